Source: an optimization exercise on an open RTL-to-GDS flow (aim: a short achievable clock period and few clock cycles). Production flows keep margins and buffers that such runs may drop. In this exercise RTL edits were held to simulation tests only and were not proved equivalent to the original. The runs stand in the order in which they began. Some may have run side by side, so a run need not build on the results above it, and the first need not be the original design. Some runs may be left out. An edit can pass the tests and still lose a function that they never use. No activity file was given, so power comes from the tool's default toggle rates.

## flow/run.sh

```bash
#!/bin/bash
# synth_recipe.tcl (not shown) runs the flow's synth.tcl, then flattens the netlist and writes it again
# the make line also repeats each setting of config.mk as NAME=value (left out here)
make -C /OpenROAD-flow-scripts/flow DESIGN_CONFIG=/design/flow/config.mk WORK_HOME=/design/flow/orfs CLKGATE_MAP_FILE= SYNTH_SCRIPT=/design/flow/synth_recipe.tcl finish
```

## flow/config.mk

```make
export PLATFORM = sky130hd
export DESIGN_NAME = gnss_frame_core
export DESIGN_NICKNAME = gnss_frame_core
export VERILOG_FILES = /design/flow/design.v
export SDC_FILE = /design/flow/constraint.sdc
export NUM_CORES = 4
export LEC_CHECK = 0
export CAP_MARGIN = 20
export CORE_MARGIN = 2
export CORE_UTILIZATION = 40
export PLACE_DENSITY = 0.6
export SLEW_MARGIN = 20
```

## flow/constraint.sdc

```tcl
create_clock -name core_clock -period 10.0 [get_ports {clk}]
set_input_delay 2.0000 -clock core_clock [delete_from_list [all_inputs] [get_ports {clk}]]
set_output_delay 2.0000 -clock core_clock [all_outputs]
set_load 0.01 [all_outputs]
```

## flow/design.v

```verilog
module gnss_frame_core #(
    parameter N  = 128,               
    parameter Q  = 8                  
) (
    input  wire        clk,
    input  wire        rst,           
    input  wire        cmd_valid,
    output wire        cmd_ready,
    input  wire [9:0]  cmd,
    output reg         resp_valid,
    output reg  [23:0] resp_data
);
    localparam AW = (N > 1) ? $clog2(N) : 1;
    localparam CW = $clog2(N + 1);
    localparam QW = (Q > 1) ? $clog2(Q) : 1;
    localparam QC = $clog2(Q + 1);
    localparam [1:0] OP_PUSH = 2'd0, OP_HAS = 2'd1, OP_NEXT = 2'd2, OP_RESET = 2'd3;
    localparam [1:0] P_RTCM3 = 2'd1, P_NMEA = 2'd2;
    localparam [2:0] R_NONE = 3'd0, R_INVLEN = 3'd1, R_CRC = 3'd2, R_TOOLONG = 3'd3,
                     R_CKSUM = 3'd4, R_NOMSG = 3'd5;
    localparam [3:0] ST_IDLE  = 4'd0,
                     ST_TEST  = 4'd1,    
                     ST_RB1   = 4'd2,    
                     ST_RB2   = 4'd3,    
                     ST_RCRC  = 4'd4,    
                     ST_RRX   = 4'd5,    
                     ST_RCMP  = 4'd6,    
                     ST_NMEA  = 4'd7,    
                     ST_OUT   = 4'd8;    
    function [23:0] crc24q_byte;
        input [23:0] c;
        input [7:0]  b;
        integer i;
        reg [23:0] v;
        begin
            v = c ^ {b, 16'h0000};
            for (i = 0; i < 8; i = i + 1)
                v = v[23] ? ((v << 1) ^ 24'h864CFB) : (v << 1);
            crc24q_byte = v;
        end
    endfunction
    function is_hex;
        input [7:0] c;
        is_hex = (c >= 8'h30 && c <= 8'h39) || (c >= 8'h41 && c <= 8'h46) ||
                 (c >= 8'h61 && c <= 8'h66);
    endfunction
    function [3:0] hex_val;
        input [7:0] c;
        begin
            if (c <= 8'h39)      hex_val = c[3:0];
            else                 hex_val = c[3:0] + 4'd9;    
        end
    endfunction
    reg [7:0]    S [0:N-1];
    reg [AW-1:0] wr_ptr, rd_ptr;
    reg [CW-1:0] avail;
    localparam DW = 2 + 1 + 3 + AW + 11;
    reg [DW-1:0] qmem [0:Q-1];
    reg [QW-1:0] q_head;
    reg [QC-1:0] q_cnt;
    reg [3:0]    state;
    reg [AW-1:0] pos;
    reg [CW-1:0] rem;
    reg [10:0]   idx;         
    reg [7:0]    b1;
    reg [10:0]   tlen;        
    reg [23:0]   crc, rx;
    reg          star_found;
    reg [6:0]    star;
    reg [7:0]    xr, h1, h2;
    reg [AW-1:0] out_ptr;
    assign cmd_ready = (state == ST_IDLE);
    wire         accept = cmd_valid && cmd_ready;
    wire [1:0]   op     = cmd[9:8];
    wire [AW-1:0] rd_addr = (state == ST_OUT)  ? out_ptr :
                            (state == ST_TEST) ? pos : pos + idx[AW-1:0];
    wire [7:0]    rbyte   = S[rd_addr];
    wire          q_has   = (q_cnt != 0);
    wire [QW-1:0] q_tail  = q_head + q_cnt[QW-1:0];
    wire [CW:0]   win     = (rem > 96) ? 96 : rem;
    wire [10:0]   n_len   = idx + 11'd1;
    wire [11:0]   rtcm_l  = {b1[3:0], rbyte};
    wire          n_ok    = star_found && ({4'd0, star} + 11'd3 <= idx) &&
                            is_hex(h1) && is_hex(h2) &&
                            (xr == {hex_val(h1), hex_val(h2)});
    reg          enq;
    reg [DW-1:0] enq_d;
    reg          adv_en;
    reg [10:0]   adv;
    always @(*) begin
        enq    = 1'b0;
        enq_d  = {DW{1'b0}};
        adv_en = 1'b0;
        adv    = 11'd1;
        case (state)
            ST_TEST: begin
                if (rem >= 6 && rbyte != 8'hD3 && rbyte != 8'h24 && rbyte != 8'h21)
                    adv_en = 1'b1;
            end
            ST_RB2: begin
                if (rtcm_l > 12'd1023) begin
                    enq    = 1'b1;
                    enq_d  = {P_RTCM3, 1'b0, R_INVLEN, pos, 11'd0};
                    adv_en = 1'b1;
                end
            end
            ST_RCMP: begin
                enq    = 1'b1;
                enq_d  = (crc == rx) ? {P_RTCM3, 1'b1, R_NONE, pos, tlen}
                                     : {P_RTCM3, 1'b0, R_CRC,  pos, tlen};
                adv_en = 1'b1;
                adv    = tlen;
            end
            ST_NMEA: begin
                if (rbyte == 8'h0A) begin
                    enq    = 1'b1;
                    enq_d  = n_ok ? {P_NMEA, 1'b1, R_NONE,  pos, n_len}
                                  : {P_NMEA, 1'b0, R_CKSUM, pos, n_len};
                    adv_en = 1'b1;
                    adv    = n_len;
                end else if (rbyte == 8'h24 || rbyte == 8'h21) begin
                    adv_en = 1'b1;
                end else if (idx == win - 1 && rem >= 96) begin
                    enq    = 1'b1;
                    enq_d  = {P_NMEA, 1'b0, R_TOOLONG, pos, 11'd0};
                    adv_en = 1'b1;
                end
            end
            default: ;
        endcase
    end
    always @(posedge clk) begin
        if (accept && op == OP_PUSH)
            S[wr_ptr] <= cmd[7:0];
        if (enq)
            qmem[(q_cnt == Q) ? q_head : q_tail] <= enq_d;
    end
    always @(posedge clk) begin
        if (rst) begin
            state      <= ST_IDLE;
            wr_ptr     <= {AW{1'b0}};
            rd_ptr     <= {AW{1'b0}};
            avail      <= {CW{1'b0}};
            q_head     <= {QW{1'b0}};
            q_cnt      <= {QC{1'b0}};
            resp_valid <= 1'b0;
            resp_data  <= 24'd0;
        end else begin
            resp_valid <= 1'b0;
            if (enq) begin
                if (q_cnt == Q) q_head <= q_head + 1'b1;
                else            q_cnt  <= q_cnt + 1'b1;
            end
            if (adv_en) begin
                pos   <= pos + adv[AW-1:0];
                rem   <= rem - adv[CW-1:0];
                state <= ST_TEST;
            end
            case (state)
                ST_IDLE: if (accept) begin
                    case (op)
                        OP_PUSH: begin
                            wr_ptr <= wr_ptr + 1'b1;
                            if (avail == N) begin
                                rd_ptr <= rd_ptr + 1'b1;
                                pos    <= rd_ptr + 1'b1;
                                rem    <= avail;
                            end else begin
                                avail  <= avail + 1'b1;
                                pos    <= rd_ptr;
                                rem    <= avail + 1'b1;
                            end
                            state <= ST_TEST;
                        end
                        OP_HAS: begin
                            resp_valid <= 1'b1;
                            resp_data  <= {23'd0, q_has};
                        end
                        OP_NEXT: begin
                            resp_valid <= 1'b1;
                            if (!q_has) begin
                                resp_data <= {2'd0, 1'b0, R_NOMSG, 18'd0};
                            end else begin
                                resp_data <= {qmem[q_head][DW-1:DW-6], 7'd0,
                                              qmem[q_head][10:0]};
                                q_head    <= q_head + 1'b1;
                                q_cnt     <= q_cnt - 1'b1;
                                if (qmem[q_head][10:0] != 11'd0) begin
                                    out_ptr <= qmem[q_head][AW+10:11];
                                    idx     <= qmem[q_head][10:0];
                                    state   <= ST_OUT;
                                end
                            end
                        end
                        OP_RESET: begin
                            wr_ptr <= {AW{1'b0}};
                            rd_ptr <= {AW{1'b0}};
                            avail  <= {CW{1'b0}};
                            q_head <= {QW{1'b0}};
                            q_cnt  <= {QC{1'b0}};
                        end
                    endcase
                end
                ST_TEST: begin
                    idx <= 11'd0;
                    if (rem < 6) begin
                        rd_ptr     <= pos;
                        avail      <= rem;
                        resp_valid <= 1'b1;
                        resp_data  <= {23'd0, q_has};
                        state      <= ST_IDLE;
                    end else if (rbyte == 8'hD3) begin
                        idx   <= 11'd1;
                        state <= ST_RB1;
                    end else if (rbyte == 8'h24 || rbyte == 8'h21) begin
                        idx        <= 11'd1;
                        star_found <= 1'b0;
                        star       <= 7'd0;
                        xr         <= 8'd0;
                        h1         <= 8'd0;
                        h2         <= 8'd0;
                        state      <= ST_NMEA;
                    end
                end
                ST_RB1: begin
                    b1    <= rbyte;
                    idx   <= 11'd2;
                    state <= ST_RB2;
                end
                ST_RB2: begin
                    if (rtcm_l <= 12'd1023) begin
                        if ({1'b0, rem} < rtcm_l + 12'd6) begin
                            rd_ptr     <= pos;
                            avail      <= rem;
                            resp_valid <= 1'b1;
                            resp_data  <= {23'd0, q_has};
                            state      <= ST_IDLE;
                        end else begin
                            tlen  <= rtcm_l[10:0] + 11'd6;
                            crc   <= 24'd0;
                            idx   <= 11'd0;
                            state <= ST_RCRC;
                        end
                    end
                end
                ST_RCRC: begin
                    crc <= crc24q_byte(crc, rbyte);
                    idx <= idx + 1'b1;
                    if (idx == tlen - 11'd4)
                        state <= ST_RRX;
                end
                ST_RRX: begin
                    rx  <= {rx[15:0], rbyte};
                    idx <= idx + 1'b1;
                    if (idx == tlen - 11'd1)
                        state <= ST_RCMP;
                end
                ST_RCMP: ;    
                ST_NMEA: begin
                    if (!adv_en) begin
                        if (!star_found) begin
                            if (rbyte == 8'h2A) begin
                                star_found <= 1'b1;
                                star       <= idx[6:0];
                            end else begin
                                xr <= xr ^ rbyte;
                            end
                        end else if (idx == {4'd0, star} + 11'd1) begin
                            h1 <= rbyte;
                        end else if (idx == {4'd0, star} + 11'd2) begin
                            h2 <= rbyte;
                        end
                        if (idx == win - 1) begin
                            rd_ptr     <= pos;
                            avail      <= rem;
                            resp_valid <= 1'b1;
                            resp_data  <= {23'd0, q_has};
                            state      <= ST_IDLE;
                        end else begin
                            idx <= idx + 1'b1;
                        end
                    end
                end
                ST_OUT: begin
                    resp_valid <= 1'b1;
                    resp_data  <= {16'd0, rbyte};
                    out_ptr    <= out_ptr + 1'b1;
                    idx        <= idx - 1'b1;
                    if (idx == 11'd1)
                        state <= ST_IDLE;
                end
                default: state <= ST_IDLE;
            endcase
            if (adv_en)
                state <= ST_TEST;
        end
    end
endmodule
```

==> results.cfg, run 1 <==
[logic_synthesis]
ys_ff_latch = 1395
synthCells = 4696
yosysSeqAreaShare = 0.6679
synth_top_area_share = 0.6514
netlist_area_um2 = 61960
synthTopCellsByArea = edfxtp_1 65%, nand2_1 4.4%, mux2i_1 3.8%
synth_area_leader_cell = edfxtp_1
netlist-cell-type-count = 97
avgSynthCellArea_um2 = 13.19
synth-edff-count = 1344
ys_warn_count = 1
synth_flop_cell = edfxtp_1
async_reset_ff_frac = 0

[sta]
slew_viol_final = 0
final-setup-viol-count = 0
finalCriticalPeriod_ns = 9.161
rsz0062_at_grt = false
fmax_ghz = 0.1092
final-hold-violation-count = 0
relSlewSlack = 0.2226
fin_skew_ns = 0.05844
worst_pin_slew_ns = 1.162
fin_crit_sh = 0.9161
fin_setup_tns_ns = 0

[global_routing]
grt_usage = 0.2256
grt_max_degree = 140
gr-total-overflow = 0
grt_pass1_vias = 38610
antenna_found_initial = 3
grt_pass1_wl_um = 265000

[floorplanning]
rows = 144
start_util = 0.4027
core_area_um2 = 153900
die_area_um2 = 158100
io_pins = 39
die_w_um = 397.6
die_h_um = 397.6

[route]
dr_total_vias = 40090
viasPerCell = 5.818
firstDrtPassIters = 6
initialDrtViolationCount = 4501
ant_nets = 0
drcViolationCount = 0
wl_per_cell_um = 26.13
finalWirelength_um = 180100

[final_layout]
layout_common_cells = 1,344 x edfxtp_1, 729 x nand2_1, 360 x nand3_1
fin_nets = 4816
area_delta_synth_final_pct = 12.44
layout_commonest_cell = edfxtp_1
final_layout_size_suffix_gt1_frac = 0.1083
fillers = 13750

[critical_path]
slowest_delay_ns = 0.84
cp_top_family = simple AND/OR/NAND/NOR gates
critPathRequiredTime_ns = 10.59
worstSetupStartpointType = flip-flop
cp.arrival_ns = 9.75
cp_max_fo = 49
crit_buf_inv = 3
end_kind = flip-flop
critPathKind = flip-flop to flip-flop
critPathSlowestCell = nor2_1

[run_status]
status = complete, no violations

[clock_network]
postCtsHoldBufs = 0
clk_transition_reported_paths_ns = 0.06
cts_tree = done
clock_latency_ns = 0.80
cts_buffers = 150
htree_levels = 4
cts.sinks = 1395
root_buffer = clkbuf_16
clock_path_buffers = 3
cts_resized = 0
cts_setup_buffers = 0

[placement]
gp_congestion = 0.9249
dp_hpwl_um = 114000
io_buffers = 31

[job]
max-cap-violations = 0

[worst_hold_path]
min_path_type = flip-flop to flip-flop
-- cells in the mapped netlist (72+ instances only) --
cell type	n
o21ai_0	74
clkbuf_1	111
buf_2	95
nand2_1	730
xnor2_1	134
mux2i_1	238
nand3_1	361
xor2_1	78
a21oi_1	134
edfxtp_1	1344
mux4_2	72
nor2_1	333
-- kinds of logic (layout without fill, tap and decap cells) --
family / count (synthesis) / after routing / share of synthesized area
and+or+nand+nor: 1738 / 1738 / 0.1271
DFF: 1395 / 1395 / 0.6679
AOI/OAI and AO/OA: 590 / 590 / 0.06529
buffers and inverters: 357 / 501 / 0.02532
muxes: 328 / 328 / 0.06814
xor gates and xnor gates: 218 / 218 / 0.03175
adders and majority gates: 69 / 69 / 0.01442
other: 1 / 8 / 0.00006053
-- worst register-to-register path, cell delays in order (launching register included) --
cell and delay (ns):
edfxtp_1 0.64, inv_1 0.34, fa_1 0.62, nor2b_1 0.06
o21ai_2 0.76, and3_4 0.78, buf_4 0.57, nand2_1 0.17
nand3_1 0.11, a32oi_1 0.13, and3_1 0.24, a311oi_1 0.69
o211ai_2 0.53, nor4_1 0.64, and2_1 0.23, xnor2_1 0.13
inv_1 0.07, ha_1 0.29, nand4_1 0.10, nor2_1 0.06
a211oi_1 0.20, o31ai_1 0.13, and2_1 0.21, a21o_1 0.24
nor2_1 0.84, a211oi_1 0.19
-- stage by stage --
step	utilization	area, um2	std cells	hold WS (ns)	setup WS (ns)
floorplan	-	61980	4702	0.4476	2.393
global placement	0.4212	64810	6623	0.4514	1.243
detailed placement	0.4214	64840	6624	0.4581	1.189
CTS	0.4524	69620	6888	0.4655	1.040
global route	0.4527	69660	6890	0.4771	0.3230
finish	0.4528	69660	6891	0.4639	0.8393
-- area by class of cell --
type	count	area [um2]	area share
diodes	1	2.502	0.00003592
flip-flops and latches	1395	41380	0.5941
multi-input cells	2950	19260	0.2764
inverters	76	285.3	0.004095
clock inverters	84	887.1	0.01273
clock buffers	180	3887	0.05580
well taps	2044	2557	0.03671
repair buffers	161	1403	0.02013
-- per-layer routing --
layer / global-route usage / share of wire / vias to the layer above
li1: - / - / 17720
met3: 0.04681 / 0.086 / 362
met2: 0.3560 / 0.47 / 1839
met1: 0.3090 / 0.41 / 20170
met5: 0 / 0.00014 / -
met4: 0.08029 / 0.034 / 4
-- registers in the layout, summed over array words and instances (netlist names), 8 cells and up --
| register | count |
|---|---|
| h2 | 8 |
| S | 1024 |
| h1 | 8 |
| qmem | 192 |
| xr | 8 |
| rx | 24 |
| resp_data | 17 |
| avail | 8 |
| rem | 8 |
| tlen | 11 |
| idx | 11 |
| crc | 24 |
-- final timing paths --
| check | slack (ns) | start | cells past startpoint | endpoint |
|---|---|---|---|---|
| max | 0.84 | idx[1] | 25 | rd_ptr[2] |
| min | 0.46 | rx[10] | 0 | rx[18] |
| max reg2reg | 0.84 | idx[1] | 25 | rd_ptr[2] |
| min reg2reg | 0.46 | rx[10] | 0 | rx[18] |
Testbench counts, summed over its fixed seeds: cycles 625,150.
Power of run 1 is not shown: default switching activity piles up to over one toggle a cycle in this logic, so the estimate is an artifact.
==> inputs of run 2 (changes only) <==
==> flow/design.v (replaced) <==
module gnss_frame_core (
    input  wire        clk,
    input  wire        rst,           
    input  wire        cmd_valid,
    output wire        cmd_ready,
    input  wire [9:0]  cmd,
    output reg         resp_valid,
    output reg  [23:0] resp_data
);
    localparam [1:0] P_RTCM3 = 2'd1, P_NMEA = 2'd2;
    localparam [2:0] R_NONE = 3'd0, R_INVLEN = 3'd1, R_CRC = 3'd2, R_TOOLONG = 3'd3,
                     R_CKSUM = 3'd4;
    localparam [1:0] K_SHORT = 2'd0, K_RTCM = 2'd1, K_NMEA = 2'd2;
    localparam       ID = 16;         
    function [23:0] crc8;
        input [23:0] c;
        input [7:0]  b;
        integer i;
        reg [23:0] v;
        begin
            v = c ^ {b, 16'h0000};
            for (i = 0; i < 8; i = i + 1)
                v = v[23] ? ((v << 1) ^ 24'h864CFB) : (v << 1);
            crc8 = v;
        end
    endfunction
    function [9:0] cls;
        input [7:0] c;
        reg hx;
        reg [3:0] hv;
        begin
            hx = (c >= 8'h30 && c <= 8'h39) || (c >= 8'h41 && c <= 8'h46) ||
                 (c >= 8'h61 && c <= 8'h66);
            hv = (c <= 8'h39) ? c[3:0] : c[3:0] + 4'd9;
            cls = {hv, hx,
                   (c == 8'h0A) || (c == 8'h24) || (c == 8'h21) || (c == 8'h2A),
                   c == 8'hD3, c == 8'h2A, (c == 8'h24) || (c == 8'h21), c == 8'h0A};
        end
    endfunction
    reg  [9:0] ib [0:3];
    reg  [1:0] ib_wr, ib_rd;
    reg  [2:0] ib_cnt;
    reg        rdy_r;
    assign cmd_ready = rdy_r;
    wire       taken = cmd_valid & rdy_r;
    reg        hv;                
    reg  [3:0] hop;               
    reg  [7:0] hbyte;
    reg  [9:0] hcls;
    reg  [23:0] hcrc;             
    reg  [6:0] hsa1;              
    wire       pop;               
    wire       restart;           
    reg        scan;
    wire       ld   = (!hv || pop) && (ib_cnt != 3'd0) && !scan && !restart;
    wire [9:0] ibh  = ib[ib_rd];
    reg        r1v;
    reg  [6:0] r1a;
    reg  [63:0] r1g;
    wire [7:0] r1b  = r1g[{r1a[6:4], 3'b000} +: 8];
    always @(posedge clk) begin
        ib[ib_wr] <= cmd;             
        if (ld) begin
            hop   <= {ibh[9:8] == 2'd3, ibh[9:8] == 2'd2, ibh[9:8] == 2'd1, ibh[9:8] == 2'd0};
            hbyte <= ibh[7:0];
            hcls  <= cls(ibh[7:0]);
            hcrc  <= crc8(24'd0, ibh[7:0]);
        end else if (r1v) begin
            hbyte <= r1b;
            hcls  <= cls(r1b);
            hcrc  <= crc8(24'd0, r1b);
            hsa1  <= r1a + 7'd1;
        end
        if (rst) begin
            ib_wr  <= 2'd0;
            ib_rd  <= 2'd0;
            ib_cnt <= 3'd0;
            rdy_r  <= 1'b1;
            hv     <= 1'b0;
        end else begin
            ib_wr  <= ib_wr + {1'b0, taken};
            ib_rd  <= ib_rd + {1'b0, ld};
            ib_cnt <= ib_cnt + {2'b0, taken} - {2'b0, ld};
            rdy_r  <= (ib_cnt + {2'b0, rdy_r} - {2'b0, ld}) <= 3'd2;
            if (ld)       hv <= 1'b1;
            else if (pop) hv <= 1'b0;
        end
    end
    reg  [1023:0] ring;
    reg  [6:0]    wp, rp;
    reg  [7:0]    av;             
    reg  [1:0]    ck;             
    reg  [23:0]   crc;
    reg  [10:0]   need;           
    reg  [7:0]    xr;             
    reg  [4:0]    h1c;            
    reg  [1:0]    sst;            
    reg           nok;
    reg           s1d3, s1dl;
    reg  [7:0]    s2, s3, s4, s5;
    reg  [7:0]    x4;             
    reg           n3, n4, n5;     
    reg           na4;            
    reg           dd2, dd3, dd4, dd5;         
    reg           ll2, ll3, ll4, ll5;         
    reg  [23:0]   cw1, cw2, cw3, cw4, cw5;    
    reg  [21:0]   qm [0:7];       
    reg  [2:0]    qh, qt;
    reg  [3:0]    qc;
    reg           sinit, rs_full;
    reg  [6:0]    fa;
    reg  [7:0]    fl;
    reg           r0v, sbv;
    reg  [6:0]    r0a;
    reg           act, hzr;
    reg  [6:0]    ua;
    reg  [7:0]    ur;
    reg  [40:0]   it [0:ID-1];
    reg  [3:0]    it_wr, it_rd;
    reg  [4:0]    it_cnt;
    wire          it_room = (it_cnt < ID - 1);    
    reg           iw;
    reg  [40:0]   iw_d;
    reg           iwr;
    reg  [40:0]   iwr_d;
    wire          it_pop;
    wire          q_has  = (qc != 4'd0);
    wire          q_full = qc[3];
    wire [21:0]   qhd    = qm[qh];
    wire          nx_slot = q_has && qhd[21];
    wire          f_push = hv && hop[0] && it_room && !hzr;
    wire          f_has  = hv && hop[1] && it_room;
    wire          f_next = hv && hop[2] && it_room && (!nx_slot || !act);
    wire          f_rst  = hv && hop[3];
    assign        pop    = f_push | f_has | f_next | f_rst;
    wire          ovf    = f_push && av[7];
    wire          stp    = f_push || sbv;                 
    wire [7:0]    b      = hbyte;
    wire [9:0]    bc     = hcls;
    wire [6:0]    sa1    = scan ? hsa1 : wp + 7'd1;       
    wire [7:0]    av1    = av + 8'd1;
    wire [6:0]    rp1    = rp + 7'd1;
    wire          b_nl   = bc[0];
    wire          b_dl   = bc[1];
    wire          b_st   = bc[2];
    wire          b_ns   = bc[4];
    wire          b_hx   = bc[5];
    wire [3:0]    b_hv   = bc[9:6];
    wire          av5    = (av == 8'd5);
    wire          av95   = (av == 8'd95);
    wire          need1  = (need == 11'd1);
    wire          rt_ok  = (crc[15:0] == 16'd0) && (b == crc[23:16]);
    wire          r6_ok  = (cw5[15:0] == 16'd0) && (b == cw5[23:16]);
    wire [9:0]    L      = {s2[1:0], s3};
    reg           n_enq;
    reg  [21:0]   n_desc;
    reg           n_rst;
    reg  [6:0]    n_rp;
    reg  [7:0]    n_av;
    reg  [1:0]    n_ck;
    reg  [23:0]   n_crc;
    reg  [10:0]   n_need;
    reg  [7:0]    n_xr;
    reg  [4:0]    n_h1c;
    reg  [1:0]    n_sst;
    reg           n_nok;
    always @(*) begin
        n_enq   = 1'b0;
        n_desc  = 22'd0;
        n_rst   = 1'b0;
        n_rp    = rp;
        n_av    = av1;
        n_ck    = ck;
        n_crc   = crc8(crc, 8'd0) ^ hcrc;
        n_need  = need - 11'd1;
        n_xr    = xr;
        n_h1c   = h1c;
        n_sst   = sst;
        n_nok   = nok;
        if (ovf) begin
            n_rst  = 1'b1;
            n_rp   = rp1;
            n_av   = 8'd0;
            n_ck   = K_SHORT;
        end else begin
            case (ck)
                K_SHORT: if (av5) begin
                    if (s1d3) begin
                        if (s2[3:2] != 2'b00) begin
                            n_enq  = 1'b1;
                            n_desc = {1'b0, P_RTCM3, 1'b0, R_INVLEN, rp, 8'd0};
                            n_rp   = rp1;
                            n_av   = 8'd5;
                        end else if (L == 10'd0) begin
                            n_enq  = 1'b1;
                            n_desc = r6_ok ? {1'b1, P_RTCM3, 1'b1, R_NONE, rp, 8'd6}
                                           : {1'b1, P_RTCM3, 1'b0, R_CRC,  rp, 8'd6};
                            n_rp   = sa1;
                            n_av   = 8'd0;
                        end else begin
                            n_ck   = K_RTCM;
                            n_crc  = crc8(cw5, 8'd0) ^ hcrc;
                            n_need = {1'b0, L};
                        end
                    end else if (s1dl) begin
                        n_ck  = K_NMEA;
                        n_sst = 2'd0;
                        if (na4 || b_ns) begin
                            n_xr  = 8'd0;
                            n_av  = 8'd1;
                            n_rst = 1'b1;
                        end else begin
                            n_xr  = x4 ^ b;
                        end
                    end else begin
                        n_rp = rp1;
                        n_av = 8'd5;
                    end
                end
                K_RTCM: begin
                    if (need1) begin
                        n_enq  = 1'b1;
                        n_desc = rt_ok ? {1'b1, P_RTCM3, 1'b1, R_NONE, rp, av1}
                                       : {1'b1, P_RTCM3, 1'b0, R_CRC,  rp, av1};
                        n_rp   = sa1;
                        n_av   = 8'd0;
                        n_ck   = K_SHORT;
                    end
                end
                K_NMEA: begin
                    if (b_nl) begin
                        n_enq  = 1'b1;
                        n_desc = (sst == 2'd3 && nok) ? {1'b1, P_NMEA, 1'b1, R_NONE,  rp, av1}
                                                      : {1'b1, P_NMEA, 1'b0, R_CKSUM, rp, av1};
                        n_rp   = sa1;
                        n_av   = 8'd0;
                        n_ck   = K_SHORT;
                    end else if (b_dl) begin
                        n_rst  = 1'b1;
                        n_rp   = rp1;
                        n_av   = 8'd0;
                        n_ck   = K_SHORT;
                    end else begin
                        case (sst)
                            2'd0: if (b_st) n_sst = 2'd1;
                                  else      n_xr  = xr ^ b;
                            2'd1: begin n_h1c = {b_hv, b_hx}; n_sst = 2'd2; end
                            2'd2: begin
                                n_nok = h1c[0] && b_hx && (xr == {h1c[4:1], b_hv});
                                n_sst = 2'd3;
                            end
                            default: ;
                        endcase
                        if (av95) begin
                            n_enq  = 1'b1;
                            n_desc = {1'b0, P_NMEA, 1'b0, R_TOOLONG, rp, 8'd0};
                            n_rst  = 1'b1;
                            n_rp   = rp1;
                            n_av   = 8'd0;
                            n_ck   = K_SHORT;
                        end
                    end
                end
                default: ;
            endcase
        end
    end
    assign restart = stp && n_rst;
    wire scan_done = scan && !sinit && !r0v && !r1v && !sbv && fl == 8'd0 && it_room;
    always @(*) begin
        iw   = 1'b0;
        iw_d = 41'd0;
        if (f_push && !ovf && !n_rst) begin
            iw   = 1'b1;
            iw_d = {17'd0, 23'd0, q_has | n_enq};
        end else if (scan_done) begin
            iw   = 1'b1;
            iw_d = {17'd0, 23'd0, q_has};
        end else if (f_has) begin
            iw   = 1'b1;
            iw_d = {17'd0, 23'd0, q_has};
        end else if (f_next) begin
            iw = 1'b1;
            if (!q_has)
                iw_d = {17'd0, 24'h140000};
            else
                iw_d = {qhd[21], 1'b0, qhd[14:8], qhd[7:0],
                        qhd[20:15], 10'd0, qhd[7:0]};
        end
    end
    wire       nx_open = f_next && nx_slot;
    reg        rw_v;
    reg  [127:0] rw_oh, wpoh;      
    genvar gi;
    generate
        for (gi = 0; gi < 128; gi = gi + 1) begin : g_ring
            always @(posedge clk)
                if (rw_v && rw_oh[gi])
                    ring[gi*8 +: 8] <= rw_d;
        end
    endgenerate
    reg  [7:0] rw_d;
    always @(posedge clk) begin
        rw_oh <= wpoh;
        rw_d  <= hbyte;
        if (stp) begin
            s1d3 <= dd2; dd2 <= dd3; dd3 <= dd4; dd4 <= dd5; dd5 <= bc[3];
            s1dl <= ll2; ll2 <= ll3; ll3 <= ll4; ll4 <= ll5; ll5 <= b_dl;
            s2 <= s3; s3 <= s4; s4 <= s5; s5 <= b;
            x4  <= s3 ^ s4 ^ s5 ^ b;
            n3  <= n4; n4 <= n5; n5 <= b_ns;
            na4 <= n3 | n4 | n5 | b_ns;
            cw1 <= hcrc;
            cw2 <= crc8(cw1, 8'd0) ^ hcrc;
            cw3 <= crc8(cw2, 8'd0) ^ hcrc;
            cw4 <= crc8(cw3, 8'd0) ^ hcrc;
            cw5 <= crc8(cw4, 8'd0) ^ hcrc;
            crc  <= n_crc;
            need <= n_need;
            xr   <= n_xr;
            h1c  <= n_h1c;
            sst  <= n_sst;
            nok  <= n_nok;
        end
        if (stp && n_enq)
            qm[qt] <= n_desc;
        iwr_d <= iw_d;
        if (iwr)
            it[it_wr] <= iwr_d;
        r1a <= r0a;
        r1g <= {ring[{3'd7, r0a[3:0], 3'b000} +: 8], ring[{3'd6, r0a[3:0], 3'b000} +: 8],
                ring[{3'd5, r0a[3:0], 3'b000} +: 8], ring[{3'd4, r0a[3:0], 3'b000} +: 8],
                ring[{3'd3, r0a[3:0], 3'b000} +: 8], ring[{3'd2, r0a[3:0], 3'b000} +: 8],
                ring[{3'd1, r0a[3:0], 3'b000} +: 8], ring[{3'd0, r0a[3:0], 3'b000} +: 8]};
    end
    always @(posedge clk) begin
        if (rst) begin
            wp      <= 7'd0;
            wpoh    <= 128'd1;
            rp      <= 7'd0;
            av      <= 8'd0;
            ck      <= K_SHORT;
            qh      <= 3'd0;
            qt      <= 3'd0;
            qc      <= 4'd0;
            scan    <= 1'b0;
            sinit   <= 1'b0;
            fl      <= 8'd0;
            r0v     <= 1'b0;
            r1v     <= 1'b0;
            sbv     <= 1'b0;
            rw_v    <= 1'b0;
        end else begin
            rw_v <= f_push;
            if (f_push) begin
                wp   <= wp + 7'd1;
                wpoh <= {wpoh[126:0], wpoh[127]};
            end
            if (stp) begin
                rp <= n_rp;
                av <= n_av;
                ck <= n_ck;
                if (n_enq) begin
                    qt <= qt + 3'd1;
                    if (q_full) qh <= qh + 3'd1;
                    else        qc <= qc + 4'd1;
                end
            end
            if (f_next && q_has) begin
                qh <= qh + 3'd1;
                qc <= qc - 4'd1;
            end
            if (f_rst) begin
                wp <= 7'd0;
                wpoh <= 128'd1;
                rp <= 7'd0;
                av <= 8'd0;
                ck <= K_SHORT;
                qh <= 3'd0;
                qt <= 3'd0;
                qc <= 4'd0;
            end
            if (restart) begin
                scan    <= 1'b1;
                sinit   <= 1'b1;
                rs_full <= ovf;
                fa      <= rp1;
                r0v     <= 1'b0;
                r1v     <= 1'b0;
                sbv     <= 1'b0;
            end else if (sinit) begin
                sinit <= 1'b0;
                fl    <= rs_full ? 8'd128 : {1'b0, wp - fa};
            end else begin
                r0v <= scan && fl != 8'd0;
                if (scan && fl != 8'd0) begin
                    r0a <= fa;
                    fa  <= fa + 7'd1;
                    fl  <= fl - 8'd1;
                end
                r1v <= r0v;
                sbv <= r1v;
                if (scan_done)
                    scan <= 1'b0;
            end
        end
    end
    wire [40:0] ith = it[it_rd];
    reg  [7:0]  o_cnt;
    reg  [6:0]  o_addr;
    reg         p1v, p1d, p2v, p2d;
    reg  [23:0] p1w, p2w;
    reg  [6:0]  p1a;
    reg  [2:0]  p2h;
    reg  [63:0] p2g;
    assign it_pop = (o_cnt == 8'd0) && (it_cnt != 5'd0);
    always @(posedge clk) begin
        if (rst) begin
            it_wr  <= 4'd0;
            it_rd  <= 4'd0;
            it_cnt <= 5'd0;
            iwr    <= 1'b0;
            o_cnt  <= 8'd0;
            act    <= 1'b0;
            hzr    <= 1'b0;
            p1v    <= 1'b0;
            p2v    <= 1'b0;
            resp_valid <= 1'b0;
        end else begin
            iwr    <= iw;
            it_wr  <= it_wr + {3'd0, iwr};
            it_rd  <= it_rd + {3'd0, it_pop};
            it_cnt <= it_cnt + {4'd0, iwr} - {4'd0, it_pop};
            if (nx_open) begin
                act <= 1'b1;
                ua  <= qhd[14:8];
                ur  <= qhd[7:0];
                hzr <= {1'b0, wp - qhd[14:8]} < qhd[7:0];
            end else begin
                if (o_cnt != 8'd0) begin
                    ua <= ua + 7'd1;
                    ur <= ur - 8'd1;
                    if (ur == 8'd1) act <= 1'b0;
                end
                hzr <= act && ({1'b0, wp - ua} < ur || {1'b0, wp + 7'd1 - ua} < ur);
            end
            p1v <= 1'b0;
            if (o_cnt != 8'd0) begin
                p1v    <= 1'b1;
                p1d    <= 1'b1;
                p1a    <= o_addr;
                o_addr <= o_addr + 7'd1;
                o_cnt  <= o_cnt - 8'd1;
            end else if (it_pop) begin
                p1v <= 1'b1;
                p1d <= 1'b0;
                p1w <= ith[23:0];
                if (ith[40]) begin
                    o_addr <= ith[38:32];
                    o_cnt  <= ith[31:24];
                end
            end
            p2v <= p1v;
            resp_valid <= p2v;
        end
        p2d <= p1d;
        p2w <= p1w;
        p2h <= p1a[6:4];
        p2g <= {ring[{3'd7, p1a[3:0], 3'b000} +: 8], ring[{3'd6, p1a[3:0], 3'b000} +: 8],
                ring[{3'd5, p1a[3:0], 3'b000} +: 8], ring[{3'd4, p1a[3:0], 3'b000} +: 8],
                ring[{3'd3, p1a[3:0], 3'b000} +: 8], ring[{3'd2, p1a[3:0], 3'b000} +: 8],
                ring[{3'd1, p1a[3:0], 3'b000} +: 8], ring[{3'd0, p1a[3:0], 3'b000} +: 8]};
        resp_data <= p2d ? {16'd0, p2g[{p2h, 3'b000} +: 8]} : p2w;
    end
endmodule
--- a/flow/config.mk
+++ b/flow/config.mk
@@ -5,8 +5,10 @@
 export SDC_FILE = /design/flow/constraint.sdc
 export NUM_CORES = 4
 export LEC_CHECK = 0
+export ABC_CLOCK_PERIOD_IN_PS = 3000
 export CAP_MARGIN = 20
 export CORE_MARGIN = 2
 export CORE_UTILIZATION = 40
 export PLACE_DENSITY = 0.6
+export SETUP_SLACK_MARGIN = 5
 export SLEW_MARGIN = 20
==> run 2 against run 1 <==
Effect of this change: die area increased by 69%; non-clock buffer count down 44; synthesized cell count grew 28%; clock-buffer cell count up 196; critical path depth shrank 14; synthesized area up 69%; global-route usage decreased by 3.2 points.
==> results.cfg, run 2 <==
[logic_synthesis]
synth-edff-count = 1939
yosysSeqAreaShare = 0.6578
yosysMostFrequentCell = edfxtp_1
synth_area_leader_cell = edfxtp_1
synth_commonest_cells = 1,939 x edfxtp_1, 838 x mux4_2, 541 x dfxtp_1
async_reset_ff_frac = 0
avgSynthCellArea_um2 = 17.48
ys_ff_latch = 2480
synth_top_area_share = 0.5546
netlist-cell-type-count = 92
synth_flop_cell = edfxtp_1
synthCells = 6006
netlist_area_um2 = 105000
synthTopCellsByArea = edfxtp_1 55%, mux4_2 18%, dfxtp_1 10%
ys_warn_count = 1

[clock_network]
cts_buffers = 275
cts_tree = done
clock_path_buffers = 4
postCtsHoldBufs = 0
root_buffer = clkbuf_16
cts.sinks = 2480
cts_setup_buffers = 0
clk_transition_reported_paths_ns = 0.06
htree_levels = 5
clock_latency_ns = 0.95

[sta]
final-setup-viol-count = 0
worst_pin_slew_ns = 1.103
fin_skew_ns = 0.07831
relSlewSlack = 0.2648
finalCriticalPeriod_ns = 4.550
fin_setup_tns_ns = 0
fmax_ghz = 0.2198
slew_viol_final = 0
worst_slack_ns = 5.450
fin_crit_sh = 0.4550
timing.hold.ws_ns = 0.3360
final-hold-violation-count = 0
rsz0062_at_grt = false

[power]
pwr-share-seq = 0.435
power.total_mw = 32.82
clockPowerShare = 0.301
cellLeakagePower_nw = 38.13
combPwrFrac = 0.264
p_int_mw = 22.84
p_per_area_nw_per_um2 = 278.0
switchingPower_mw = 9.981
vdd_drop_max_uv = 193.5
switching_share = 0.3041

[final_layout]
final_layout_size_suffix_gt1_frac = 0.2267
largest_register_ffs = 1024
design_area_um2 = 118000
fin_nets = 6148
layout_common_cells = 1,939 x edfxtp_1, 838 x mux4_2, 527 x dfxtp_1
postLayoutCoreUtil = 0.4509
layout_commonest_cell = edfxtp_1
area_delta_synth_final_pct = 12.44
largestRegisters = ring x1024, it x368, qm x176
final_cells = 9745
largest-register = ring

[placement]
placed_area_um2 = 109200
gp_congestion = 0.8035
place_inst = 9263
post-place-ws_ns = 4.774
dp_hpwl_um = 159300
io_buffers = 28

[global_routing]
antenna_found_initial = 18
gr-total-overflow = 0
grt_usage = 0.1933
grt_max_degree = 138
grt_pass1_vias = 54830
grt_pass1_wl_um = 378700

[floorplanning]
die_area_um2 = 266600
start_util = 0.4010
io_pins = 39
die_w_um = 516.3
die_h_um = 516.3
rows = 188
core_area_um2 = 261800

[critical_path]
cp.arrival_ns = 5.26
end_kind = flip-flop
rr_worst_depth = 11
worstSetupStartpointType = flip-flop
cp_max_fo = 49
critPathKind = flip-flop to flip-flop
critPathRequiredTime_ns = 10.71

[route]
viasPerCell = 5.551
ant_nets = 0
firstDrtPassIters = 5
drcViolationCount = 0
wl_per_cell_um = 26.59
initialDrtViolationCount = 5367
finalWirelength_um = 259100
dr_total_vias = 54100

[run_status]
status = complete, no violations

[worst_hold_path]
hold_depth = 0
min_path_type = flip-flop to flip-flop

[job]
max-cap-violations = 0
-- run 2: cell count changes after synthesis, moves of 53 or more --
| cell | delta |
|---|---|
| mux4_2 | +766 |
| nor2_1 | -121 |
| nand3_1 | -320 |
| a31oi_1 | -53 |
| nand2_1 | -383 |
| xnor2_1 | +348 |
| edfxtp_1 | +595 |
| and2_1 | +124 |
| mux2i_1 | -168 |
| a21oi_1 | +111 |
| clkbuf_1 | +125 |
| xor2_1 | +95 |
| dfxtp_1 | +490 |
-- run 2: cell type report --
class / instances / area (um2)
Clock buffer: 376 / 7782
Sequential cell: 2480 / 69100
Antenna cell: 5 / 12.51
Tap cell: 3515 / 4398
Fill cell: 22290 / 143800
Timing Repair Buffer: 117 / 1111
Clock inverter: 99 / 947.2
Multi-Input combinational cell: 3068 / 34370
Inverter: 85 / 326.6
-- run 2: critical path, cell delays in order (launching register included) --
cell and delay [ns]:
dfxtp_1 0.42, inv_1 0.07, ha_1 0.21, a31oi_4 0.45, and3_4 0.66, nand2_1 0.29, inv_1 0.40, a2111oi_4 0.12
nand2_4 0.49, inv_2 0.41, or4b_4 0.64, o22ai_1 0.18
-- run 2: path summary, 6_finish.rpt --
check,to,slack [ns],start
max,hcls[2],5.45,it_cnt[4]
min,p2w[20],0.34,p1w[20]
max reg2reg,hcls[2],5.45,it_cnt[4]
min reg2reg,p2w[20],0.34,p1w[20]
-- run 2: metal layers --
metal  vias up  global-route usage  share of wire
met4         4             0.05681          0.027
met2      1671              0.3101           0.48
met3       373             0.02713          0.054
li1      23390                   -              -
met5         -                   0       0.000081
met1     28660              0.2749           0.44
-- run 2: cell families (layout without fill, tap and decap cells) --
group | after synthesis | after routing | synth area share
buf+inv | 468 | 677 | 0.01788
mux | 920 | 920 | 0.1883
compound gates | 430 | 430 | 0.02404
xor+xnor | 663 | 663 | 0.05645
fa+ha+maj | 108 | 108 | 0.01337
other cells | 1 | 15 | 0.00003572
simple gates | 936 | 937 | 0.04218
flops | 2480 | 2480 | 0.6578
-- run 2: timing repair --
action                     CTS  global route
pin swaps                    0             1
gates resized for setup      1             1
gates cloned                 0             1
setup endpoints to repair   46            52
-- run 2: power groups by stage --
stage / Clock, mW / Sequential [mW] / Combinational [mW]
2_1_floorplan: 0 / 13.9 / 6.56
3_3_place_gp: 0 / 14.5 / 8.63
3_5_place_dp: 0 / 14.5 / 8.72
4_1_cts: 10.1 / 14.3 / 8.75
5_1_grt: 10.5 / 14.4 / 9.41
6_report: 9.89 / 14.3 / 8.65
Testbench counts for the RTL of run 2, summed over its fixed seeds: cycles 60,446.
==> inputs of run 3 (changes only) <==
--- a/flow/design.v
+++ b/flow/design.v
@@ -52,7 +52,8 @@
     wire       pop;               
     wire       restart;           
     reg        scan;
-    wire       ld   = (!hv || pop) && (ib_cnt != 3'd0) && !scan && !restart;
+    wire       ldh  = (!hv || pop) && (ib_cnt != 3'd0) && !scan;
+    wire       ld   = ldh && !restart;    
     wire [9:0] ibh  = ib[ib_rd];
     reg        r1v;
     reg  [6:0] r1a;
@@ -60,7 +61,7 @@
     wire [7:0] r1b  = r1g[{r1a[6:4], 3'b000} +: 8];
     always @(posedge clk) begin
         ib[ib_wr] <= cmd;             
-        if (ld) begin
+        if (ldh) begin
             hop   <= {ibh[9:8] == 2'd3, ibh[9:8] == 2'd2, ibh[9:8] == 2'd1, ibh[9:8] == 2'd0};
             hbyte <= ibh[7:0];
             hcls  <= cls(ibh[7:0]);
@@ -118,7 +119,7 @@
     reg  [40:0]   it [0:ID-1];
     reg  [3:0]    it_wr, it_rd;
     reg  [4:0]    it_cnt;
-    wire          it_room = (it_cnt < ID - 1);    
+    reg           it_room;        
     reg           iw;
     reg  [40:0]   iw_d;
     reg           iwr;
@@ -420,6 +421,7 @@
             it_rd  <= 4'd0;
             it_cnt <= 5'd0;
             iwr    <= 1'b0;
+            it_room <= 1'b1;
             o_cnt  <= 8'd0;
             act    <= 1'b0;
             hzr    <= 1'b0;
@@ -428,6 +430,7 @@
             resp_valid <= 1'b0;
         end else begin
             iwr    <= iw;
+            it_room <= ({1'b0, it_cnt} + {5'd0, iwr}) <= ID - 2;
             it_wr  <= it_wr + {3'd0, iwr};
             it_rd  <= it_rd + {3'd0, it_pop};
             it_cnt <= it_cnt + {4'd0, iwr} - {4'd0, it_pop};
==> flow/flow/run.sh (new file) <==
#!/bin/bash
set -euo pipefail
bash standard.sh SETUP_SLACK_MARGIN=6.7 finish > standard_flow.log 2>&1
==> flow/standard.sh (new file) <==
#!/bin/bash
# synth_recipe.tcl (not shown) runs the flow's synth.tcl, then flattens the netlist and writes it again
# the make line also repeats each setting of config.mk as NAME=value (left out here)
make -C /OpenROAD-flow-scripts/flow DESIGN_CONFIG=/design/flow/config.mk WORK_HOME=/design/flow/orfs CLKGATE_MAP_FILE= SYNTH_SCRIPT=/design/flow/synth_recipe.tcl "${@:-finish}"
--- a/flow/config.mk
+++ b/flow/config.mk
@@ -9,6 +9,8 @@
 export CAP_MARGIN = 20
 export CORE_MARGIN = 2
 export CORE_UTILIZATION = 40
+export CTS_BUF_LIST = sky130_fd_sc_hd__clkbuf_16
+export CTS_CLUSTER_DIAMETER = 100
+export CTS_CLUSTER_SIZE = 25
 export PLACE_DENSITY = 0.6
-export SETUP_SLACK_MARGIN = 5
 export SLEW_MARGIN = 20
removed: flow/run.sh
==> run 3 against run 2 <==
Effect of this change: global-route usage is 0.14 points lower; synthesized area about the same; worst setup slack gained 1.2 ns; critical path depth grew 2; via count decreased by 1.3%; non-clock buffer count rose by 56; hold slack got worse by 0.012 ns; combinational power grew 7.9%; flip-flop and latch count increased by 1; sequential share of layout area rose by 2.1 points; power shrank 11%; critical endpoint is now rdy_r; largest power group unchanged.
==> results.cfg, run 3 <==
[logic_synthesis]
async_reset_ff_frac = 0
ys_ff_latch = 2481
synth_area_leader_cell = edfxtp_1
synth_commonest_cells = 1,939 x edfxtp_1, 841 x mux4_2, 542 x dfxtp_1
synth_flop_cell = edfxtp_1
synth_top_area_share = 0.5549
synth-edff-count = 1939
ys_warn_count = 1
yosysSeqAreaShare = 0.6583
netlist_area_um2 = 104900
netlist-cell-type-count = 81
yosysMostFrequentCell = edfxtp_1
avgSynthCellArea_um2 = 17.46
synthCells = 6010
synthTopCellsByArea = edfxtp_1 55%, mux4_2 18%, dfxtp_1 10%

[route]
wl_per_cell_um = 27.10
firstDrtPassIters = 6
drcViolationCount = 0
initialDrtViolationCount = 5258
viasPerCell = 5.587
dr_total_vias = 53410
ant_nets = 0
finalWirelength_um = 259100

[final_layout]
largest-register = ring
largestRegisters = ring x1024, it x368, qm x176
layout_common_cells = 1,939 x edfxtp_1, 841 x mux4_2, 510 x dfxtp_1
final_cells = 9559
final_layout_size_suffix_gt1_frac = 0.2128
fin_nets = 6062
layout_commonest_cell = edfxtp_1
area_delta_synth_final_pct = 8.658
largest_register_ffs = 1024

[placement]
dp_hpwl_um = 157700
place_inst = 9268
gp_congestion = 0.8096
io_buffers = 28

[clock_network]
clock_path_buffers = 3
clock_latency_ns = 0.81
cts_buffers = 112
cts_tree = done
htree_levels = 3
clk_transition_reported_paths_ns = 0.10
cts.sinks = 2481
root_buffer = clkbuf_16

[worst_hold_path]
min_from = p1w[2]
min_path_type = flip-flop to flip-flop
hold_end = p2w[2]
hold_depth = 0

[global_routing]
grt_pass1_vias = 53460
grt_max_degree = 132
grt_usage = 0.1919
antenna_found_initial = 17
gr-total-overflow = 0
grt_pass1_wl_um = 375200

[sta]
finalCriticalPeriod_ns = 3.364
fmax_ghz = 0.2973
fin_setup_tns_ns = 0
slew_viol_final = 0
fin_skew_ns = 0.05511
fin_crit_sh = 0.3364
rsz0062_at_grt = true
relSlewSlack = 0.2314
timing.hold.ws_ns = 0.3237
final-hold-violation-count = 0
final-setup-viol-count = 0
worst_pin_slew_ns = 1.150

[power]
p_per_area_nw_per_um2 = 256.2
cellLeakagePower_nw = 35.82
vdd_drop_max_uv = 226.7
power.total_mw = 29.21

[critical_path]
cp_max_fo = 5
rr_worst_depth = 13
rrSetupSlack_ns = 6.64
cp.arrival_ns = 4.08
worstSetupStartpointType = flip-flop
r2r_end = rdy_r
critPathKind = flip-flop to flip-flop
critPathRequiredTime_ns = 10.71
end_kind = flip-flop

[floorplanning]
rows = 188
die_w_um = 516.2
io_pins = 39
start_util = 0.4012
die_h_um = 516.2
core_area_um2 = 261600
die_area_um2 = 266500

[run_status]
status = complete, no violations

[job]
max-cap-violations = 0
run 3: changes by cell type after synthesis, sizes merged, moves of 7 or more:
cell	previous run	this run
a21oi	245	226
buf	147	126
clkbuf	236	248
inv	85	92
nand2	349	376
nor2	213	202
nor3	53	31
o21ai	73	80
or3	5	14
xnor2	486	477
run 3: cell type report:
class	count	area, um2
Timing Repair inverter	2	17.52
Sequential cell	2481	69150
Timing Repair Buffer	173	1974
Clock buffer	114	2853
Fill cell	22840	147600
Tap cell	3515	4398
Multi-Input combinational cell	3075	34700
Clock inverter	100	518.0
Antenna cell	6	15.01
Inverter	93	387.9
run 3: metal layers:
metal,vias up,track usage,share of wire
met5,-,0,0.00021
met4,8,0.03872,0.020
met3,292,0.02207,0.049
met2,1419,0.3168,0.49
met1,28620,0.2754,0.44
li1,23070,-,-
run 3: timing repair:
action | in CTS | in global routing
resized for setup | 165 | 61
endpoints found under the setup margin | 509 | 329
hold endpoints to repair | 0 | 0
setup buffers | 27 | 30
hold buffers | 0 | 0
pin swaps | 6 | 12
cloned | 9 | 3
run 3: how the worst max path moves through the flow:
stage,to,slack (ns)
4_1_cts,crc[0],6.55
2_1_floorplan,it_cnt[4],6.68
6_report,rdy_r,6.64
3_5_place_dp,rdy_r,5.16
3_3_place_gp,rdy_r,5.07
5_1_grt,rdy_r,6.53
run 3: per-stage QoR:
step	setup WS, ns	utilization	area (um2)
finish	6.636	0.4359	114000
global route	6.533	0.4359	114000
CTS	6.548	0.4333	113300
global placement	5.068	0.4172	109100
detailed placement	5.164	0.4173	109100
floorplan	6.684	-	105100
run 3: worst max-delay path, stage by stage (launching register included):
cell      delay (ns)
dfxtp_4         0.42
buf_16          0.13
mux4_2          0.48
mux2_4          0.33
a31o_4          0.26
a211o_4         0.38
inv_12          0.08
nand2_8         0.05
xnor2_2         0.17
ha_2            0.20
inv_2           0.04
fa_1            0.45
nand2b_4        0.15
a21o_1          0.16
run 3: kinds of logic (layout without fill, tap and decap cells):
group	after synthesis	after routing	synth area share
AO/OA/AOI/OAI	421	424	0.02343
multiplexers	920	920	0.1886
flip-flops	2481	2481	0.6583
XOR/XNOR	661	661	0.05587
adder cells (fa/ha/maj)	111	111	0.01374
buffers and inverters	467	482	0.01763
other	1	16	0.00003574
AND/OR/NAND/NOR	948	949	0.04242
run 3: where the power goes:
part	leakage (nW)	total (mW)	internal [mW]	switching (mW)
logic	11.9	9.33	4.27	5.06
registers	22.0	14.5	13.2	1.29
clock network	1.95	5.35	2.12	3.24
Testbench counts for the RTL of run 3, summed over its fixed seeds: cycles 60,446.
==> inputs of run 4 (changes only) <==
--- a/flow/design.v
+++ b/flow/design.v
@@ -11,7 +11,8 @@
     localparam [2:0] R_NONE = 3'd0, R_INVLEN = 3'd1, R_CRC = 3'd2, R_TOOLONG = 3'd3,
                      R_CKSUM = 3'd4;
     localparam [1:0] K_SHORT = 2'd0, K_RTCM = 2'd1, K_NMEA = 2'd2;
-    localparam       ID = 16;         
+    localparam       ID = 8;          
+    localparam       IW = $clog2(ID);
     function [23:0] crc8;
         input [23:0] c;
         input [7:0]  b;
@@ -58,7 +59,9 @@
     reg        r1v;
     reg  [6:0] r1a;
     reg  [63:0] r1g;
-    wire [7:0] r1b  = r1g[{r1a[6:4], 3'b000} +: 8];
+    reg        r2v;
+    reg  [7:0] r2b;
+    reg  [6:0] r2a1;
     always @(posedge clk) begin
         ib[ib_wr] <= cmd;             
         if (ldh) begin
@@ -66,12 +69,14 @@
             hbyte <= ibh[7:0];
             hcls  <= cls(ibh[7:0]);
             hcrc  <= crc8(24'd0, ibh[7:0]);
-        end else if (r1v) begin
-            hbyte <= r1b;
-            hcls  <= cls(r1b);
-            hcrc  <= crc8(24'd0, r1b);
-            hsa1  <= r1a + 7'd1;
+        end else if (r2v) begin
+            hbyte <= r2b;
+            hcls  <= cls(r2b);
+            hcrc  <= crc8(24'd0, r2b);
+            hsa1  <= r2a1;
         end
+        r2b  <= r1g[{r1a[6:4], 3'b000} +: 8];
+        r2a1 <= r1a + 7'd1;
         if (rst) begin
             ib_wr  <= 2'd0;
             ib_rd  <= 2'd0;
@@ -114,24 +119,27 @@
     reg           r0v, sbv;
     reg  [6:0]    r0a;
     reg           act, hzr;
+    reg           rstr;           
     reg  [6:0]    ua;
     reg  [7:0]    ur;
-    reg  [40:0]   it [0:ID-1];
-    reg  [3:0]    it_wr, it_rd;
+    reg  [22:0]   it [0:ID-1];
+    reg  [IW-1:0] it_wr, it_rd;
     reg  [4:0]    it_cnt;
     reg           it_room;        
     reg           iw;
-    reg  [40:0]   iw_d;
+    reg  [22:0]   iw_d;
     reg           iwr;
-    reg  [40:0]   iwr_d;
+    reg  [22:0]   iwr_d;
     wire          it_pop;
     wire          q_has  = (qc != 4'd0);
     wire          q_full = qc[3];
-    wire [21:0]   qhd    = qm[qh];
+    reg  [21:0]   qhd;            
+    wire [2:0]    qh1    = qh + 3'd1;
     wire          nx_slot = q_has && qhd[21];
     wire          f_push = hv && hop[0] && it_room && !hzr;
     wire          f_has  = hv && hop[1] && it_room;
-    wire          f_next = hv && hop[2] && it_room && (!nx_slot || !act);
+    wire          f_next = hv && hop[2] && it_room &&
+                           (!nx_slot || !act || (rstr && ur <= 8'd2));
     wire          f_rst  = hv && hop[3];
     assign        pop    = f_push | f_has | f_next | f_rst;
     wire          ovf    = f_push && av[7];
@@ -147,9 +155,8 @@
     wire          b_ns   = bc[4];
     wire          b_hx   = bc[5];
     wire [3:0]    b_hv   = bc[9:6];
-    wire          av5    = (av == 8'd5);
-    wire          av95   = (av == 8'd95);
-    wire          need1  = (need == 11'd1);
+    reg           av5, av95;      
+    reg           need1;          
     wire          rt_ok  = (crc[15:0] == 16'd0) && (b == crc[23:16]);
     wire          r6_ok  = (cw5[15:0] == 16'd0) && (b == cw5[23:16]);
     wire [9:0]    L      = {s2[1:0], s3};
@@ -267,26 +274,25 @@
         end
     end
     assign restart = stp && n_rst;
-    wire scan_done = scan && !sinit && !r0v && !r1v && !sbv && fl == 8'd0 && it_room;
+    wire scan_done = scan && !sinit && !r0v && !r1v && !r2v && !sbv && fl == 8'd0 && it_room;
     always @(*) begin
         iw   = 1'b0;
-        iw_d = 41'd0;
+        iw_d = 23'd0;
         if (f_push && !ovf && !n_rst) begin
             iw   = 1'b1;
-            iw_d = {17'd0, 23'd0, q_has | n_enq};
+            iw_d = {1'b1, 21'd0, q_has | n_enq};
         end else if (scan_done) begin
             iw   = 1'b1;
-            iw_d = {17'd0, 23'd0, q_has};
+            iw_d = {1'b1, 21'd0, q_has};
         end else if (f_has) begin
             iw   = 1'b1;
-            iw_d = {17'd0, 23'd0, q_has};
+            iw_d = {1'b1, 21'd0, q_has};
         end else if (f_next) begin
             iw = 1'b1;
             if (!q_has)
-                iw_d = {17'd0, 24'h140000};
+                iw_d = {2'b00, 6'b000101, 15'd0};       
             else
-                iw_d = {qhd[21], 1'b0, qhd[14:8], qhd[7:0],
-                        qhd[20:15], 10'd0, qhd[7:0]};
+                iw_d = {1'b0, qhd};
         end
     end
     wire       nx_open = f_next && nx_slot;
@@ -318,6 +324,7 @@
             cw5 <= crc8(cw4, 8'd0) ^ hcrc;
             crc  <= n_crc;
             need <= n_need;
+            need1 <= (n_need == 11'd1);
             xr   <= n_xr;
             h1c  <= n_h1c;
             sst  <= n_sst;
@@ -325,6 +332,10 @@
         end
         if (stp && n_enq)
             qm[qt] <= n_desc;
+        if (stp && n_enq && !q_has)
+            qhd <= n_desc;
+        else if ((stp && n_enq && q_full) || (f_next && q_has))
+            qhd <= qm[qh1];
         iwr_d <= iw_d;
         if (iwr)
             it[it_wr] <= iwr_d;
@@ -340,6 +351,8 @@
             wpoh    <= 128'd1;
             rp      <= 7'd0;
             av      <= 8'd0;
+            av5     <= 1'b0;
+            av95    <= 1'b0;
             ck      <= K_SHORT;
             qh      <= 3'd0;
             qt      <= 3'd0;
@@ -349,6 +362,7 @@
             fl      <= 8'd0;
             r0v     <= 1'b0;
             r1v     <= 1'b0;
+            r2v     <= 1'b0;
             sbv     <= 1'b0;
             rw_v    <= 1'b0;
         end else begin
@@ -360,6 +374,8 @@
             if (stp) begin
                 rp <= n_rp;
                 av <= n_av;
+                av5  <= (n_av == 8'd5);
+                av95 <= (n_av == 8'd95);
                 ck <= n_ck;
                 if (n_enq) begin
                     qt <= qt + 3'd1;
@@ -376,6 +392,8 @@
                 wpoh <= 128'd1;
                 rp <= 7'd0;
                 av <= 8'd0;
+                av5  <= 1'b0;
+                av95 <= 1'b0;
                 ck <= K_SHORT;
                 qh <= 3'd0;
                 qt <= 3'd0;
@@ -388,6 +406,7 @@
                 fa      <= rp1;
                 r0v     <= 1'b0;
                 r1v     <= 1'b0;
+                r2v     <= 1'b0;
                 sbv     <= 1'b0;
             end else if (sinit) begin
                 sinit <= 1'b0;
@@ -400,13 +419,14 @@
                     fl  <= fl - 8'd1;
                 end
                 r1v <= r0v;
-                sbv <= r1v;
+                r2v <= r1v;
+                sbv <= r2v;
                 if (scan_done)
                     scan <= 1'b0;
             end
         end
     end
-    wire [40:0] ith = it[it_rd];
+    wire [22:0] ith = it[it_rd];
     reg  [7:0]  o_cnt;
     reg  [6:0]  o_addr;
     reg         p1v, p1d, p2v, p2d;
@@ -417,13 +437,14 @@
     assign it_pop = (o_cnt == 8'd0) && (it_cnt != 5'd0);
     always @(posedge clk) begin
         if (rst) begin
-            it_wr  <= 4'd0;
-            it_rd  <= 4'd0;
+            it_wr  <= {IW{1'b0}};
+            it_rd  <= {IW{1'b0}};
             it_cnt <= 5'd0;
             iwr    <= 1'b0;
             it_room <= 1'b1;
             o_cnt  <= 8'd0;
             act    <= 1'b0;
+            rstr   <= 1'b0;
             hzr    <= 1'b0;
             p1v    <= 1'b0;
             p2v    <= 1'b0;
@@ -431,21 +452,25 @@
         end else begin
             iwr    <= iw;
             it_room <= ({1'b0, it_cnt} + {5'd0, iwr}) <= ID - 2;
-            it_wr  <= it_wr + {3'd0, iwr};
-            it_rd  <= it_rd + {3'd0, it_pop};
+            it_wr  <= it_wr + iwr;
+            it_rd  <= it_rd + it_pop;
             it_cnt <= it_cnt + {4'd0, iwr} - {4'd0, it_pop};
             if (nx_open) begin
                 act <= 1'b1;
+                rstr <= 1'b0;
                 ua  <= qhd[14:8];
                 ur  <= qhd[7:0];
                 hzr <= {1'b0, wp - qhd[14:8]} < qhd[7:0];
             end else begin
-                if (o_cnt != 8'd0) begin
+                if (it_pop && ith[21])
+                    rstr <= 1'b1;
+                if (o_cnt != 8'd0 && rstr) begin
                     ua <= ua + 7'd1;
                     ur <= ur - 8'd1;
                     if (ur == 8'd1) act <= 1'b0;
                 end
-                hzr <= act && ({1'b0, wp - ua} < ur || {1'b0, wp + 7'd1 - ua} < ur);
+                hzr <= act && (f_rst || {1'b0, wp - ua} < ur ||
+                               {1'b0, wp + 7'd1 - ua} < ur);
             end
             p1v <= 1'b0;
             if (o_cnt != 8'd0) begin
@@ -457,10 +482,10 @@
             end else if (it_pop) begin
                 p1v <= 1'b1;
                 p1d <= 1'b0;
-                p1w <= ith[23:0];
-                if (ith[40]) begin
-                    o_addr <= ith[38:32];
-                    o_cnt  <= ith[31:24];
+                p1w <= ith[22] ? {23'd0, ith[0]} : {ith[20:15], 10'd0, ith[7:0]};
+                if (ith[21]) begin
+                    o_addr <= ith[14:8];
+                    o_cnt  <= ith[7:0];
                 end
             end
             p2v <= p1v;
==> run 4 against run 3 <==
Effect of this change: utilization decreased by 0.20 points; clock skew increased by 0.022 ns; maximum frequency increased by 3.4%; highest routed layer unchanged; worst setup slack improved by 0.11 ns; sequential power decreased by 6%.
==> results.cfg, run 4 <==
[global_routing]
grt_max_degree = 158
gr-total-overflow = 0
antenna_found_initial = 26
grt_pass1_wl_um = 354700
grt_usage = 0.1911
grt_pass1_vias = 51340

[final_layout]
postLayoutCoreUtil = 0.4339
final_cells = 9208
largestRegisters = ring x1024, it x184, qm x176
largest_register_ffs = 1024
layout_commonest_cell = edfxtp_1
design_area_um2 = 106900
final_layout_size_suffix_gt1_frac = 0.1928
largest-register = ring
fin_nets = 5919
fillers = 21500
layout_common_cells = 1,778 x edfxtp_1, 772 x mux4_2, 528 x dfxtp_1
area_delta_synth_final_pct = 7.597

[placement]
dp_hpwl_um = 151800
io_buffers = 28
place_inst = 8971
placed_area_um2 = 103300
gp_congestion = 0.8173

[floorplanning]
core_area_um2 = 246400
die_h_um = 502.4
start_util = 0.4033
die_w_um = 502.4
die_area_um2 = 252400
rows = 182
io_pins = 39

[route]
firstDrtPassIters = 5
viasPerCell = 5.570
wl_per_cell_um = 26.45
drcViolationCount = 0
initialDrtViolationCount = 5408
finalWirelength_um = 243600
dr_total_vias = 51290
ant_nets = 0

[clock_network]
clock_latency_ns = 0.81
htree_levels = 3
clock_path_buffers = 3
cts.sinks = 2334
clk_transition_reported_paths_ns = 0.10
postCtsHoldBufs = 0
root_buffer = clkbuf_16
cts_buffers = 105
cts_tree = done

[critical_path]
cp_max_fo = 2
crit_chain = buf_6
end_kind = output port
crit_buf_inv = 1
cp.arrival_ns = 1.25
critPathKind = flip-flop to output port
critPathRequiredTime_ns = 8.00
cp_top_family = flip-flops
critPathSlowestCell = dfxtp_2
worstSetupStartpointType = flip-flop
slowest_delay_ns = 0.34

[sta]
fin_setup_tns_ns = 0
relSlewSlack = 0.2369
finalCriticalPeriod_ns = 3.252
slew_viol_final = 0
worst_pin_slew_ns = 1.145
fin_crit_sh = 0.3252
rsz0062_at_grt = true
final-setup-viol-count = 0
fmax_ghz = 0.3075
final-hold-violation-count = 0
fin_skew_ns = 0.07761

[logic_synthesis]
yosysMostFrequentCell = edfxtp_1
yosysSeqAreaShare = 0.6494
synth_flop_cell = edfxtp_1
synth.mux.area_fraction = 0.1833
synthAdderAreaFrac = 0.01400
async_reset_ff_frac = 0
synth_commonest_cells = 1,778 x edfxtp_1, 771 x mux4_2, 556 x dfxtp_1
yosys.area_share.simple = 0.04806
synth_xor_area_frac = 0.05906
synthTopCellsByArea = edfxtp_1 54%, mux4_2 17%, dfxtp_1 11%
netlist-cell-type-count = 73
ys_warn_count = 1
netlist_area_um2 = 99360
synthCells = 5920
ys_ff_latch = 2334
synth_area_leader_cell = edfxtp_1
avgSynthCellArea_um2 = 16.78
synth_top_area_share = 0.5373
synth_compound_area_frac = 0.02812
synth-edff-count = 1778
synth_comb_area_leader = multiplexers

[power]
combPwrFrac = 0.308
pwr-share-seq = 0.505
power.total_mw = 26.96
p_per_area_nw_per_um2 = 252.1
vdd_drop_max_uv = 189.5
switchingPower_mw = 8.928
cellLeakagePower_nw = 33.66
p_int_mw = 18.03
clockPowerShare = 0.187
switching_share = 0.3312

[worst_hold_path]
min_path_type = flip-flop to flip-flop

[job]
max-cap-violations = 0

[run_status]
status = complete, no violations
-- run 4: cell types whose count changed in the layout (fill, tap and decap cells not counted), moves of 12 or more --
cell,previous run,this run
nor3_1,21,45
dfxtp_1,510,528
nand2_1,372,432
mux4_2,841,772
o21ai_0,32,109
nor2b_1,30,47
edfxtp_1,1939,1778
inv_1,172,159
xor2_1,177,196
buf_12,18,6
mux2_2,0,15
o21ai_1,46,2
-- run 4: per-stage QoR --
step,worst slack (ns),hold WS (ns)
final,6.748,0.3402
after global routing,6.696,0.3513
after CTS,6.570,0.3355
after detailed placement,5.976,0.3269
after global placement,5.964,0.3266
after floorplan,6.741,0.3233
-- run 4: cells by family (layout without fill, tap and decap cells) --
family | after synthesis | after routing
AOI/OAI and AO/OA | 483 | 483
xor gates and xnor gates | 662 | 662
adders and majority gates | 107 | 107
buffers and inverters | 462 | 422
DFF | 2334 | 2334
muxes | 852 | 852
other | 1 | 15
and+or+nand+nor | 1019 | 1021
-- run 4: path summary, 6_finish.rpt --
check / from / to / slack, ns / cells past startpoint
worst max-delay path: rdy_r / cmd_ready / 6.75 / 1
worst min-delay path: wpoh[3] / rw_oh[3] / 0.34 / 0
worst max register to register: r0a[1] / r1g[33] / 6.81 / 4
worst min register to register: wpoh[3] / rw_oh[3] / 0.34 / 0
-- run 4: repair_timing --
action | in CTS | in global routing
setup endpoints to repair | 525 | 249
pin swaps | 4 | 4
resized for setup | 116 | 39
setup buffers | 11 | 17
cloned | 3 | 1
-- run 4: layout make-up --
cell class                      instances  area (um2)  share of cell area
Multi-Input combinational cell       3135       33430              0.3127
Clock buffer                          106        2653             0.02481
Clock inverter                         93       499.2            0.004670
Sequential cell                      2334       64590              0.6042
Timing Repair inverter                  1       8.758          0.00008192
Tap cell                             3312        4144             0.03876
Inverter                               84       334.1            0.003125
Timing Repair Buffer                  138        1237             0.01157
Antenna cell                            5       12.51           0.0001170
-- run 4: metal layers --
| metal | GRT usage | wire (um) | vias to the layer above |
|---|---|---|---|
| met5 | 0 | 69 | - |
| met4 | 0.05854 | 7066 | 12 |
| met3 | 0.03404 | 16040 | 312 |
| met2 | 0.3029 | 114300 | 1532 |
| met1 | 0.2691 | 106100 | 27050 |
| li1 | - | - | 22380 |
-- run 4: power by group through the flow --
stage          sequential [mW]  combinational (mW)  clock [mW]
4_1_cts                   13.6                8.28        5.17
3_3_place_gp              13.8                8.12           0
3_5_place_dp              13.8                8.18           0
6_report                  13.6                8.31        5.03
2_1_floorplan             13.2                6.11           0
5_1_grt                   13.7                8.99        5.48
Testbench counts for the RTL of run 4, summed over its fixed seeds: cycles 60,339.
==> inputs of run 5 (changes only) <==
--- a/flow/config.mk
+++ b/flow/config.mk
@@ -8,9 +8,9 @@
 export ABC_CLOCK_PERIOD_IN_PS = 3000
 export CAP_MARGIN = 20
 export CORE_MARGIN = 2
-export CORE_UTILIZATION = 40
+export CORE_UTILIZATION = 55
 export CTS_BUF_LIST = sky130_fd_sc_hd__clkbuf_16
 export CTS_CLUSTER_DIAMETER = 100
 export CTS_CLUSTER_SIZE = 25
-export PLACE_DENSITY = 0.6
+export PLACE_DENSITY = 0.7
 export SLEW_MARGIN = 20
==> run 5 against run 4 <==
Effect of this change: worst setup slack got worse by 0.013 ns; clock power decreased by 2%; maximum frequency decreased by 0.39%; largest cell class unchanged; hold slack got worse by 0.048 ns; largest power group unchanged; sequential share of layout area increased by 0.69 points; first-iteration DRC count increased by 6.2%; register-to-register slack about the same.
==> results.cfg, run 5 <==
[run_status]
status = complete, no violations

[final_layout]
largest-register = ring
fin_nets = 5901
largest_register_ffs = 1024
design_area_um2 = 105700
final_layout_size_suffix_gt1_frac = 0.1912
layout_common_cells = 1,778 x edfxtp_1, 772 x mux4_2, 531 x dfxtp_1
largestRegisters = ring x1024, it x184, qm x176
layout_commonest_cell = edfxtp_1
final_cells = 8245
area_delta_synth_final_pct = 6.383

[power]
vdd_drop_max_uv = 197.2
cellLeakagePower_nw = 33.60
p_per_area_nw_per_um2 = 251.7

[sta]
finalCriticalPeriod_ns = 3.265
rsz0062_at_grt = true
timing.hold.ws_ns = 0.2920
slew_viol_final = 0
final-hold-violation-count = 0
final-setup-viol-count = 0
worst_pin_slew_ns = 1.104
relSlewSlack = 0.2639
fin_setup_tns_ns = 0
fin_skew_ns = 0.09437
fmax_ghz = 0.3063
fin_crit_sh = 0.3265

[critical_path]
critPathKind = flip-flop to output port
crit_buf_inv = 1
cp_max_fo = 2
worstSetupStartpointType = flip-flop
critPathSlowestCell = dfxtp_4
critPathRequiredTime_ns = 8.00
crit_chain = buf_6
slowest_delay_ns = 0.37
rr_startpoint = p1a[1]
rr_worst_depth = 4
cp.arrival_ns = 1.27
rrSetupSlack_ns = 6.80
cp_top_family = flip-flops
end_kind = output port
r2r_end = p2g[1]

[clock_network]
root_buffer = clkbuf_16
cts_tree = done
clk_transition_reported_paths_ns = 0.10
cts.sinks = 2334
htree_levels = 3
clock_latency_ns = 0.81
cts_buffers = 104
clock_path_buffers = 3

[placement]
gp_congestion = 0.8440
placed_area_um2 = 102000
io_buffers = 28
place_inst = 8018
dp_hpwl_um = 142800

[logic_synthesis]
ys_ff_latch = 2334
netlist-cell-type-count = 73
synth_top_area_share = 0.5373
ys_warn_count = 1
avgSynthCellArea_um2 = 16.78
synth_area_leader_cell = edfxtp_1
synthTopCellsByArea = edfxtp_1 54%, mux4_2 17%, dfxtp_1 11%
synth_commonest_cells = 1,778 x edfxtp_1, 771 x mux4_2, 556 x dfxtp_1
synth_flop_cell = edfxtp_1
yosysSeqAreaShare = 0.6494
netlist_area_um2 = 99360
synth-edff-count = 1778
yosysMostFrequentCell = edfxtp_1
synthCells = 5920
async_reset_ff_frac = 0

[global_routing]
antenna_found_initial = 8
grt_max_degree = 145
gr-total-overflow = 0
grt_usage = 0.2477
grt_pass1_wl_um = 338900
grt_pass1_vias = 51490

[worst_hold_path]
hold_end = rw_oh[118]
hold_depth = 0
min_path_type = flip-flop to flip-flop
min_from = wpoh[118]

[route]
initialDrtViolationCount = 5743
wl_met3_um = 15380
drcViolationCount = 0
wl_met2_um = 113100
wl_per_cell_um = 27.67
wl_met1_um = 94200
finalWirelength_um = 228100
ant_nets = 0
dr_total_vias = 51120
viasPerCell = 6.200
top_layer_used = met5
firstDrtPassIters = 6

[job]
max-cap-violations = 0

[floorplanning]
die_w_um = 429.0
rows = 156
die_area_um2 = 184100
die_h_um = 429.0
start_util = 0.5515
core_area_um2 = 180200
io_pins = 39
## run 5: worst max-delay path by stage
stage          start         to  cells past startpoint
6_report       rdy_r  cmd_ready                      1
3_5_place_dp     rst   wpoh[84]                      6
2_1_floorplan     hv   qm[2][0]                      7
4_1_cts        rdy_r  cmd_ready                      1
3_3_place_gp     rst   wpoh[86]                      6
5_1_grt        ur[4]      rdy_r                     13
## run 5: cell type report
class / count / area, um2
inverter: 84 / 336.6
timing repair buffer: 120 / 1201
multi-input combinational: 3136 / 33480
clock inverter: 93 / 485.5
sequential: 2334 / 64590
tap: 2370 / 2965
fill: 13290 / 74450
timing repair inverter: 1 / 8.758
antenna: 2 / 5.005
clock buffer: 105 / 2628
## run 5: logic make-up (layout without fill, tap and decap cells)
group	count (synthesis)	count (layout)	synth area share
fa+ha+maj	107	107	0.01400
simple gates	1019	1022	0.04806
mux	852	852	0.1833
compound gates	483	483	0.02812
buf+inv	462	403	0.01810
flops	2334	2334	0.6494
other cells	1	12	0.00003774
xor+xnor	662	662	0.05906
## run 5: repair_timing
| action | 4_1_cts | 5_1_grt |
|---|---|---|
| resized for setup | 120 | 39 |
| hold buffers | 0 | 0 |
| endpoints found under the setup margin | 702 | 308 |
| cloned | 5 | 1 |
| setup buffers | 11 | 9 |
| pin swaps | 5 | 11 |
## run 5: worst reg2reg max path, delay by kind of cell, from the launching register on
family,cells,cell delay [ns]
buf+inv,2,1.67
mux,2,1.07
flops,1,0.34
## run 5: layer usage
metal,GRT usage,vias up
li1,-,22360
met1,0.3532,26720
met2,0.4108,1772
met3,0.03008,268
met4,0.06181,4
met5,0,-
## run 5: report_power, final
group	total [mW]	internal (mW)	leakage (nW)	switching, mW
clock	4.94	1.97	1.81	2.98
combinational	8.06	3.68	11.1	4.38
sequential	13.6	12.4	20.7	1.22
## run 5: through the flow
stage	setup slack, ns	power, mW	utilization
after floorplan	6.741	19.31	-
after global placement	5.031	21.60	0.5662
after detailed placement	4.985	21.75	0.5664
after CTS	6.681	26.69	0.5853
after global routing	6.679	27.83	0.5867
final	6.735	26.61	0.5867
==> inputs of run 6 (changes only) <==
==> flow/flow/run.sh (replaced) <==
#!/bin/bash
set -euo pipefail
bash standard.sh SETUP_SLACK_MARGIN=7.2 finish > standard_flow.log 2>&1
--- a/flow/config.mk
+++ b/flow/config.mk
@@ -8,9 +8,9 @@
 export ABC_CLOCK_PERIOD_IN_PS = 3000
 export CAP_MARGIN = 20
 export CORE_MARGIN = 2
-export CORE_UTILIZATION = 55
+export CORE_UTILIZATION = 40
 export CTS_BUF_LIST = sky130_fd_sc_hd__clkbuf_16
 export CTS_CLUSTER_DIAMETER = 100
 export CTS_CLUSTER_SIZE = 25
-export PLACE_DENSITY = 0.7
+export PLACE_DENSITY = 0.6
 export SLEW_MARGIN = 20
==> run 6 against run 5 <==
Effect of this change: maximum frequency shrank 3.3%; critical path type unchanged; non-clock buffer count grew 67; largest cell class unchanged; still clean; sequential power is essentially flat.
==> results.cfg, run 6 <==
[logic_synthesis]
synth_xor_area_frac = 0.05906
ys_warn_count = 1
synth_commonest_cells = 1,778 x edfxtp_1, 771 x mux4_2, 556 x dfxtp_1
synth_comb_area_leader = multiplexers
async_reset_ff_frac = 0
yosysMostFrequentCell = edfxtp_1
synth.mux.area_fraction = 0.1833
synth_top_area_share = 0.5373
avgSynthCellArea_um2 = 16.78
synth_area_leader_cell = edfxtp_1
synth_flop_cell = edfxtp_1
synthAdderAreaFrac = 0.01400
yosys.area_share.simple = 0.04806
synth-edff-count = 1778
yosysSeqAreaShare = 0.6494
netlist-cell-type-count = 73
ys_ff_latch = 2334
synth_compound_area_frac = 0.02812
synthTopCellsByArea = edfxtp_1 54%, mux4_2 17%, dfxtp_1 11%
synthCells = 5920
netlist_area_um2 = 99360

[final_layout]
largest_register_ffs = 1024
postLayoutCoreUtil = 0.4396
fin_nets = 5972
layout_commonest_cell = edfxtp_1
largestRegisters = ring x1024, it x184, qm x176
largest-register = ring
fillers = 21510
final_layout_size_suffix_gt1_frac = 0.2120
area_delta_synth_final_pct = 8.998
layout_common_cells = 1,778 x edfxtp_1, 772 x mux4_2, 517 x dfxtp_1

[sta]
fin_setup_tns_ns = 0
final-hold-violation-count = 0
fin_crit_sh = 0.3378
finalCriticalPeriod_ns = 3.378
final-setup-viol-count = 0
slew_viol_final = 0
worst_pin_slew_ns = 1.098
relSlewSlack = 0.2672
fin_skew_ns = 0.04847
fmax_ghz = 0.2960
rsz0062_at_grt = true

[route]
dr_total_vias = 51930
finalWirelength_um = 254700
firstDrtPassIters = 5
initialDrtViolationCount = 5263
drcViolationCount = 0
viasPerCell = 5.610
ant_nets = 0
wl_per_cell_um = 27.52

[critical_path]
cp_top_family = flip-flops
slowest_delay_ns = 0.44
critPathSlowestCell = dfxtp_4
crit_chain = buf_6
critPathRequiredTime_ns = 8.00
critPathKind = flip-flop to output port
end_kind = output port
cp_max_fo = 1
crit_buf_inv = 1
cp.arrival_ns = 1.38
worstSetupStartpointType = flip-flop

[clock_network]
cts.sinks = 2334
htree_levels = 3
root_buffer = clkbuf_16
clock_latency_ns = 0.79
cts_tree = done
clock_path_buffers = 3
postCtsHoldBufs = 0
clk_transition_reported_paths_ns = 0.11
cts_buffers = 103

[floorplanning]
start_util = 0.4033
rows = 182
io_pins = 39
die_area_um2 = 252400
core_area_um2 = 246400
die_h_um = 502.4
die_w_um = 502.4

[global_routing]
antenna_found_initial = 11
grt_usage = 0.1995
gr-total-overflow = 0
grt_max_degree = 99
grt_pass1_vias = 52100
grt_pass1_wl_um = 367800

[power]
switchingPower_mw = 9.013
p_per_area_nw_per_um2 = 252.7
switching_share = 0.3293
pwr-share-seq = 0.501
vdd_drop_max_uv = 246.2
p_int_mw = 18.36
clockPowerShare = 0.182
cellLeakagePower_nw = 34.21
combPwrFrac = 0.317

[placement]
io_buffers = 28
dp_hpwl_um = 153400
gp_congestion = 0.8316

[run_status]
status = complete, no violations

[worst_hold_path]
min_path_type = flip-flop to flip-flop

[job]
max-cap-violations = 0
==> run 6: cell types whose count changed in the layout (fill, tap and decap cells not counted), moves of 7 or more <==
cell and change:
ha_4 +7, buf_16 +8, buf_6 +17, buf_4 +43, dfxtp_1 -14, dfxtp_4 +9
buf_2 -11, xnor2_1 -9, inv_1 -8
==> run 6: metal layers <==
layer | vias up | global-route usage | part of all wire
met5 | - | 0 | 0.00015
met2 | 1508 | 0.3316 | 0.49
met3 | 299 | 0.02473 | 0.055
met4 | 6 | 0.05447 | 0.030
met1 | 27620 | 0.2773 | 0.43
li1 | 22500 | - | -
==> run 6: through the flow <==
stage / total power [mW] / instances / setup slack [ns] / hold slack, ns / instance area [um2]
4_1_cts: 27.30 / 9218 / 6.573 / 0.3455 / 107700
2_1_floorplan: 19.42 / 5929 / 6.891 / 0.3233 / 99880
3_3_place_gp: 21.93 / 8964 / 5.915 / 0.3269 / 103500
3_5_place_dp: 22.03 / 8964 / 5.938 / 0.3336 / 103500
6_report: 27.37 / 9256 / 6.622 / 0.3446 / 108300
5_1_grt: 28.57 / 9255 / 6.583 / 0.3567 / 108300
==> run 6: area by class of cell <==
type	instances	area, um2	share of cell area
Antenna cell	2	5.005	0.00004621
Tap cell	3312	4144	0.03826
Timing Repair Buffer	187	2135	0.01971
Sequential cell	2334	64630	0.5968
Timing Repair inverter	1	8.758	0.00008087
Clock buffer	106	2653	0.02449
Clock inverter	89	410.4	0.003789
Inverter	84	354.1	0.003269
Multi-Input combinational cell	3141	33960	0.3136
==> run 6: path summary, 6_finish.rpt <==
kind,start,endpoint,slack [ns],depth (start not counted)
setup / recovery,resp_valid,resp_valid,6.62,1
hold / removal,r0a[6],r1a[6],0.34,0
setup reg to reg,wp[0],hzr,6.97,14
hold reg to reg,r0a[6],r1a[6],0.34,0
==> run 6: power groups by stage <==
| stage | Sequential (mW) | Clock, mW | Combinational (mW) |
|---|---|---|---|
| finish | 13.7 | 4.98 | 8.68 |
| global route | 13.8 | 5.39 | 9.37 |
| CTS | 13.8 | 5.09 | 8.46 |
| detailed placement | 14.0 | 0 | 8.06 |
| global placement | 13.9 | 0 | 7.99 |
| floorplan | 13.2 | 0 | 6.21 |
==> run 6: logic make-up (layout without fill, tap and decap cells) <==
family | count (synthesis) | in the layout
compound gates | 483 | 483
buf+inv | 462 | 467
mux | 852 | 852
other cells | 1 | 12
flops | 2334 | 2334
fa+ha+maj | 107 | 107
simple gates | 1019 | 1027
xor+xnor | 662 | 662
==> run 6: repair_timing <==
item,in CTS,in global routing
pin swaps,22,19
resized for setup,202,63
setup endpoints to repair,874,376
cloned,17,2
setup buffers,42,34
==> inputs of run 7 (changes only) <==
--- a/flow/config.mk
+++ b/flow/config.mk
@@ -10,7 +10,7 @@
 export CORE_MARGIN = 2
 export CORE_UTILIZATION = 40
 export CTS_BUF_LIST = sky130_fd_sc_hd__clkbuf_16
-export CTS_CLUSTER_DIAMETER = 100
-export CTS_CLUSTER_SIZE = 25
+export CTS_CLUSTER_DIAMETER = 60
+export CTS_CLUSTER_SIZE = 30
 export PLACE_DENSITY = 0.6
 export SLEW_MARGIN = 20
==> run 7 against run 6 <==
Effect of this change: sequential share of layout area is 1.1 points lower; die area did not move; combinational power is essentially flat; cell area up 1.9%; final cell count rose by 0.80%; sequential power is essentially flat; non-clock buffer count decreased by 3; first-iteration DRC count grew 0.65%; synthesized area is the same; still clean on timing, DRC and antenna; worst setup slack worse by 0.022 ns; register-to-register slack about the same; via count up 0.57%.
==> results.cfg, run 7 <==
[route]
finalWirelength_um = 255700
viasPerCell = 5.598
initialDrtViolationCount = 5297
ant_nets = 0
firstDrtPassIters = 5
wl_per_cell_um = 27.40
dr_total_vias = 52230
drcViolationCount = 0

[logic_synthesis]
synth_top_area_share = 0.5373
netlist-cell-type-count = 73
netlist_area_um2 = 99360
yosysSeqAreaShare = 0.6494
async_reset_ff_frac = 0
synth_flop_cell = edfxtp_1
synthCells = 5920
synth_commonest_cells = 1,778 x edfxtp_1, 771 x mux4_2, 556 x dfxtp_1
synth-edff-count = 1778
yosysMostFrequentCell = edfxtp_1
synthTopCellsByArea = edfxtp_1 54%, mux4_2 17%, dfxtp_1 11%
ys_warn_count = 1
ys_ff_latch = 2334
avgSynthCellArea_um2 = 16.78
synth_area_leader_cell = edfxtp_1

[final_layout]
largest_register_ffs = 1024
final_layout_size_suffix_gt1_frac = 0.2333
area_delta_synth_final_pct = 11.10
multi_input_area_um2 = 34020
largestRegisters = ring x1024, it x184, qm x176
fillers = 21310
postLayoutCoreUtil = 0.4480
fin_nets = 6011
layout_common_cells = 1,778 x edfxtp_1, 772 x mux4_2, 517 x dfxtp_1
layout_commonest_cell = edfxtp_1
register_area_um2 = 64630
largest-register = ring

[floorplanning]
core_area_um2 = 246400
die_area_um2 = 252400
rows = 182
die_h_um = 502.4
io_pins = 39
die_w_um = 502.4
start_util = 0.4033

[sta]
slew_viol_final = 0
fmax_ghz = 0.2941
worst_pin_slew_ns = 1.134
fin_skew_ns = 0.04491
final-hold-violation-count = 0
final-setup-viol-count = 0
fin_crit_sh = 0.3400
relSlewSlack = 0.2433
fin_setup_tns_ns = 0
rsz0062_at_grt = true
finalCriticalPeriod_ns = 3.400

[power]
vdd_drop_max_uv = 249.6
p_per_area_nw_per_um2 = 264.2
cellLeakagePower_nw = 34.99

[clock_network]
cts_buffers = 145
postCtsHoldBufs = 0
clock_path_buffers = 3
root_buffer = clkbuf_16
htree_levels = 4
clock_latency_ns = 0.84
cts_tree = done
clk_transition_reported_paths_ns = 0.10
cts.sinks = 2334

[worst_hold_path]
min_path_type = flip-flop to flip-flop
min_from = r0a[5]

[run_status]
status = complete, no violations

[critical_path]
slowest_delay_ns = 0.44
cp_max_fo = 1
critPathSlowestCell = dfxtp_4
crit_chain = buf_6
cp_top_family = flip-flops
critPathRequiredTime_ns = 8.00
worstSetupStartpointType = flip-flop
crit_buf_inv = 1
cp-startpoint = resp_valid
critPathKind = flip-flop to output port
rr_startpoint = wp[0]
cp.arrival_ns = 1.40
end_kind = output port

[placement]
gp_congestion = 0.8316
dp_hpwl_um = 153400
io_buffers = 28

[global_routing]
gr-total-overflow = 0
grt_max_degree = 99
antenna_found_initial = 14
grt_usage = 0.2012
grt_pass1_vias = 52640
grt_pass1_wl_um = 370300

[job]
max-cap-violations = 0
## run 7: cell counts after synthesis
Identical to the previous run, type by type.
## run 7: per-layer routing
layer | GRT usage | routed length, um | vias to the layer above
met3 | 0.02565 | 14090 | 323
met2 | 0.3342 | 125800 | 1476
met4 | 0.05528 | 7110 | 4
li1 | - | - | 22650
met1 | 0.2794 | 108600 | 27780
met5 | 0 | 34 | -
## run 7: cell type report
class,count,share of cell area
Sequential cell,2334,0.5854
Multi-Input combinational cell,3141,0.3081
Tap cell,3312,0.03754
Clock buffer,152,0.03445
Timing Repair Buffer,184,0.01894
Clock inverter,119,0.01214
Inverter,84,0.003230
Timing Repair inverter,1,0.00007934
Antenna cell,3,0.00006800
## run 7: what timing repair did
action                                  CTS  global route
gates resized for setup                 203            66
pin swaps                                23            23
cloned                                   17             1
setup buffers                            39            35
endpoints found under the setup margin  874           351
## run 7: worst paths after layout
kind,to,slack [ns],cells past startpoint
worst max register to register,hzr,6.98,14
worst min register to register,r1a[5],0.34,0
worst min-delay path,r1a[5],0.34,0
worst max-delay path,resp_valid,6.60,1
## run 7: power by group
group          internal, mW  leakage [nW]  total (mW)  switching (mW)
combinational          4.02          11.7        8.68            4.66
clock                  3.07          2.57        6.75            3.68
sequential             12.4          20.7        13.7            1.33
total                  19.5          35.0        29.2            9.67
## run 7: cells by family after synthesis
| group | share of synthesized area |
|---|---|
| simple gates | 0.04806 |
| compound gates | 0.02812 |
| fa+ha+maj | 0.01400 |
| xor+xnor | 0.05906 |
| mux | 0.1833 |
| flops | 0.6494 |
| buf+inv | 0.01810 |
| other cells | 0.00003774 |
## run 7: worst reg2reg max path, stage by stage, from the launching register on
cell	delay [ns]
dfxtp_4	0.40
inv_6	0.09
ha_1	0.15
inv_1	0.06
fa_2	0.35
a21o_1	0.17
a21oi_2	0.15
o21bai_1	0.08
a21oi_1	0.16
xnor2_1	0.11
ha_1	0.29
nor2_1	0.04
or4_1	0.51
a211oi_2	0.18
o32ai_2	0.12
## run 7: metrics by stage
| stage | setup WS (ns) | cells | area [um2] | hold WS (ns) | total power [mW] |
|---|---|---|---|---|---|
| after global routing | 6.558 | 9328 | 110400 | 0.3342 | 30.39 |
| after CTS | 6.553 | 9291 | 109800 | 0.3319 | 29.09 |
| after detailed placement | 5.938 | 8964 | 103500 | 0.3336 | 22.03 |
| after floorplan | 6.891 | 5929 | 99880 | 0.3233 | 19.42 |
| after global placement | 5.915 | 8964 | 103500 | 0.3269 | 21.93 |
| final | 6.600 | 9330 | 110400 | 0.3426 | 29.16 |
==> inputs of run 8 (changes only) <==
--- a/flow/design.v
+++ b/flow/design.v
@@ -297,18 +297,18 @@
     end
     wire       nx_open = f_next && nx_slot;
     reg        rw_v;
-    reg  [127:0] rw_oh, wpoh;      
+    reg  [6:0] rw_a;
     genvar gi;
     generate
         for (gi = 0; gi < 128; gi = gi + 1) begin : g_ring
             always @(posedge clk)
-                if (rw_v && rw_oh[gi])
+                if (rw_v && rw_a == gi)
                     ring[gi*8 +: 8] <= rw_d;
         end
     endgenerate
     reg  [7:0] rw_d;
     always @(posedge clk) begin
-        rw_oh <= wpoh;
+        rw_a  <= wp;
         rw_d  <= hbyte;
         if (stp) begin
             s1d3 <= dd2; dd2 <= dd3; dd3 <= dd4; dd4 <= dd5; dd5 <= bc[3];
@@ -348,7 +348,6 @@
     always @(posedge clk) begin
         if (rst) begin
             wp      <= 7'd0;
-            wpoh    <= 128'd1;
             rp      <= 7'd0;
             av      <= 8'd0;
             av5     <= 1'b0;
@@ -369,7 +368,6 @@
             rw_v <= f_push;
             if (f_push) begin
                 wp   <= wp + 7'd1;
-                wpoh <= {wpoh[126:0], wpoh[127]};
             end
             if (stp) begin
                 rp <= n_rp;
@@ -389,7 +387,6 @@
             end
             if (f_rst) begin
                 wp <= 7'd0;
-                wpoh <= 128'd1;
                 rp <= 7'd0;
                 av <= 8'd0;
                 av5  <= 1'b0;
==> flow/flow/run.sh (replaced) <==
#!/bin/bash
set -euo pipefail
bash standard.sh SETUP_SLACK_MARGIN=6.7 finish > standard_flow.log 2>&1
--- a/flow/config.mk
+++ b/flow/config.mk
@@ -10,7 +10,7 @@
 export CORE_MARGIN = 2
 export CORE_UTILIZATION = 40
 export CTS_BUF_LIST = sky130_fd_sc_hd__clkbuf_16
-export CTS_CLUSTER_DIAMETER = 60
-export CTS_CLUSTER_SIZE = 30
+export CTS_CLUSTER_DIAMETER = 100
+export CTS_CLUSTER_SIZE = 25
 export PLACE_DENSITY = 0.6
 export SLEW_MARGIN = 20
==> run 8 against run 7 <==
Effect of this change: clock-buffer cell count down 55; first-iteration DRC count down 0.23%; largest power group unchanged; clock skew up 0.021 ns; critical path depth unchanged; still clean on timing, DRC and antenna; power down 12%; synthesized cell count down 11%; utilization down 1.1 points; worst setup slack better by 0.029 ns; critical path type unchanged.
==> results.cfg, run 8 <==
[critical_path]
slowest_delay_ns = 0.40
critPathSlowestCell = dfxtp_2
cp_max_fo = 4
end_kind = output port
worstSetupStartpointType = flip-flop
rr_worst_depth = 2
critPathKind = flip-flop to output port
cp.arrival_ns = 1.37
crit_chain = clkbuf_2
critPathRequiredTime_ns = 8.00
rr_startpoint = rw_a[1]
crit_buf_inv = 1
r2r_end = ring[190]
rrSetupSlack_ns = 6.77
crit_cells = 1
cp_top_family = flip-flops

[route]
dr_total_vias = 47980
initialDrtViolationCount = 5285
wl_per_cell_um = 28.68
drcViolationCount = 0
finalWirelength_um = 239800
firstDrtPassIters = 5
viasPerCell = 5.739
ant_nets = 0

[logic_synthesis]
synth_comb_area_leader = multiplexers
yosys.area_share.simple = 0.03946
yosysSeqAreaShare = 0.6418
avgSynthCellArea_um2 = 17.53
async_reset_ff_frac = 0
synth_flop_cell = edfxtp_1
synth.mux.area_fraction = 0.1976
synth_xor_area_frac = 0.06305
synth_commonest_cells = 1,778 x edfxtp_1, 770 x mux4_2, 458 x xnor2_1
synthCells = 5291
ys_warn_count = 1
netlist-cell-type-count = 92
synthAdderAreaFrac = 0.01500
ys_ff_latch = 2085
synth_compound_area_frac = 0.02390
yosysMostFrequentCell = edfxtp_1
synth-edff-count = 1778
synth_top_area_share = 0.5755
synth_area_leader_cell = edfxtp_1
netlist_area_um2 = 92770
synthTopCellsByArea = edfxtp_1 58%, mux4_2 19%, dfxtp_1 6.6%

[power]
p_per_area_nw_per_um2 = 254.2
vdd_drop_max_uv = 211.3
cellLeakagePower_nw = 31.46

[floorplanning]
rows = 176
io_pins = 39
die_area_um2 = 235800
die_w_um = 485.6
die_h_um = 485.6
core_area_um2 = 230300
start_util = 0.4027

[final_layout]
area_delta_synth_final_pct = 8.421
largest_register_ffs = 1024
largestRegisters = ring x1024, it x184, qm x176
fin_nets = 5373
final_cells = 8360
postLayoutCoreUtil = 0.4366
final_layout_size_suffix_gt1_frac = 0.2400
largest-register = ring
layout_commonest_cell = edfxtp_1
fillers = 19790
layout_common_cells = 1,778 x edfxtp_1, 770 x mux4_2, 453 x xnor2_1

[sta]
final-setup-viol-count = 0
slew_viol_final = 0
worst_slack_ns = 6.629
fin_setup_tns_ns = 0
relSlewSlack = 0.09394
fin_crit_sh = 0.3371
finalCriticalPeriod_ns = 3.371
rsz0062_at_grt = true
final-hold-violation-count = 0
worst_pin_slew_ns = 1.359
fin_skew_ns = 0.06600
fmax_ghz = 0.2967

[placement]
io_buffers = 28
place_inst = 8137
gp_congestion = 0.8296
post-place-ws_ns = 6.043
dp_hpwl_um = 150600

[clock_network]
root_buffer = clkbuf_16
cts.sinks = 2085
cts_buffers = 95
clock_latency_ns = 0.80
clk_transition_reported_paths_ns = 0.10
postCtsHoldBufs = 0
htree_levels = 3
cts_tree = done
clock_path_buffers = 3

[worst_hold_path]
min_path_type = flip-flop to flip-flop
min_from = p1w[19]
hold_depth = 0
hold_end = p2w[19]

[global_routing]
antenna_found_initial = 8
grt_max_degree = 192
grt_usage = 0.2016
grt_pass1_vias = 48590
grt_pass1_wl_um = 347900
gr-total-overflow = 0

[job]
max-cap-violations = 0

[run_status]
status = complete, no violations
==> run 8: changes by cell type after synthesis, moves of 38 or more <==
| cell | previous run | this run |
|---|---|---|
| a21oi_1 | 233 | 108 |
| and2_1 | 147 | 19 |
| buf_1 | 80 | 42 |
| buf_2 | 15 | 79 |
| clkbuf_1 | 272 | 190 |
| dfxtp_1 | 556 | 307 |
| nand2_1 | 435 | 181 |
| nor2_1 | 183 | 315 |
==> run 8: power breakdown <==
part	internal [mW]	total [mW]	switching (mW)
logic	3.87	8.42	4.55
clock network	1.83	4.58	2.75
registers	11.4	12.6	1.19
total	17.1	25.6	8.50
==> run 8: kinds of logic after synthesis <==
logic type | after synthesis
xor+xnor | 654
mux | 864
other cells | 1
fa+ha+maj | 107
buf+inv | 425
compound gates | 366
flops | 2085
simple gates | 789
==> run 8: what timing repair did <==
| item | 4_1_cts | 5_1_grt |
|---|---|---|
| endpoints found under the setup margin | 468 | 231 |
| setup buffers | 18 | 17 |
| resized for setup | 155 | 45 |
| gates cloned | 4 | 4 |
| pin swaps | 14 | 16 |
==> run 8: area by class of cell <==
cell class / instances / area [um2] / share of cell area
Sequential cell: 2085 / 59610 / 0.5927
Multi-Input combinational cell: 2790 / 32130 / 0.3194
Tap cell: 3026 / 3786 / 0.03764
Clock buffer: 97 / 2427 / 0.02413
Timing Repair Buffer: 185 / 1819 / 0.01809
Clock inverter: 76 / 420.4 / 0.004180
Inverter: 95 / 367.9 / 0.003657
Antenna cell: 5 / 12.51 / 0.0001244
Timing Repair inverter: 1 / 5.005 / 0.00004976
==> run 8: worst max path at each step <==
stage / start / to
after floorplan: hop[0] / rdy_r
after global placement: rst / av[5]
after detailed placement: rst / av[5]
after CTS: rdy_r / cmd_ready
after global routing: rdy_r / cmd_ready
final: rdy_r / cmd_ready
==> run 8: stage by stage <==
step / area (um2) / hold slack (ns) / total power, mW
finish: 100600 / 0.3370 / 25.56
detailed placement: 96740 / 0.3279 / 20.84
CTS: 100100 / 0.3450 / 25.57
global placement: 96620 / 0.3275 / 20.75
global route: 100600 / 0.3582 / 26.81
floorplan: 92940 / 0.3233 / 18.26
==> run 8: per-layer routing <==
metal	part of all wire	global-route usage	vias up
met5	0.00038	0.002858	-
met4	0.022	0.04971	2
met3	0.063	0.03122	249
met2	0.49	0.3327	1551
met1	0.42	0.2804	25600
li1	-	-	20580
Testbench counts for the RTL of run 8, summed over its fixed seeds: cycles 60,339.

-- static timing again, ports no longer ideal --
No port has a modelled driver above. Below, the same layouts with a new extraction and two added sets of constraints.
Step 1 sets driving cells, clkbuf_16 on the clock port and buf_2 on the other inputs (assumed; they add their load-dependent delay and slew).
Step 2, shift: input delay + t, output delay - t, t = (earliest + latest rising clock arrival at the registers) / 2. This alone moves slack from input paths to output paths.
Three values: ideal, step 1, step 2; two values: the first two.
run | shift t [ns] | setup WS [ns] | cell pins on the clock port's net
run 1 | 0.853 | 0.839 / 0.839 / 0.839 | 1
run 2 | 1.011 | 5.450 / 5.450 / 5.450 | 1
run 3 | 0.874 | 6.636 / 6.568 / 6.026 | 1
run 4 | 0.859 | 6.748 / 6.657 / 5.931 | 1
run 5 | 0.850 | 6.735 / 6.652 / 6.032 | 1
run 6 | 0.857 | 6.622 / 6.535 / 6.374 | 1
run 7 | 0.898 | 6.600 / 6.510 / 6.390 | 1
run 8 | 0.858 | 6.629 / 6.537 / 6.052 | 1
After both steps every run listed still meets setup and hold. For run 4, which loses most, drivers alone change the setup slack by -0.091 ns; drivers and shift together by -0.817 ns.
